Source: an optimization exercise on an open RTL-to-GDS flow (aim: small area). Production flows keep margins and buffers that such runs may drop. Only simulation tests tie the RTL to the original design; equivalence was not proved. Runs are listed by start time; runs that overlapped did not see each other's results, and the first one shown may already differ from the original design. The series may have gaps, and a smaller design here may also do less where the tests do not look. Power is estimated from default activity; no workload was simulated.

<file path="flow/design.v">
module oregon_core (
    input  wire        clk,
    input  wire        rst,
    input  wire        pulse_valid,
    input  wire [23:0] pulse_d,
    input  wire        cmd_valid,
    input  wire [31:0] cmd,
    output reg         rsp_valid,
    output reg  [3:0]  rsp_status,
    output reg  [31:0] rsp_data
);
    localparam [23:0] T_MIN   = 24'd50;
    localparam [23:0] T_SPLIT = 24'd750;
    localparam [23:0] T_MAX   = 24'd1400;
    localparam        PQ_CAP  = 32;
    localparam        BQ_CAP  = 32;
    localparam        MSG_CAP = 32;
    localparam        REG_CAP = 10;
    localparam        MAX_FIELDS = 8;
    localparam        ID_NIB  = 5;    
    localparam        MIN_LEN = 7;    
    localparam [3:0] ST_OK = 4'd0, ST_EMPTY = 4'd1, ST_FULL = 4'd2,
                     ST_BUSY = 4'd3, ST_ILLEGAL = 4'd4, ST_BADARG = 4'd5;
    localparam [1:0] P_SYNC = 2'd0, P_IDENT = 2'd1, P_BODY = 2'd2, P_COMPLETE = 2'd3;
    localparam [1:0] SYM_ZERO = 2'b00, SYM_RESYNC = 2'b10;
    localparam [7:0] OP_NOP = 8'h00, OP_DEC_STEP = 8'h02, OP_PARSE_STEP = 8'h03,
                     OP_POP_SYMBOL = 8'h04, OP_FEED_BIT = 8'h05, OP_RESET = 8'h06,
                     OP_WR_CTRL = 8'h07, OP_RD_CSR = 8'h08, OP_RD_MSG = 8'h09,
                     OP_LOAD_ID_LO = 8'h0A, OP_LOAD_ID_HI = 8'h0B, OP_SET_FIELD = 8'h0C,
                     OP_REG_ADD = 8'h0D, OP_RD_SLOT = 8'h0E, OP_CLR_CNT = 8'h0F,
                     OP_LOOKUP = 8'h10;
    localparam C_PQ_OVF = 0, C_BQ_OVF = 1, C_RESYNC = 2, C_UNKNOWN = 3,
               C_CKS_FAIL = 4, C_CKS_OK = 5, C_BUFOVF = 6, C_DISCARD = 7;
    reg  [3:0]  ctrl;                  
    reg  [23:0] pq_buf [0:PQ_CAP-1];
    reg  [4:0]  pq_wr, pq_rd;
    reg  [5:0]  pq_cnt;
    reg  [1:0]  bq_buf [0:BQ_CAP-1];
    reg  [4:0]  bq_wr, bq_rd;
    reg  [5:0]  bq_cnt;
    reg         dec_cur, dec_hc, dec_first;
    reg  [1:0]  par_state;
    reg  [3:0]  par_nib;
    reg  [1:0]  par_sub;
    reg  [5:0]  par_idx;
    reg         par_bitpar;
    reg         par_matchv;
    reg  [3:0]  par_match;
    reg  [7:0]  par_mlen;
    reg  [3:0]  msg [0:MSG_CAP-1];
    reg         res_done, res_cksok;
    reg  [7:0]  res_calc, res_recv;
    reg  [3:0]  res_slot;
    reg  [7:0]  res_len;
    reg  [31:0] reg_id  [0:REG_CAP-1];
    reg  [7:0]  reg_ch  [0:REG_CAP-1];
    reg  [7:0]  reg_len [0:REG_CAP-1];
    reg  [4:0]  reg_nf  [0:REG_CAP-1];
    reg  [15:0] reg_fld [0:REG_CAP*MAX_FIELDS-1];    
    reg  [4:0]  reg_count;
    reg  [31:0] id_stage;
    reg  [15:0] fstage [0:MAX_FIELDS-1];
    reg         pq_ovf, bq_ovf;
    reg  [15:0] cnt [0:7];
    integer i;
    wire [7:0] op = cmd[31:24];
    reg  [31:0] op_mask;
    always @* begin
        case (op)
            OP_FEED_BIT:                       op_mask = 32'hFFFFFFFE;
            OP_RESET:                          op_mask = 32'hFFFFFFFC;
            OP_WR_CTRL:                        op_mask = 32'hFFFFFFF0;
            OP_RD_CSR, OP_RD_MSG, OP_LOOKUP:   op_mask = 32'hFFFFFF00;
            OP_LOAD_ID_LO, OP_LOAD_ID_HI:      op_mask = 32'hFFFF0000;
            OP_SET_FIELD:                      op_mask = 32'hFFF00000;
            OP_REG_ADD:                        op_mask = 32'hFFE00000;
            OP_RD_SLOT:                        op_mask = 32'hFFF0FFE0;
            default:                           op_mask = 32'hFFFFFFFF;
        endcase
    end
    wire legal = (op != 8'h01) && (op <= 8'h10) && ((cmd & op_mask) == {op, 24'h0});
    wire host  = cmd_valid;
    wire hcmd  = cmd_valid && legal;
    wire pq_empty = (pq_cnt == 6'd0);
    wire pq_full  = (pq_cnt == PQ_CAP);
    wire bq_empty = (bq_cnt == 6'd0);
    wire bq_full  = (bq_cnt == BQ_CAP);
    wire eng_parse = !host && ctrl[2] && !bq_empty;
    wire eng_dec   = !host && !eng_parse && ctrl[1] && !pq_empty;
    wire [23:0] pq_head = pq_buf[pq_rd];
    wire cls_out   = (pq_head < T_MIN) || (pq_head >= T_MAX);
    wire cls_short = !cls_out && (pq_head < T_SPLIT);
    wire [1:0] cls = cls_out ? 2'd2 : (cls_short ? 2'd0 : 2'd1);
    reg        d_cur, d_hc, d_first, d_long, d_prod;
    reg  [1:0] d_sym;
    always @* begin
        d_cur = dec_cur; d_hc = dec_hc; d_first = dec_first;
        d_long = 1'b0; d_prod = 1'b0; d_sym = SYM_ZERO;
        if (cls_out) begin
            d_cur = 1'b0; d_hc = 1'b0; d_first = 1'b1;
            d_prod = 1'b1; d_sym = SYM_RESYNC;
        end else begin
            if (!cls_short || dec_first) begin
                d_first = 1'b0;
                d_cur   = ~dec_cur;
                d_long  = 1'b1;
            end else begin
                d_hc = ~dec_hc;
            end
            if (d_hc == 1'b0) begin
                d_prod = 1'b1;
                d_sym  = {1'b0, d_cur};
            end
        end
    end
    wire        d_lost   = d_prod && bq_full;
    wire [31:0] d_result = {pq_head, 1'b0, d_long, cls, d_lost,
                            (d_prod ? d_sym : 2'b00), d_prod};
    reg         lk_found;
    reg  [3:0]  lk_slot;
    wire [31:0] lk_id;
    wire [7:0]  lk_ch;
    always @* begin
        lk_found = 1'b0;
        lk_slot  = 4'd0;
        for (i = REG_CAP - 1; i >= 0; i = i - 1) begin
            if (i < reg_count && reg_id[i] == lk_id && reg_ch[i] == lk_ch) begin
                lk_found = 1'b1;
                lk_slot  = i[3:0];
            end
        end
    end
    reg         hl_found;
    reg  [3:0]  hl_slot;
    always @* begin
        hl_found = 1'b0;
        hl_slot  = 4'd0;
        for (i = REG_CAP - 1; i >= 0; i = i - 1) begin
            if (i < reg_count && reg_id[i] == id_stage && reg_ch[i] == cmd[7:0]) begin
                hl_found = 1'b1;
                hl_slot  = i[3:0];
            end
        end
    end
    reg         p_en;         
    reg  [1:0]  p_sym;
    assign lk_id = {16'd0, msg[3], msg[2], msg[1], msg[0]};
    assign lk_ch = {4'd0, p_sym[0], par_nib[3:1]};
    reg  [1:0]  n_state;
    reg  [3:0]  n_nib;
    reg  [1:0]  n_sub;
    reg  [5:0]  n_idx;
    reg         n_bitpar, n_matchv;
    reg  [3:0]  n_match;
    reg  [7:0]  n_mlen;
    reg         p_completed, p_cksok, p_accepted, p_discarded;
    reg         p_msg_we;
    reg  [4:0]  p_msg_addr;
    reg  [3:0]  p_msg_data;
    reg         p_res_we;
    reg  [7:0]  p_calc, p_recv;
    reg         p_inc_unknown, p_inc_bufovf, p_inc_cksok, p_inc_cksfail, p_inc_discard;
    reg  [3:0]  nib_new;
    reg  [1:0]  sub_new;
    reg  [7:0]  sum;
    always @* begin
        n_state = par_state; n_nib = par_nib; n_sub = par_sub; n_idx = par_idx;
        n_bitpar = par_bitpar; n_matchv = par_matchv; n_match = par_match; n_mlen = par_mlen;
        p_completed = 1'b0; p_cksok = 1'b0; p_accepted = 1'b0; p_discarded = 1'b0;
        p_msg_we = 1'b0; p_msg_addr = par_idx[4:0]; p_msg_data = 4'd0;
        p_res_we = 1'b0; p_calc = 8'd0; p_recv = 8'd0;
        p_inc_unknown = 1'b0; p_inc_bufovf = 1'b0; p_inc_cksok = 1'b0;
        p_inc_cksfail = 1'b0; p_inc_discard = 1'b0;
        nib_new = {p_sym[0], par_nib[3:1]};
        sub_new = par_sub + 2'd1;
        sum = 8'd0;
        for (i = 0; i < MSG_CAP; i = i + 1)
            sum = sum + ({8{i + 2 < par_mlen}} & {4'd0, msg[i]});
        if (p_en) begin
            if (par_state == P_COMPLETE) begin
                p_inc_discard = 1'b1;
                p_discarded   = 1'b1;
            end else if (p_sym == SYM_RESYNC) begin
                n_state = P_SYNC; n_nib = 4'd0; n_sub = 2'd0; n_idx = 6'd0;
                n_matchv = 1'b0; n_match = 4'd0; n_mlen = 8'd0;
                n_bitpar = 1'b0;
            end else if (ctrl[3] && par_bitpar) begin
                n_bitpar = 1'b0;                        
            end else begin
                if (ctrl[3])
                    n_bitpar = 1'b1;
                p_accepted = 1'b1;
                n_nib = nib_new;
                if (par_state == P_SYNC) begin
                    if (nib_new == 4'hA) begin
                        n_state = P_IDENT; n_sub = 2'd0; n_idx = 6'd0;
                    end
                end else begin
                    n_sub = sub_new;
                    if (sub_new == 2'd0) begin
                        if (par_idx >= MSG_CAP) begin
                            p_inc_bufovf = 1'b1;
                            n_state = P_SYNC; n_nib = 4'd0; n_sub = 2'd0; n_idx = 6'd0;
                            n_matchv = 1'b0; n_match = 4'd0; n_mlen = 8'd0;
                        end else begin
                            p_msg_we   = 1'b1;
                            p_msg_data = nib_new;
                            n_idx      = par_idx + 6'd1;
                            if (par_state == P_IDENT && par_idx + 6'd1 == ID_NIB) begin
                                if (lk_found) begin
                                    n_matchv = 1'b1;
                                    n_match  = lk_slot;
                                    n_mlen   = reg_len[lk_slot];
                                    n_state  = P_BODY;
                                end else begin
                                    p_inc_unknown = 1'b1;
                                    n_state = P_SYNC; n_nib = 4'd0; n_sub = 2'd0; n_idx = 6'd0;
                                    n_matchv = 1'b0; n_match = 4'd0; n_mlen = 8'd0;
                                end
                            end else if (par_state == P_BODY && {2'd0, par_idx + 6'd1} == par_mlen) begin
                                p_completed = 1'b1;
                                p_res_we    = 1'b1;
                                p_calc      = sum;
                                p_recv      = {nib_new, msg[par_idx[4:0] - 5'd1]};
                                p_cksok     = (p_calc == p_recv);
                                if (p_cksok) begin
                                    p_inc_cksok = 1'b1;
                                    n_state = P_COMPLETE;
                                end else begin
                                    p_inc_cksfail = 1'b1;
                                    n_state = P_SYNC; n_nib = 4'd0; n_sub = 2'd0; n_idx = 6'd0;
                                    n_matchv = 1'b0; n_match = 4'd0; n_mlen = 8'd0;
                                end
                            end
                        end
                    end
                end
            end
        end
    end
    wire [31:0] p_result = {22'd0, n_state, 2'b00, p_sym, p_discarded, p_accepted,
                            p_cksok, p_completed};
    reg         csr_ok;
    reg  [31:0] csr_val;
    always @* begin
        csr_ok  = 1'b1;
        csr_val = 32'd0;
        case (cmd[7:0])
            8'h00: csr_val = {28'd0, ctrl};
            8'h01: csr_val = {22'd0, par_state, res_cksok, res_done, bq_ovf, pq_ovf,
                              bq_full, bq_empty, pq_full, pq_empty};
            8'h02: csr_val = {26'd0, pq_cnt};
            8'h03: csr_val = {26'd0, bq_cnt};
            8'h04: csr_val = {29'd0, dec_first, dec_hc, dec_cur};
            8'h05: csr_val = {par_mlen, 2'd0, par_match, par_matchv, par_bitpar,
                              2'd0, par_idx, par_sub, par_nib, par_state};
            8'h06: csr_val = {res_len, 4'd0, res_slot, res_recv, res_calc};
            8'h07: csr_val = id_stage;
            8'h08: csr_val = {27'd0, reg_count};
            8'h09: csr_val = {16'd0, 3'd0, pq_rd, 3'd0, pq_wr};
            8'h0A: csr_val = {16'd0, 3'd0, bq_rd, 3'd0, bq_wr};
            8'h10, 8'h11, 8'h12, 8'h13, 8'h14, 8'h15, 8'h16, 8'h17:
                   csr_val = {16'd0, cnt[cmd[2:0]]};
            8'h1B: csr_val = {8'd0, T_MAX};
            8'h1C: csr_val = {8'd0, T_SPLIT};
            8'h1D: csr_val = {8'd0, T_MIN};
            8'h1E: csr_val = 32'h00040408;
            8'h1F: csr_val = 32'h0A202020;
            default: csr_ok = 1'b0;
        endcase
    end
    reg         do_dec;           
    reg         do_bq_pop;        
    reg         do_dec_reset, do_par_reset, do_res_clear;
    reg         do_wr_ctrl, do_clr_cnt, do_reg_add, do_set_field;
    reg         do_id_lo, do_id_hi;
    reg  [3:0]  r_status;
    reg  [31:0] r_data;
    wire [4:0] ra_f = cmd[20:16];
    wire [7:0] ra_l = cmd[15:8];
    wire [3:0] rs_s = cmd[19:16];
    wire [4:0] rs_w = cmd[4:0];
    always @* begin
        do_dec = 1'b0; do_bq_pop = 1'b0; p_en = 1'b0; p_sym = bq_buf[bq_rd];
        do_dec_reset = 1'b0; do_par_reset = 1'b0; do_res_clear = 1'b0;
        do_wr_ctrl = 1'b0; do_clr_cnt = 1'b0; do_reg_add = 1'b0; do_set_field = 1'b0;
        do_id_lo = 1'b0; do_id_hi = 1'b0;
        r_status = ST_OK; r_data = 32'd0;
        if (!host) begin
            if (eng_parse) begin
                do_bq_pop = 1'b1;
                p_en      = 1'b1;
            end else if (eng_dec) begin
                do_dec = 1'b1;
            end
        end else if (!legal) begin
            r_status = ST_ILLEGAL;
        end else begin
            case (op)
                OP_NOP: ;
                OP_DEC_STEP:
                    if (ctrl[1])       r_status = ST_BUSY;
                    else if (pq_empty) r_status = ST_EMPTY;
                    else begin
                        do_dec = 1'b1;
                        r_data = d_result;
                    end
                OP_PARSE_STEP:
                    if (ctrl[2])       r_status = ST_BUSY;
                    else if (bq_empty) r_status = ST_EMPTY;
                    else begin
                        do_bq_pop = 1'b1;
                        p_en      = 1'b1;
                        r_data    = p_result;
                    end
                OP_POP_SYMBOL:
                    if (ctrl[2])       r_status = ST_BUSY;
                    else if (bq_empty) r_status = ST_EMPTY;
                    else begin
                        do_bq_pop = 1'b1;
                        r_data    = {30'd0, bq_buf[bq_rd]};
                    end
                OP_FEED_BIT:
                    if (ctrl[2])       r_status = ST_BUSY;
                    else begin
                        p_en   = 1'b1;
                        p_sym  = {1'b0, cmd[0]};
                        r_data = p_result;
                    end
                OP_RESET: begin
                    do_dec_reset = cmd[0];
                    do_par_reset = cmd[1];
                    do_res_clear = cmd[1];
                end
                OP_WR_CTRL: begin
                    do_wr_ctrl   = 1'b1;
                    do_par_reset = (cmd[3] != ctrl[3]);
                end
                OP_RD_CSR:
                    if (!csr_ok) r_status = ST_BADARG;
                    else         r_data   = csr_val;
                OP_RD_MSG:
                    if (cmd[7:0] >= MSG_CAP) r_status = ST_BADARG;
                    else                     r_data   = {28'd0, msg[cmd[4:0]]};
                OP_LOAD_ID_LO: begin
                    do_id_lo = 1'b1;
                    r_data   = {id_stage[31:16], cmd[15:0]};
                end
                OP_LOAD_ID_HI: begin
                    do_id_hi = 1'b1;
                    r_data   = {cmd[15:0], id_stage[15:0]};
                end
                OP_SET_FIELD:
                    if (cmd[19:16] >= MAX_FIELDS) r_status = ST_BADARG;
                    else                          do_set_field = 1'b1;
                OP_REG_ADD:
                    if (ctrl[2])                                 r_status = ST_BUSY;
                    else if (ra_f > MAX_FIELDS || ra_l < MIN_LEN) r_status = ST_BADARG;
                    else if (reg_count == REG_CAP)               r_status = ST_FULL;
                    else begin
                        do_reg_add = 1'b1;
                        r_data     = {27'd0, reg_count};
                    end
                OP_RD_SLOT:
                    if ({1'b0, rs_s} >= reg_count || rs_w >= MAX_FIELDS + 2)
                        r_status = ST_BADARG;
                    else if (rs_w == 5'd0)
                        r_data = reg_id[rs_s];
                    else if (rs_w == 5'd1)
                        r_data = {11'd0, reg_nf[rs_s], reg_len[rs_s], reg_ch[rs_s]};
                    else
                        r_data = {16'd0, reg_fld[{rs_s, 3'd0} + {4'd0, rs_w[2:0] - 3'd2}]};
                OP_CLR_CNT:
                    do_clr_cnt = 1'b1;
                OP_LOOKUP:
                    r_data = {23'd0, hl_found, 4'd0, hl_slot};
                default: r_status = ST_ILLEGAL;
            endcase
        end
        if (r_status != ST_OK)
            r_data = 32'd0;
    end
    wire        edge_en   = do_wr_ctrl ? cmd[0] : ctrl[0];
    wire [5:0]  pq_cnt_a  = pq_cnt - {5'd0, do_dec};
    wire        push      = pulse_valid && edge_en;
    wire        push_ovf  = push && (pq_cnt_a == PQ_CAP);
    wire        push_ok   = push && !push_ovf;
    wire        bq_push   = do_dec && d_prod && !bq_full;
    reg  [7:0]  inc;
    always @* begin
        inc = 8'd0;
        inc[C_PQ_OVF]   = push_ovf;
        inc[C_BQ_OVF]   = do_dec && d_lost;
        inc[C_RESYNC]   = do_dec && cls_out;
        inc[C_UNKNOWN]  = p_inc_unknown;
        inc[C_CKS_FAIL] = p_inc_cksfail;
        inc[C_CKS_OK]   = p_inc_cksok;
        inc[C_BUFOVF]   = p_inc_bufovf;
        inc[C_DISCARD]  = p_inc_discard;
    end
    always @(posedge clk) begin
        if (push_ok)
            pq_buf[pq_wr] <= pulse_d;
        if (bq_push)
            bq_buf[bq_wr] <= d_sym;
        if (do_reg_add) begin
            reg_id[reg_count[3:0]]  <= id_stage;
            reg_ch[reg_count[3:0]]  <= cmd[7:0];
            reg_len[reg_count[3:0]] <= ra_l;
            reg_nf[reg_count[3:0]]  <= ra_f;
            for (i = 0; i < MAX_FIELDS; i = i + 1)
                reg_fld[{reg_count[3:0], 3'd0} + i] <= fstage[i];
        end
    end
    always @(posedge clk) begin
        if (rst) begin
            ctrl <= 4'd0;
            pq_wr <= 5'd0; pq_rd <= 5'd0; pq_cnt <= 6'd0;
            bq_wr <= 5'd0; bq_rd <= 5'd0; bq_cnt <= 6'd0;
            dec_cur <= 1'b0; dec_hc <= 1'b0; dec_first <= 1'b1;
            par_state <= P_SYNC; par_nib <= 4'd0; par_sub <= 2'd0; par_idx <= 6'd0;
            par_bitpar <= 1'b0; par_matchv <= 1'b0; par_match <= 4'd0; par_mlen <= 8'd0;
            for (i = 0; i < MSG_CAP; i = i + 1)
                msg[i] <= 4'd0;
            res_done <= 1'b0; res_cksok <= 1'b0; res_calc <= 8'd0; res_recv <= 8'd0;
            res_slot <= 4'd0; res_len <= 8'd0;
            reg_count <= 5'd0;
            id_stage <= 32'd0;
            for (i = 0; i < MAX_FIELDS; i = i + 1)
                fstage[i] <= 16'd0;
            pq_ovf <= 1'b0; bq_ovf <= 1'b0;
            for (i = 0; i < 8; i = i + 1)
                cnt[i] <= 16'd0;
            rsp_valid <= 1'b0; rsp_status <= 4'd0; rsp_data <= 32'd0;
        end else begin
            rsp_valid  <= host;
            rsp_status <= host ? r_status : 4'd0;
            rsp_data   <= host ? r_data : 32'd0;
            if (do_wr_ctrl)
                ctrl <= cmd[3:0];
            if (do_dec)
                pq_rd <= pq_rd + 5'd1;
            if (push_ok)
                pq_wr <= pq_wr + 5'd1;
            pq_cnt <= pq_cnt_a + {5'd0, push_ok};
            if (push_ovf)
                pq_ovf <= 1'b1;
            else if (do_clr_cnt)
                pq_ovf <= 1'b0;
            if (bq_push) begin
                bq_wr  <= bq_wr + 5'd1;
                bq_cnt <= bq_cnt + 6'd1;
            end else if (do_bq_pop) begin
                bq_rd  <= bq_rd + 5'd1;
                bq_cnt <= bq_cnt - 6'd1;
            end
            if (do_dec && d_lost)
                bq_ovf <= 1'b1;
            else if (do_clr_cnt)
                bq_ovf <= 1'b0;
            if (do_dec) begin
                dec_cur <= d_cur; dec_hc <= d_hc; dec_first <= d_first;
            end else if (do_dec_reset) begin
                dec_cur <= 1'b0; dec_hc <= 1'b0; dec_first <= 1'b1;
            end
            if (do_par_reset) begin
                par_state <= P_SYNC; par_nib <= 4'd0; par_sub <= 2'd0; par_idx <= 6'd0;
                par_bitpar <= 1'b0; par_matchv <= 1'b0; par_match <= 4'd0; par_mlen <= 8'd0;
            end else if (p_en) begin
                par_state <= n_state; par_nib <= n_nib; par_sub <= n_sub; par_idx <= n_idx;
                par_bitpar <= n_bitpar; par_matchv <= n_matchv; par_match <= n_match;
                par_mlen <= n_mlen;
            end
            if (p_en && p_msg_we)
                msg[p_msg_addr] <= p_msg_data;
            if (p_en && p_res_we) begin
                res_done <= 1'b1; res_cksok <= p_cksok;
                res_calc <= p_calc; res_recv <= p_recv;
                res_slot <= par_match; res_len <= par_mlen;
            end else if (do_res_clear) begin
                res_done <= 1'b0; res_cksok <= 1'b0;
            end
            if (do_reg_add)
                reg_count <= reg_count + 5'd1;
            if (do_id_lo)
                id_stage[15:0] <= cmd[15:0];
            if (do_id_hi)
                id_stage[31:16] <= cmd[15:0];
            if (do_set_field)
                fstage[cmd[18:16]] <= cmd[15:0];
            for (i = 0; i < 8; i = i + 1) begin
                if (do_clr_cnt)
                    cnt[i] <= {15'd0, inc[i]};
                else if (inc[i] && cnt[i] != 16'hFFFF)
                    cnt[i] <= cnt[i] + 16'd1;
            end
        end
    end
endmodule
</file>
<file path="flow/run.sh">
#!/bin/bash
# synth_recipe.tcl (not shown) runs the flow's synth.tcl, then flattens the netlist and writes it again
# the make line also repeats each setting of config.mk as NAME=value (left out here)
make -C /OpenROAD-flow-scripts/flow DESIGN_CONFIG=/design/flow/config.mk WORK_HOME=/design/flow/orfs CLKGATE_MAP_FILE= SYNTH_SCRIPT=/design/flow/synth_recipe.tcl finish
</file>
<file path="flow/config.mk">
export PLATFORM = sky130hd
export DESIGN_NAME = oregon_core
export DESIGN_NICKNAME = oregon_core
export VERILOG_FILES = /design/flow/design.v
export SDC_FILE = /design/flow/constraint.sdc
export NUM_CORES = 4
export LEC_CHECK = 0
export CAP_MARGIN = 20
export CORE_MARGIN = 2
export CORE_UTILIZATION = 40
export PLACE_DENSITY = 0.6
export SLEW_MARGIN = 20
</file>
<file path="flow/constraint.sdc">
create_clock -name core_clock -period 15.0 [get_ports {clk}]
set_input_delay 3.0000 -clock core_clock [delete_from_list [all_inputs] [get_ports {clk}]]
set_output_delay 3.0000 -clock core_clock [all_outputs]
set_load 0.01 [all_outputs]
</file>
==> run summary, run 1 <==
----------------------------------------------------
[Floorplan]
  Number of placed I/O pins ... 97
  Die Span Y ... 620.5 um
  Initial cell density of the core ... 0.4016
  Row cnt ... 226
  Horizontal extent of the die ... 620.5 um
  Core Footprint ... 378,600 sq um
  Die Area ... 385,000 sq um

[Synthesis]
  Post-synthesis cell type count ... 96
  Yosys Warn Count ... 2
  Predominant post-synthesis flop cell ... sky130_fd_sc_hd__edfxtp_1
  Proportion of netlist area held by the largest area contributor ... 0.6198
  Post-synthesis instance total ... 9,113
  Number of storage elements in the synthesis netlist ... 3,448
  Post-synthesis area per instance ... 16.68 sq um
  Dominant cells by area after synthesis ... sky130_fd_sc_hd__edfxtp_1 62%, sky130_fd_sc_hd__mux4_2 14%, sky130_fd_sc_hd__dfxtp_1 4.1%
  Number of enable flip-flop cells after synthesis ... 3,138
  Cell area after technology mapping ... 152,000 sq um
  Top-count cell post-synth ... sky130_fd_sc_hd__edfxtp_1
  Post-Synthesis Net Count ... 9,361
  Async SR Flop Fraction ... 0
  Post-synth top area cell ... sky130_fd_sc_hd__edfxtp_1
  Top post-synthesis cells by count ... 3,138 x sky130_fd_sc_hd__edfxtp_1, 953 x sky130_fd_sc_hd__mux4_2, 500 x sky130_fd_sc_hd__nor2_1
  Sequential area share after synthesis ... 0.6606

[Global route]
  Via count of the first global-routing pass ... 87,760
  Global-route track usage on met2 ... 0.4025
  Largest net degree at the start of global routing ... 125
  First-pass GRT wire length ... 699.2 mm
  Layer with the highest usage ... met2
  Initial antenna violation count ... 49
  Total Routing Usage GR ... 0.2587
  Met1 track demand over resource ... 0.3511
  Aggregate global routing overflow ... 0
  Global routing usage on met3 ... 0.04939

[Detailed routing]
  Vias/cell ... 6.106
  1st-iter DRT viols ... 11,690
  Vias ... 89,050
  Final wirelength ... 505.9 mm
  Wire length per cell after detailed routing ... 34.69 um
  Final routed DRC violation total ... 0
  Initial DRT Pass Iterations ... 10
  Count of antenna-violating nets left after detailed routing ... 0

[STA]
  Worst slew margin relative to its limit ... 0.1664
  Highest Clock Rate ... 100.4 MHz
  Final period demand of the worst path ... 9.963 ns
  Worst clock skew ... 0.09074 ns
  RSZ-0062 raised after global routing ... false
  Sum of negative setup slack ... 0 ns
  Slew @ Worst Pin ... 1.235 ns
  Number of slew-limit violations in the final report ... 0
  Period utilization ... 0.6642
  Setup-failing EPs final ... 0
  Final hold violations ... 0
  Worst hold margin ... 0.4558 ns

[Worst hold path]
  Path class of the lowest-slack min-delay path ... reg2reg

[Clock tree]
  H-Tree Level Count ... 5
  Clk sinks ... 3,448
  Post-CTS setup repair buffer count ... 0
  Hold-fix buffer count after cts ... 0
  CTS tree ... built
  Total of cells resized after clock tree synthesis ... 0
  Cts bufs inserted ... 364
  Clock insertion delay at the later pin of the skew report ... 0.99 ns
  CTS clk-pin slew, worst paths ... 0.06 ns
  Buffer depth of the longest clock path ... 4
  CTS Root Buffer Type ... sky130_fd_sc_hd__clkbuf_16

[Cells and area]
  Final Net Count ... 9,506
  Fin util ... 0.4526
  Fraction of final layout cells with drive strength greater than 1 ... 0.2003
  P&R area growth vs syn ... 12.72%
  Layout fillers ... 32,330

[Power and ir drop]
  Total power per unit cell area ... 118.8 nW/um^2
  Final total power ... 20.36 mW
  Highest ir drop seen on vdd ... 105.0 uV
  Leakage dissipation ... 52.61 nW

[Worst setup path]
  Type of destination of the critical path ... flop
  Arrival time of data at the critical path endpoint ... 10.81 ns
  Largest fanout of any net on the critical path ... 10
  Slowest library cell on the worst path ... sky130_fd_sc_hd__nor4_4
  Start-to-end type of the worst setup path ... reg2reg
  Setup crit start kind ... flop
  Critical Path Most Common Cell ... sky130_fd_sc_hd__fa_1
  Req. time, crit path ... 15.85 ns
  Crit-path max cell delay ... 0.70 ns

[Placement]
  Count of buffers from port buffering ... 95
  Half-perimeter wire length of the detailed placement result ... 338.7 mm
  Weighted congestion at the end of routability-driven global placement ... 1.010

[Outcome]
  Outcome ... no timing/DRC/antenna violations

[Job]
  Number of maximum-capacitance constraint violations ... 0

----------------------------------------------------
logic make-up (layout without fill, tap and decap cells):
family,Yosys count,count (layout),synth area share
DFF,3448,3448,0.6606
and+or+nand+nor,2068,2068,0.06774
muxes,1127,1127,0.1530
AOI/OAI and AO/OA,775,775,0.03389
xor gates and xnor gates,755,755,0.04363
buffers and inverters,751,1196,0.01955
adders and majority gates,188,188,0.02154
other,1,11,0.00002466
final timing paths:
| check | start | endpoint | slack [ns] | cells past startpoint |
|---|---|---|---|---|
| worst max-delay path | par_mlen[5] | cnt[5][15] | 5.04 | 28 |
| worst min-delay path | res_len[0] | res_len[0] | 0.46 | 2 |
| worst max register to register | par_mlen[5] | cnt[5][15] | 5.04 | 28 |
| worst min register to register | res_len[0] | res_len[0] | 0.46 | 2 |
cell type report:
class,instances,area [sq um],share of cell area
sequential,3448,100500,0.5861
inverter,187,706.9,0.004125
antenna,10,25.02,0.0001460
clock inverter,200,2177,0.01270
tap,5016,6276,0.03662
clock buffer,466,9678,0.05647
timing repair buffer,343,2924,0.01706
multi-input combinational,4914,49150,0.2868
layout by cell type, fill, tap and decap left out, drive strengths merged, types with 180 or more instances in the layout:
cell type,n
a21oi,226
and2,186
buf,276
clkbuf,467
dfxtp,310
edfxtp,3138
inv,201
mux4,953
nand2,488
nand4,190
nor2,501
nor3,180
xnor2,494
xor2,260
report_power, final:
part	internal, mW	leakage, nW	switching [mW]
logic	0.283	16.5	0.501
registers	10.5	30.3	0.0850
clock network	5.16	5.74	3.86
total	15.9	52.6	4.45
worst max-delay path: cells and delay by family, from the launching register on:
| kind | cells | cell delay, ns |
|---|---|---|
| fa+ha+maj | 10 | 4.35 |
| simple gates | 9 | 3.67 |
| xor+xnor | 1 | 0.27 |
| buf+inv | 4 | 0.24 |
| compound gates | 4 | 0.94 |
| flops | 1 | 0.38 |
routing by layer:
metal  wire, um  vias up
met5        249        -
met4      27940       36
met3      42630     1071
met2     232500     4672
met1     202600    47080
li1           -    36190
stage by stage:
step	setup WS [ns]	instance area, sq um	std cells
finish	5.037	171400	14580
global route	4.553	171400	14580
CTS	5.274	171400	14570
detailed placement	5.311	159500	13910
global placement	5.309	159500	13910
floorplan	1.485	152100	9113
flip-flops by register name, summed over array words and instances (netlist names), 6 cells and up, named ones only:
signal and flops:
reg_nf 50, res_len 8, reg_fld 1280, par_mlen 8, res_calc 8, rsp_data 32, par_idx 6, fstage 128
bq_buf 64, pq_buf 768, reg_id 512, bq_cnt 6, cnt 128, msg 128, reg_ch 128, pq_cnt 6
res_recv 8, reg_len 80, id_stage 32
==> run 2: changes to the inputs <==
==> flow/design.v (replaced) <==
module oregon_core (
    input  wire        clk,
    input  wire        rst,
    input  wire        pulse_valid,
    input  wire [23:0] pulse_d,
    input  wire        cmd_valid,
    input  wire [31:0] cmd,
    output reg         rsp_valid,
    output wire [3:0]  rsp_status,
    output reg  [31:0] rsp_data
);
    localparam [23:0] T_MIN   = 24'd50;
    localparam [23:0] T_SPLIT = 24'd750;
    localparam [23:0] T_MAX   = 24'd1400;
    localparam        REG_CAP = 10;
    localparam [2:0] ST_OK = 3'd0, ST_EMPTY = 3'd1, ST_FULL = 3'd2,
                     ST_BUSY = 3'd3, ST_ILLEGAL = 3'd4, ST_BADARG = 3'd5;
    localparam [1:0] P_SYNC = 2'd0, P_IDENT = 2'd1, P_BODY = 2'd2, P_COMPLETE = 2'd3;
    integer i, k;
    reg  [3:0]  ctrl;                  
    reg  [23:0] pq_buf [0:31];
    reg  [4:0]  pq_wr, pq_rd;
    reg         pq_full;
    reg  [1:0]  bq_buf [0:31];
    reg  [4:0]  bq_wr, bq_rd;
    reg         bq_full;
    reg         dec_cur, dec_hc, dec_first;
    reg  [1:0]  par_state;
    reg  [3:0]  par_nib;
    reg  [1:0]  par_sub;
    reg  [5:0]  par_idx;
    reg         par_bitpar;
    reg         par_matchv;
    reg  [3:0]  par_match;
    reg  [7:0]  par_mlen;
    reg  [7:0]  par_acc;               
    reg  [3:0]  msg [0:31];
    reg         res_done, res_cksok;
    reg  [7:0]  res_calc, res_recv;
    reg  [3:0]  res_slot;
    reg  [7:0]  res_len;
    reg  [31:0] reg_id  [0:REG_CAP-1];
    reg  [7:0]  reg_ch  [0:REG_CAP-1];
    reg  [7:0]  reg_len [0:REG_CAP-1];
    reg  [3:0]  reg_nf  [0:REG_CAP-1];
    reg  [127:0] reg_fld [0:REG_CAP-1];
    reg  [3:0]  reg_count;
    reg  [31:0] id_stage;
    reg  [127:0] fstage;
    reg         pq_ovf, bq_ovf;
    reg  [15:0] cnt [0:7];
    reg  [2:0]  rsp_st;
    assign rsp_status = {1'b0, rsp_st};
    wire [7:0] op = cmd[31:24];
    reg  [23:0] arg_mask;
    always @* begin
        case (op)
            8'h05:               arg_mask = 24'hFFFFFE;
            8'h06:               arg_mask = 24'hFFFFFC;
            8'h07:               arg_mask = 24'hFFFFF0;
            8'h08, 8'h09, 8'h10: arg_mask = 24'hFFFF00;
            8'h0A, 8'h0B:        arg_mask = 24'hFF0000;
            8'h0C:               arg_mask = 24'hF00000;
            8'h0D:               arg_mask = 24'hE00000;
            8'h0E:               arg_mask = 24'hF0FFE0;
            default:             arg_mask = 24'hFFFFFF;
        endcase
    end
    wire legal = (op != 8'h01) && (op <= 8'h10) && ((cmd[23:0] & arg_mask) == 24'd0);
    wire host  = cmd_valid;
    wire [4:0] pq_diff = pq_wr - pq_rd;
    wire [4:0] bq_diff = bq_wr - bq_rd;
    wire pq_empty = !pq_full && (pq_wr == pq_rd);
    wire bq_empty = !bq_full && (bq_wr == bq_rd);
    wire [5:0] pq_cnt = {pq_full, pq_diff};
    wire [5:0] bq_cnt = {bq_full, bq_diff};
    wire eng_parse = !host && ctrl[2] && !bq_empty;
    wire eng_dec   = !host && !eng_parse && ctrl[1] && !pq_empty;
    reg  [23:0] pq_head;
    always @* begin
        pq_head = 24'd0;
        for (i = 0; i < 32; i = i + 1)
            pq_head = pq_head | (pq_buf[i] & {24{pq_rd == i}});
    end
    reg  [1:0] bq_head;
    always @* begin
        bq_head = 2'd0;
        for (i = 0; i < 32; i = i + 1)
            bq_head = bq_head | (bq_buf[i] & {2{bq_rd == i}});
    end
    wire cls_out   = (pq_head < T_MIN) || (pq_head >= T_MAX);
    wire cls_short = !cls_out && (pq_head < T_SPLIT);
    wire [1:0] cls = cls_out ? 2'd2 : (cls_short ? 2'd0 : 2'd1);
    reg        d_cur, d_hc, d_first, d_long, d_prod;
    reg  [1:0] d_sym;
    always @* begin
        d_cur = dec_cur; d_hc = dec_hc; d_first = dec_first;
        d_long = 1'b0; d_prod = 1'b0; d_sym = 2'b00;
        if (cls_out) begin
            d_cur = 1'b0; d_hc = 1'b0; d_first = 1'b1;
            d_prod = 1'b1; d_sym = 2'b10;
        end else begin
            if (!cls_short || dec_first) begin
                d_first = 1'b0;
                d_cur   = ~dec_cur;
                d_long  = 1'b1;
            end else begin
                d_hc = ~dec_hc;
            end
            if (d_hc == 1'b0) begin
                d_prod = 1'b1;
                d_sym  = {1'b0, d_cur};
            end
        end
    end
    wire        d_lost   = d_prod && bq_full;
    wire [31:0] d_result = {pq_head, 1'b0, d_long, cls, d_lost, d_sym, d_prod};
    wire       rdmsg_sel = cmd_valid && (op == 8'h09);
    wire [4:0] mrd_addr  = rdmsg_sel ? cmd[4:0] : (par_idx[4:0] - 5'd1);
    reg  [3:0] mrd;
    always @* begin
        mrd = 4'd0;
        for (i = 0; i < 32; i = i + 1)
            mrd = mrd | (msg[i] & {4{mrd_addr == i}});
    end
    reg         p_en;
    reg  [1:0]  p_sym;
    wire [3:0]  nib_new = {p_sym[0], par_nib[3:1]};
    wire        lk_host = cmd_valid && cmd[28];
    wire [31:0] key_id  = lk_host ? id_stage : {16'd0, msg[3], msg[2], msg[1], msg[0]};
    wire [7:0]  key_ch  = lk_host ? cmd[7:0] : {4'd0, nib_new};
    reg  [REG_CAP-1:0] lk_m, lk_oh;
    reg         lk_found;
    reg  [3:0]  lk_slot;
    reg  [7:0]  lk_len;
    always @* begin
        for (i = 0; i < REG_CAP; i = i + 1)
            lk_m[i] = (i < reg_count) && (reg_id[i] == key_id) && (reg_ch[i] == key_ch);
        lk_found = |lk_m;
        lk_oh    = lk_m & ~(lk_m << 1) & ~(lk_m << 2) & ~(lk_m << 3) & ~(lk_m << 4)
                 & ~(lk_m << 5) & ~(lk_m << 6) & ~(lk_m << 7) & ~(lk_m << 8) & ~(lk_m << 9);
        lk_slot  = 4'd0;
        lk_len   = 8'd0;
        for (i = 0; i < REG_CAP; i = i + 1) begin
            lk_slot = lk_slot | (i[3:0] & {4{lk_oh[i]}});
            lk_len  = lk_len | (reg_len[i] & {8{lk_oh[i]}});
        end
    end
    reg  [1:0]  n_state;
    reg  [3:0]  n_nib;
    reg  [1:0]  n_sub;
    reg  [5:0]  n_idx;
    reg         n_bitpar, n_matchv;
    reg  [3:0]  n_match;
    reg  [7:0]  n_mlen;
    reg         p_completed, p_cksok, p_accepted, p_discarded;
    reg         p_msg_we;
    reg         p_inc_unknown, p_inc_bufovf, p_inc_cksok, p_inc_cksfail, p_inc_discard;
    wire [1:0]  sub_new = par_sub + 2'd1;
    wire [7:0]  p_recv  = {nib_new, mrd};
    wire        p_cks_eq = (par_acc == p_recv);
    always @* begin
        n_state = par_state; n_nib = par_nib; n_sub = par_sub; n_idx = par_idx;
        n_bitpar = par_bitpar; n_matchv = par_matchv; n_match = par_match; n_mlen = par_mlen;
        p_completed = 1'b0; p_cksok = 1'b0; p_accepted = 1'b0; p_discarded = 1'b0;
        p_msg_we = 1'b0;
        p_inc_unknown = 1'b0; p_inc_bufovf = 1'b0; p_inc_cksok = 1'b0;
        p_inc_cksfail = 1'b0; p_inc_discard = 1'b0;
        if (par_state == P_COMPLETE) begin
            p_inc_discard = 1'b1;
            p_discarded   = 1'b1;
        end else if (p_sym == 2'b10) begin
            n_state = P_SYNC; n_nib = 4'd0; n_sub = 2'd0; n_idx = 6'd0;
            n_matchv = 1'b0; n_match = 4'd0; n_mlen = 8'd0;
            n_bitpar = 1'b0;
        end else if (ctrl[3] && par_bitpar) begin
            n_bitpar = 1'b0;
        end else begin
            if (ctrl[3])
                n_bitpar = 1'b1;
            p_accepted = 1'b1;
            n_nib = nib_new;
            if (par_state == P_SYNC) begin
                if (nib_new == 4'hA) begin
                    n_state = P_IDENT; n_sub = 2'd0; n_idx = 6'd0;
                end
            end else begin
                n_sub = sub_new;
                if (sub_new == 2'd0) begin
                    if (par_idx[5]) begin
                        p_inc_bufovf = 1'b1;
                        n_state = P_SYNC; n_nib = 4'd0; n_sub = 2'd0; n_idx = 6'd0;
                        n_matchv = 1'b0; n_match = 4'd0; n_mlen = 8'd0;
                    end else begin
                        p_msg_we = 1'b1;
                        n_idx    = par_idx + 6'd1;
                        if (par_state == P_IDENT && par_idx == 6'd4) begin
                            if (lk_found) begin
                                n_matchv = 1'b1;
                                n_match  = lk_slot;
                                n_mlen   = lk_len;
                                n_state  = P_BODY;
                            end else begin
                                p_inc_unknown = 1'b1;
                                n_state = P_SYNC; n_nib = 4'd0; n_sub = 2'd0; n_idx = 6'd0;
                                n_matchv = 1'b0; n_match = 4'd0; n_mlen = 8'd0;
                            end
                        end else if (par_state == P_BODY && {2'd0, n_idx} == par_mlen) begin
                            p_completed = 1'b1;
                            p_cksok     = p_cks_eq;
                            if (p_cks_eq) begin
                                p_inc_cksok = 1'b1;
                                n_state = P_COMPLETE;
                            end else begin
                                p_inc_cksfail = 1'b1;
                                n_state = P_SYNC; n_nib = 4'd0; n_sub = 2'd0; n_idx = 6'd0;
                                n_matchv = 1'b0; n_match = 4'd0; n_mlen = 8'd0;
                            end
                        end
                    end
                end
            end
        end
    end
    wire [31:0] p_result = {22'd0, n_state, 2'b00, p_sym, p_discarded, p_accepted,
                            p_cksok, p_completed};
    reg  [15:0] cnt_rd;
    always @* begin
        cnt_rd = 16'd0;
        for (i = 0; i < 8; i = i + 1)
            cnt_rd = cnt_rd | (cnt[i] & {16{cmd[2:0] == i}});
    end
    reg         csr_ok;
    reg  [31:0] csr_val;
    always @* begin
        csr_ok  = 1'b1;
        csr_val = 32'd0;
        case (cmd[7:0])
            8'h00: csr_val = {28'd0, ctrl};
            8'h01: csr_val = {22'd0, par_state, res_cksok, res_done, bq_ovf, pq_ovf,
                              bq_full, bq_empty, pq_full, pq_empty};
            8'h02: csr_val = {26'd0, pq_cnt};
            8'h03: csr_val = {26'd0, bq_cnt};
            8'h04: csr_val = {29'd0, dec_first, dec_hc, dec_cur};
            8'h05: csr_val = {par_mlen, 2'd0, par_match, par_matchv, par_bitpar,
                              2'd0, par_idx, par_sub, par_nib, par_state};
            8'h06: csr_val = {res_len, 4'd0, res_slot, res_recv, res_calc};
            8'h07: csr_val = id_stage;
            8'h08: csr_val = {28'd0, reg_count};
            8'h09: csr_val = {16'd0, 3'd0, pq_rd, 3'd0, pq_wr};
            8'h0A: csr_val = {16'd0, 3'd0, bq_rd, 3'd0, bq_wr};
            8'h10, 8'h11, 8'h12, 8'h13, 8'h14, 8'h15, 8'h16, 8'h17:
                   csr_val = {16'd0, cnt_rd};
            8'h1B: csr_val = {8'd0, T_MAX};
            8'h1C: csr_val = {8'd0, T_SPLIT};
            8'h1D: csr_val = {8'd0, T_MIN};
            8'h1E: csr_val = 32'h00040408;
            8'h1F: csr_val = 32'h0A202020;
            default: csr_ok = 1'b0;
        endcase
    end
    wire [3:0] rs_s = cmd[19:16];
    wire [4:0] rs_w = cmd[4:0];
    reg  [31:0]  sl_id;
    reg  [19:0]  sl_meta;
    reg  [127:0] sl_fld;
    always @* begin
        sl_id = 32'd0; sl_meta = 20'd0; sl_fld = 128'd0;
        for (i = 0; i < REG_CAP; i = i + 1) begin
            sl_id   = sl_id   | (reg_id[i]  & {32{rs_s == i}});
            sl_meta = sl_meta | ({reg_nf[i], reg_len[i], reg_ch[i]} & {20{rs_s == i}});
            sl_fld  = sl_fld  | (reg_fld[i] & {128{rs_s == i}});
        end
    end
    reg  [31:0] slot_word;
    always @* begin
        slot_word = 32'd0;
        if (rs_w == 5'd0) slot_word = sl_id;
        if (rs_w == 5'd1) slot_word = {12'd0, sl_meta};
        for (k = 0; k < 8; k = k + 1)
            if (rs_w == k + 2) slot_word = {16'd0, sl_fld[16*k +: 16]};
    end
    reg         do_dec, do_bq_pop;
    reg         do_dec_reset, do_par_reset;
    reg         do_wr_ctrl, do_clr_cnt, do_reg_add, do_set_field;
    reg         do_id_lo, do_id_hi;
    reg  [2:0]  r_status;
    reg  [31:0] r_data;
    wire [4:0] ra_f = cmd[20:16];
    wire [7:0] ra_l = cmd[15:8];
    always @* begin
        do_dec = 1'b0; do_bq_pop = 1'b0; p_en = 1'b0; p_sym = bq_head;
        do_dec_reset = 1'b0; do_par_reset = 1'b0;
        do_wr_ctrl = 1'b0; do_clr_cnt = 1'b0; do_reg_add = 1'b0; do_set_field = 1'b0;
        do_id_lo = 1'b0; do_id_hi = 1'b0;
        r_status = ST_OK; r_data = 32'd0;
        if (!host) begin
            if (eng_parse) begin
                do_bq_pop = 1'b1;
                p_en      = 1'b1;
            end else if (eng_dec) begin
                do_dec = 1'b1;
            end
        end else if (!legal) begin
            r_status = ST_ILLEGAL;
        end else begin
            case (op)
                8'h02:
                    if (ctrl[1])       r_status = ST_BUSY;
                    else if (pq_empty) r_status = ST_EMPTY;
                    else begin
                        do_dec = 1'b1;
                        r_data = d_result;
                    end
                8'h03:
                    if (ctrl[2])       r_status = ST_BUSY;
                    else if (bq_empty) r_status = ST_EMPTY;
                    else begin
                        do_bq_pop = 1'b1;
                        p_en      = 1'b1;
                        r_data    = p_result;
                    end
                8'h04:
                    if (ctrl[2])       r_status = ST_BUSY;
                    else if (bq_empty) r_status = ST_EMPTY;
                    else begin
                        do_bq_pop = 1'b1;
                        r_data    = {30'd0, bq_head};
                    end
                8'h05:
                    if (ctrl[2])       r_status = ST_BUSY;
                    else begin
                        p_en   = 1'b1;
                        p_sym  = {1'b0, cmd[0]};
                        r_data = p_result;
                    end
                8'h06: begin
                    do_dec_reset = cmd[0];
                    do_par_reset = cmd[1];
                end
                8'h07: begin
                    do_wr_ctrl   = 1'b1;
                    do_par_reset = (cmd[3] != ctrl[3]);
                end
                8'h08:
                    if (!csr_ok) r_status = ST_BADARG;
                    else         r_data   = csr_val;
                8'h09:
                    if (cmd[7:5] != 3'd0) r_status = ST_BADARG;
                    else                  r_data   = {28'd0, mrd};
                8'h0A: begin
                    do_id_lo = 1'b1;
                    r_data   = {id_stage[31:16], cmd[15:0]};
                end
                8'h0B: begin
                    do_id_hi = 1'b1;
                    r_data   = {cmd[15:0], id_stage[15:0]};
                end
                8'h0C:
                    if (cmd[19]) r_status = ST_BADARG;
                    else         do_set_field = 1'b1;
                8'h0D:
                    if (ctrl[2])                            r_status = ST_BUSY;
                    else if (ra_f > 5'd8 || ra_l < 8'd7)    r_status = ST_BADARG;
                    else if (reg_count == REG_CAP)          r_status = ST_FULL;
                    else begin
                        do_reg_add = 1'b1;
                        r_data     = {28'd0, reg_count};
                    end
                8'h0E:
                    if ({1'b0, rs_s} >= {1'b0, reg_count} || rs_w >= 5'd10)
                        r_status = ST_BADARG;
                    else
                        r_data = slot_word;
                8'h0F:
                    do_clr_cnt = 1'b1;
                8'h10:
                    r_data = {23'd0, lk_found, 4'd0, lk_slot};
                default: ;
            endcase
        end
    end
    wire        edge_en  = do_wr_ctrl ? cmd[0] : ctrl[0];
    wire        push     = pulse_valid && edge_en;
    wire        push_ovf = push && pq_full && !do_dec;
    wire        push_ok  = push && !push_ovf;
    wire        bq_push  = do_dec && d_prod && !bq_full;
    wire        p_store  = p_en && p_msg_we;
    wire        p_res_we = p_en && p_completed;
    reg  [7:0]  inc;
    always @* begin
        inc    = 8'd0;
        inc[0] = push_ovf;
        inc[1] = do_dec && d_lost;
        inc[2] = do_dec && cls_out;
        inc[3] = p_en && p_inc_unknown;
        inc[4] = p_en && p_inc_cksfail;
        inc[5] = p_en && p_inc_cksok;
        inc[6] = p_en && p_inc_bufovf;
        inc[7] = p_en && p_inc_discard;
    end
    always @(posedge clk) begin
        if (push_ok)
            pq_buf[pq_wr] <= pulse_d;
        if (bq_push)
            bq_buf[bq_wr] <= d_sym;
        if (do_reg_add) begin
            reg_id[reg_count]  <= id_stage;
            reg_ch[reg_count]  <= cmd[7:0];
            reg_len[reg_count] <= ra_l;
            reg_nf[reg_count]  <= ra_f[3:0];
            reg_fld[reg_count] <= fstage;
        end
        if (p_store)
            par_acc <= (par_idx[4:0] == 5'd0) ? 8'd0 : par_acc + {4'd0, mrd};
    end
    always @(posedge clk) begin
        if (rst) begin
            ctrl <= 4'd0;
            pq_wr <= 5'd0; pq_rd <= 5'd0; pq_full <= 1'b0;
            bq_wr <= 5'd0; bq_rd <= 5'd0; bq_full <= 1'b0;
            dec_cur <= 1'b0; dec_hc <= 1'b0; dec_first <= 1'b1;
            par_state <= P_SYNC; par_nib <= 4'd0; par_sub <= 2'd0; par_idx <= 6'd0;
            par_bitpar <= 1'b0; par_matchv <= 1'b0; par_match <= 4'd0; par_mlen <= 8'd0;
            for (i = 0; i < 32; i = i + 1)
                msg[i] <= 4'd0;
            res_done <= 1'b0; res_cksok <= 1'b0; res_calc <= 8'd0; res_recv <= 8'd0;
            res_slot <= 4'd0; res_len <= 8'd0;
            reg_count <= 4'd0;
            id_stage <= 32'd0;
            fstage <= 128'd0;
            pq_ovf <= 1'b0; bq_ovf <= 1'b0;
            for (i = 0; i < 8; i = i + 1)
                cnt[i] <= 16'd0;
            rsp_valid <= 1'b0; rsp_st <= 3'd0; rsp_data <= 32'd0;
        end else begin
            rsp_valid <= host;
            rsp_st    <= r_status;
            rsp_data  <= (r_status == ST_OK) ? r_data : 32'd0;
            if (do_wr_ctrl)
                ctrl <= cmd[3:0];
            if (do_dec)
                pq_rd <= pq_rd + 5'd1;
            if (push_ok)
                pq_wr <= pq_wr + 5'd1;
            if (pq_full)
                pq_full <= !(do_dec && !push);
            else
                pq_full <= push && !do_dec && (pq_diff == 5'd31);
            if (push_ovf)
                pq_ovf <= 1'b1;
            else if (do_clr_cnt)
                pq_ovf <= 1'b0;
            if (bq_push) begin
                bq_wr   <= bq_wr + 5'd1;
                bq_full <= (bq_diff == 5'd31);
            end else if (do_bq_pop) begin
                bq_rd   <= bq_rd + 5'd1;
                bq_full <= 1'b0;
            end
            if (do_dec && d_lost)
                bq_ovf <= 1'b1;
            else if (do_clr_cnt)
                bq_ovf <= 1'b0;
            if (do_dec) begin
                dec_cur <= d_cur; dec_hc <= d_hc; dec_first <= d_first;
            end else if (do_dec_reset) begin
                dec_cur <= 1'b0; dec_hc <= 1'b0; dec_first <= 1'b1;
            end
            if (do_par_reset) begin
                par_state <= P_SYNC; par_nib <= 4'd0; par_sub <= 2'd0; par_idx <= 6'd0;
                par_bitpar <= 1'b0; par_matchv <= 1'b0; par_match <= 4'd0; par_mlen <= 8'd0;
            end else if (p_en) begin
                par_state <= n_state; par_nib <= n_nib; par_sub <= n_sub; par_idx <= n_idx;
                par_bitpar <= n_bitpar; par_matchv <= n_matchv; par_match <= n_match;
                par_mlen <= n_mlen;
            end
            if (p_store)
                msg[par_idx[4:0]] <= nib_new;
            if (p_res_we) begin
                res_done <= 1'b1; res_cksok <= p_cks_eq;
                res_calc <= par_acc; res_recv <= p_recv;
                res_slot <= par_match; res_len <= par_mlen;
            end else if (do_par_reset && op == 8'h06) begin
                res_done <= 1'b0; res_cksok <= 1'b0;
            end
            if (do_reg_add)
                reg_count <= reg_count + 4'd1;
            if (do_id_lo)
                id_stage[15:0] <= cmd[15:0];
            if (do_id_hi)
                id_stage[31:16] <= cmd[15:0];
            if (do_set_field)
                fstage[16*cmd[18:16] +: 16] <= cmd[15:0];
            for (i = 0; i < 8; i = i + 1) begin
                if (do_clr_cnt)
                    cnt[i] <= {15'd0, inc[i]};
                else if (inc[i] && cnt[i] != 16'hFFFF)
                    cnt[i] <= cnt[i] + 16'd1;
            end
        end
    end
endmodule
==> run summary, run 2 <==
----------------------------------------------------
[Outcome]
  Outcome ... no timing/DRC/antenna violations

[Cells and area]
  Fin cells ... 14,570
  Fin util ... 0.4588
  Final Net Count ... 9,981
  Max FFs per register ... 1,280
  P&R area growth vs syn ... 14.21%
  Most common cell after layout, fill and taps aside ... sky130_fd_sc_hd__edfxtp_1
  Fraction of final layout cells with drive strength greater than 1 ... 0.1210
  Commonest non-fill, non-tap cells in the layout ... 2,768 x sky130_fd_sc_hd__edfxtp_1, 625 x sky130_fd_sc_hd__nand2_1, 565 x sky130_fd_sc_hd__nor2_1

[STA]
  Sum of negative setup slack ... 0 ns
  RSZ-0062 raised after global routing ... false
  Slew @ Worst Pin ... 1.303 ns
  Number of slew-limit violations in the final report ... 0
  Setup-failing EPs final ... 0
  Period utilization ... 0.6478
  Highest Clock Rate ... 102.9 MHz
  Final hold violations ... 0
  Final period demand of the worst path ... 9.717 ns
  Worst slew margin relative to its limit ... 0.1311
  Worst clock skew ... 0.1191 ns

[Detailed routing]
  1st-iter DRT viols ... 16,770
  Wire length per cell after detailed routing ... 39.48 um
  Vias ... 98,440
  Count of antenna-violating nets left after detailed routing ... 0
  Vias/cell ... 6.759
  Final routed DRC violation total ... 0
  Final wirelength ... 575.0 mm
  Initial DRT Pass Iterations ... 10

[Worst hold path]
  Path class of the lowest-slack min-delay path ... reg2reg
  Number of cells on the worst hold path ... 2

[Power and ir drop]
  Leakage dissipation ... 46.20 nW
  Total power per unit cell area ... 123.5 nW/um^2
  Highest ir drop seen on vdd ... 101.5 uV

[Clock tree]
  Total of cells resized after clock tree synthesis ... 0
  Post-CTS setup repair buffer count ... 0
  Hold-fix buffer count after cts ... 0
  H-Tree Level Count ... 5
  Cts bufs inserted ... 346
  CTS tree ... built
  Buffer depth of the longest clock path ... 4
  CTS Root Buffer Type ... sky130_fd_sc_hd__clkbuf_16
  CTS clk-pin slew, worst paths ... 0.06 ns
  Clk sinks ... 3,185
  Clock insertion delay at the later pin of the skew report ... 0.99 ns

[Floorplan]
  Initial cell density of the core ... 0.4017
  Die Span Y ... 582.4 um
  Row cnt ... 212
  Number of placed I/O pins ... 97
  Core Footprint ... 333,200 sq um
  Horizontal extent of the die ... 582.4 um
  Die Area ... 339,200 sq um

[Worst setup path]
  Number of cells on the worst reg-to-reg path ... 22
  Start-to-end type of the worst setup path ... in2reg
  Worst setup path endpoint ... pq_buf[8][17]
  Crit path from ... cmd[15]
  Type of destination of the critical path ... flop
  End of the worst register-to-register path ... par_mlen[7]
  Largest fanout of any net on the critical path ... 24
  Arrival time of data at the critical path endpoint ... 10.22 ns
  R2r setup slk ... 7.36 ns
  Source of the worst register-to-register timing path ... par_idx[0]
  Req. time, crit path ... 15.50 ns
  Setup crit start kind ... primary input

[Placement]
  Half-perimeter wire length of the detailed placement result ... 366.7 mm
  Number of placed instances with taps included ... 13,890
  Count of buffers from port buffering ... 95
  Weighted congestion at the end of routability-driven global placement ... 1.061

[Synthesis]
  Number of enable flip-flop cells after synthesis ... 2,768
  Yosys Warn Count ... 2
  Proportion of netlist area held by the largest area contributor ... 0.6211
  Cell area after technology mapping ... 133,800 sq um
  Dominant cells by area after synthesis ... sky130_fd_sc_hd__edfxtp_1 62%, sky130_fd_sc_hd__dfxtp_1 6.2%, sky130_fd_sc_hd__a22oi_1 3.1%
  Number of storage elements in the synthesis netlist ... 3,185
  Top-count cell post-synth ... sky130_fd_sc_hd__edfxtp_1
  Post-synth top area cell ... sky130_fd_sc_hd__edfxtp_1
  Post-synthesis area per instance ... 13.78 sq um
  Predominant post-synthesis flop cell ... sky130_fd_sc_hd__edfxtp_1
  Sequential area share after synthesis ... 0.6835
  Post-synthesis cell type count ... 124
  Async SR Flop Fraction ... 0
  Post-Synthesis Net Count ... 9,840
  Post-synthesis instance total ... 9,714
  Top post-synthesis cells by count ... 2,768 x sky130_fd_sc_hd__edfxtp_1, 628 x sky130_fd_sc_hd__nand2_1, 605 x sky130_fd_sc_hd__nor2_1

[Global route]
  Largest net degree at the start of global routing ... 127
  Via count of the first global-routing pass ... 91,570
  Initial antenna violation count ... 58
  Total Routing Usage GR ... 0.3284
  First-pass GRT wire length ... 779.0 mm
  Aggregate global routing overflow ... 0

[Job]
  Number of maximum-capacitance constraint violations ... 0

----------------------------------------------------
==> run 2: changes by cell type after synthesis, moves of 290 or more <==
cell                       previous run  this run
sky130_fd_sc_hd__edfxtp_1          3138      2768
sky130_fd_sc_hd__a221oi_1            33       366
sky130_fd_sc_hd__mux4_2             953        18
sky130_fd_sc_hd__a22o_1              21       315
sky130_fd_sc_hd__a22oi_1             38       544
sky130_fd_sc_hd__xnor2_1            493       203
==> run 2: worst max-delay path, cell delays in order <==
cell and delay [ns]:
sky130_fd_sc_hd__clkdlybuf4s50_1 0.47, sky130_fd_sc_hd__buf_4 0.29, sky130_fd_sc_hd__or4_1 0.59, sky130_fd_sc_hd__nor4_2 0.67, sky130_fd_sc_hd__o22ai_2 0.29, sky130_fd_sc_hd__or4_1 0.84
sky130_fd_sc_hd__o31ai_1 0.68, sky130_fd_sc_hd__nand2_1 0.33, sky130_fd_sc_hd__and4b_1 0.32, sky130_fd_sc_hd__nor2b_1 0.83, sky130_fd_sc_hd__nand2_1 0.70, sky130_fd_sc_hd__nor2_4 1.08
==> run 2: cell families (layout without fill, tap and decap cells) <==
| group | after synthesis | after routing | share of synthesized area |
|---|---|---|---|
| XOR/XNOR | 341 | 341 | 0.02232 |
| buffers and inverters | 839 | 1273 | 0.02573 |
| flip-flops | 3185 | 3185 | 0.6835 |
| adder cells (fa/ha/maj) | 66 | 66 | 0.006339 |
| other | 1 | 31 | 0.00002802 |
| multiplexers | 211 | 211 | 0.01878 |
| AO/OA/AOI/OAI | 2616 | 2616 | 0.1489 |
| AND/OR/NAND/NOR | 2455 | 2455 | 0.09448 |
==> run 2: cell type report <==
type | count | area, sq um
fillers | 29220 | 180300
flip-flops and latches | 3185 | 91480
multi-input cells | 5690 | 39710
clock buffers | 454 | 9434
well taps | 4387 | 5489
repair buffers | 464 | 3939
clock inverters | 187 | 2088
inverters | 168 | 630.6
diodes | 30 | 75.07
==> run 2: metal layers <==
| metal | vias up | track usage | wire length (um) |
|---|---|---|---|
| met1 | 50290 | 0.4401 | 220300 |
| li1 | 39260 | - | - |
| met3 | 1515 | 0.08311 | 67640 |
| met2 | 7334 | 0.4811 | 247000 |
| met4 | 40 | 0.1947 | 39830 |
| met5 | - | 0 | 252 |
==> run 2: metrics by stage <==
step | setup WS (ns) | total power [mW] | instance area, sq um | hold slack, ns
6_report | 5.283 | 18.88 | 152900 | 0.4568
5_1_grt | 5.128 | 19.26 | 152800 | 0.4735
4_1_cts | 5.667 | 18.90 | 152700 | 0.4533
3_5_place_dp | 4.707 | 10.32 | 141100 | 0.4455
3_3_place_gp | 4.606 | 10.32 | 141000 | 0.4412
2_1_floorplan | 4.921 | 10.01 | 133800 | 0.4297
==> run 2: worst min path at each step <==
stage | startpoint | slack, ns | end
finish | res_len[4] | 0.46 | res_len[4]
global route | res_recv[5] | 0.47 | res_recv[5]
detailed placement | res_len[4] | 0.45 | res_len[4]
global placement | res_len[1] | 0.44 | res_len[1]
floorplan | res_calc[0] | 0.43 | res_calc[0]
CTS | res_len[4] | 0.45 | res_len[4]
==> run 2: power by group <==
| group | internal [mW] | switching (mW) | leakage (nW) |
|---|---|---|---|
| registers | 9.55 | 0.0182 | 27.2 |
| clock network | 5.05 | 3.68 | 5.61 |
| logic | 0.146 | 0.439 | 13.4 |
==> run 3: changes to the inputs <==
--- a/flow/design.v
+++ b/flow/design.v
@@ -17,6 +17,8 @@
                      ST_BUSY = 3'd3, ST_ILLEGAL = 3'd4, ST_BADARG = 3'd5;
     localparam [1:0] P_SYNC = 2'd0, P_IDENT = 2'd1, P_BODY = 2'd2, P_COMPLETE = 2'd3;
     integer i, k;
+    reg  [19:0] sl_meta;               
+    reg  [7:0]  inc;                   
     reg  [3:0]  ctrl;                  
     reg  [23:0] pq_buf [0:31];
     reg  [4:0]  pq_wr, pq_rd;
@@ -224,12 +226,18 @@
     end
     wire [31:0] p_result = {22'd0, n_state, 2'b00, p_sym, p_discarded, p_accepted,
                             p_cksok, p_completed};
+    wire        rdcsr_sel = cmd_valid && (op == 8'h08);
+    reg  [7:0]  cnt_oh;
     reg  [15:0] cnt_rd;
     always @* begin
+        for (i = 0; i < 8; i = i + 1)
+            cnt_oh[i] = rdcsr_sel ? (cmd[2:0] == i) : ((i != 0 && i != 2) && inc[i]);
         cnt_rd = 16'd0;
         for (i = 0; i < 8; i = i + 1)
-            cnt_rd = cnt_rd | (cnt[i] & {16{cmd[2:0] == i}});
+            cnt_rd = cnt_rd | (cnt[i] & {16{cnt_oh[i]}});
     end
+    wire [15:0] cnt_rd_inc = cnt_rd + 16'd1;
+    wire        cnt_rd_sat = &cnt_rd;
     reg         csr_ok;
     reg  [31:0] csr_val;
     always @* begin
@@ -262,7 +270,6 @@
     wire [3:0] rs_s = cmd[19:16];
     wire [4:0] rs_w = cmd[4:0];
     reg  [31:0]  sl_id;
-    reg  [19:0]  sl_meta;
     reg  [127:0] sl_fld;
     always @* begin
         sl_id = 32'd0; sl_meta = 20'd0; sl_fld = 128'd0;
@@ -387,7 +394,6 @@
     wire        bq_push  = do_dec && d_prod && !bq_full;
     wire        p_store  = p_en && p_msg_we;
     wire        p_res_we = p_en && p_completed;
-    reg  [7:0]  inc;
     always @* begin
         inc    = 8'd0;
         inc[0] = push_ovf;
@@ -414,90 +420,77 @@
         if (p_store)
             par_acc <= (par_idx[4:0] == 5'd0) ? 8'd0 : par_acc + {4'd0, mrd};
     end
+    wire        nrst  = ~rst;
+    wire        par_clr = rst | do_par_reset;
+    wire        cnt_clr = rst | do_clr_cnt;
     always @(posedge clk) begin
-        if (rst) begin
-            ctrl <= 4'd0;
-            pq_wr <= 5'd0; pq_rd <= 5'd0; pq_full <= 1'b0;
-            bq_wr <= 5'd0; bq_rd <= 5'd0; bq_full <= 1'b0;
-            dec_cur <= 1'b0; dec_hc <= 1'b0; dec_first <= 1'b1;
-            par_state <= P_SYNC; par_nib <= 4'd0; par_sub <= 2'd0; par_idx <= 6'd0;
-            par_bitpar <= 1'b0; par_matchv <= 1'b0; par_match <= 4'd0; par_mlen <= 8'd0;
-            for (i = 0; i < 32; i = i + 1)
-                msg[i] <= 4'd0;
-            res_done <= 1'b0; res_cksok <= 1'b0; res_calc <= 8'd0; res_recv <= 8'd0;
-            res_slot <= 4'd0; res_len <= 8'd0;
-            reg_count <= 4'd0;
-            id_stage <= 32'd0;
-            fstage <= 128'd0;
-            pq_ovf <= 1'b0; bq_ovf <= 1'b0;
-            for (i = 0; i < 8; i = i + 1)
-                cnt[i] <= 16'd0;
-            rsp_valid <= 1'b0; rsp_st <= 3'd0; rsp_data <= 32'd0;
-        end else begin
-            rsp_valid <= host;
-            rsp_st    <= r_status;
-            rsp_data  <= (r_status == ST_OK) ? r_data : 32'd0;
-            if (do_wr_ctrl)
-                ctrl <= cmd[3:0];
-            if (do_dec)
-                pq_rd <= pq_rd + 5'd1;
-            if (push_ok)
-                pq_wr <= pq_wr + 5'd1;
-            if (pq_full)
-                pq_full <= !(do_dec && !push);
-            else
-                pq_full <= push && !do_dec && (pq_diff == 5'd31);
-            if (push_ovf)
-                pq_ovf <= 1'b1;
-            else if (do_clr_cnt)
-                pq_ovf <= 1'b0;
-            if (bq_push) begin
-                bq_wr   <= bq_wr + 5'd1;
-                bq_full <= (bq_diff == 5'd31);
-            end else if (do_bq_pop) begin
-                bq_rd   <= bq_rd + 5'd1;
-                bq_full <= 1'b0;
-            end
-            if (do_dec && d_lost)
-                bq_ovf <= 1'b1;
-            else if (do_clr_cnt)
-                bq_ovf <= 1'b0;
-            if (do_dec) begin
-                dec_cur <= d_cur; dec_hc <= d_hc; dec_first <= d_first;
-            end else if (do_dec_reset) begin
-                dec_cur <= 1'b0; dec_hc <= 1'b0; dec_first <= 1'b1;
-            end
-            if (do_par_reset) begin
-                par_state <= P_SYNC; par_nib <= 4'd0; par_sub <= 2'd0; par_idx <= 6'd0;
-                par_bitpar <= 1'b0; par_matchv <= 1'b0; par_match <= 4'd0; par_mlen <= 8'd0;
-            end else if (p_en) begin
-                par_state <= n_state; par_nib <= n_nib; par_sub <= n_sub; par_idx <= n_idx;
-                par_bitpar <= n_bitpar; par_matchv <= n_matchv; par_match <= n_match;
-                par_mlen <= n_mlen;
-            end
-            if (p_store)
-                msg[par_idx[4:0]] <= nib_new;
-            if (p_res_we) begin
-                res_done <= 1'b1; res_cksok <= p_cks_eq;
-                res_calc <= par_acc; res_recv <= p_recv;
-                res_slot <= par_match; res_len <= par_mlen;
-            end else if (do_par_reset && op == 8'h06) begin
-                res_done <= 1'b0; res_cksok <= 1'b0;
-            end
-            if (do_reg_add)
-                reg_count <= reg_count + 4'd1;
-            if (do_id_lo)
-                id_stage[15:0] <= cmd[15:0];
-            if (do_id_hi)
-                id_stage[31:16] <= cmd[15:0];
-            if (do_set_field)
-                fstage[16*cmd[18:16] +: 16] <= cmd[15:0];
-            for (i = 0; i < 8; i = i + 1) begin
-                if (do_clr_cnt)
-                    cnt[i] <= {15'd0, inc[i]};
-                else if (inc[i] && cnt[i] != 16'hFFFF)
-                    cnt[i] <= cnt[i] + 16'd1;
-            end
+        rsp_valid <= host & nrst;
+        rsp_st    <= r_status;
+        rsp_data  <= (r_status == ST_OK) ? r_data : 32'd0;
+    end
+    always @(posedge clk) begin
+        if (rst | do_wr_ctrl)
+            ctrl <= cmd[3:0] & {4{nrst}};
+        if (rst | do_dec)
+            pq_rd <= (pq_rd + 5'd1) & {5{nrst}};
+        if (rst | push_ok)
+            pq_wr <= (pq_wr + 5'd1) & {5{nrst}};
+        pq_full <= nrst & (pq_full ? !(do_dec && !push)
+                                   : (push && !do_dec && (pq_diff == 5'd31)));
+        pq_ovf  <= nrst & (push_ovf | (pq_ovf & ~do_clr_cnt));
+        if (rst | bq_push)
+            bq_wr <= (bq_wr + 5'd1) & {5{nrst}};
+        if (rst | do_bq_pop)
+            bq_rd <= (bq_rd + 5'd1) & {5{nrst}};
+        if (rst | bq_push | do_bq_pop)
+            bq_full <= nrst & bq_push & (bq_diff == 5'd31);
+        bq_ovf  <= nrst & ((do_dec & d_lost) | (bq_ovf & ~do_clr_cnt));
+        if (rst | do_dec | do_dec_reset) begin
+            dec_cur   <= nrst & do_dec & d_cur;
+            dec_hc    <= nrst & do_dec & d_hc;
+            dec_first <= rst | !do_dec | d_first;
         end
+        if (par_clr | p_en) begin
+            par_state  <= n_state  & {2{~par_clr}};
+            par_nib    <= n_nib    & {4{~par_clr}};
+            par_sub    <= n_sub    & {2{~par_clr}};
+            par_idx    <= n_idx    & {6{~par_clr}};
+            par_bitpar <= n_bitpar & ~par_clr;
+            par_matchv <= n_matchv & ~par_clr;
+            par_match  <= n_match  & {4{~par_clr}};
+            par_mlen   <= n_mlen   & {8{~par_clr}};
+        end
+        for (i = 0; i < 32; i = i + 1)
+            if (rst | (p_store && par_idx[4:0] == i))
+                msg[i] <= nib_new & {4{nrst}};
+        if (rst | p_res_we) begin
+            res_calc <= par_acc   & {8{nrst}};
+            res_recv <= p_recv    & {8{nrst}};
+            res_slot <= par_match & {4{nrst}};
+            res_len  <= par_mlen  & {8{nrst}};
+        end
+        if (rst | p_res_we | (do_par_reset && op == 8'h06)) begin
+            res_done  <= nrst & p_res_we;
+            res_cksok <= nrst & p_res_we & p_cks_eq;
+        end
+        if (rst | do_reg_add)
+            reg_count <= (reg_count + 4'd1) & {4{nrst}};
+        if (rst | do_id_lo)
+            id_stage[15:0] <= cmd[15:0] & {16{nrst}};
+        if (rst | do_id_hi)
+            id_stage[31:16] <= cmd[15:0] & {16{nrst}};
+        for (i = 0; i < 8; i = i + 1)
+            if (rst | (do_set_field && cmd[18:16] == i))
+                fstage[16*i +: 16] <= cmd[15:0] & {16{nrst}};
+        for (i = 0; i < 8; i = i + 1)
+            if (i == 0 || i == 2) begin
+                if (cnt_clr | (inc[i] && cnt[i] != 16'hFFFF))
+                    cnt[i] <= ((cnt[i] + 16'd1) & {16{~cnt_clr}})
+                            | {15'd0, cnt_clr & nrst & inc[i]};
+            end else begin
+                if (cnt_clr | (inc[i] && !cnt_rd_sat))
+                    cnt[i] <= (cnt_rd_inc & {16{~cnt_clr}})
+                            | {15'd0, cnt_clr & nrst & inc[i]};
+            end
     end
 endmodule
==> flow/flow/run.sh (new file) <==
#!/bin/bash
# Own layout flow: the standard flow (standard.sh) with two changes,
#  * synthesis maps the logic with an area-oriented ABC script (flow/abc_area.script)
#    instead of ORFS's delay-oriented one; everything else in the synthesis, including
#    the flip-flop mapping and naming, is synth_recipe.tcl unchanged;
#  * clock tree synthesis clusters up to 25 sinks per clkbuf_16 leaf buffer;
#  * ports are buffered with buf_1 cells.
# Each tool's output goes to the ORFS logs under orfs/logs; make's output to flow_make.log.
set -euo pipefail
W=$(pwd)
F=$W/flow

# ORFS's synth.tcl with only the ABC script replaced
sed 's#^\(  *\)log_cmd abc {\*}\$abc_args#\1set abc_args [lreplace $abc_args 1 1 '"$F"'/abc_area.script]\n\1log_cmd abc {*}$abc_args#' \
    "$FLOW_HOME/scripts/synth.tcl" > "$W/synth_area.tcl"
grep -q "abc_area.script" "$W/synth_area.tcl"
# The standard flow's synthesis script, sourcing that copy
sed 's#source \$::env(SCRIPTS_DIR)/synth.tcl#source '"$W"'/synth_area.tcl#' "$W/synth_recipe.tcl" > "$W/synth_own.tcl"
grep -q "synth_area.tcl" "$W/synth_own.tcl"

# standard.sh with the synthesis script swapped
sed 's#SYNTH_SCRIPT=[^ ]*#SYNTH_SCRIPT='"$W"'/synth_own.tcl#' "$W/standard.sh" > "$W/own.sh"
grep -q "synth_own.tcl" "$W/own.sh"

CTS="-sink_clustering_enable -repair_clock_nets -sink_clustering_size 25 -sink_clustering_max_diameter 100 -buf_list sky130_fd_sc_hd__clkbuf_16"
bash "$W/own.sh" "CTS_ARGS=$CTS" "BUFFER_PORTS_ARGS=-buffer_cell sky130_fd_sc_hd__buf_1" finish > "$W/flow_make.log" 2>&1
test -s "$W/out/final.def"
==> flow/flow/abc_area.script (new file) <==
&get -n
&st
&dch
&nf -R 1000 -p -C 32 -F 8 -A 8
&put
==> flow/standard.sh (new file) <==
#!/bin/bash
# synth_recipe.tcl (not shown) runs the flow's synth.tcl, then flattens the netlist and writes it again
# the make line also repeats each setting of config.mk as NAME=value (left out here)
make -C /OpenROAD-flow-scripts/flow DESIGN_CONFIG=/design/flow/config.mk WORK_HOME=/design/flow/orfs CLKGATE_MAP_FILE= SYNTH_SCRIPT=/design/flow/synth_recipe.tcl "${@:-finish}"
--- a/flow/config.mk
+++ b/flow/config.mk
@@ -7,6 +7,6 @@
 export LEC_CHECK = 0
 export CAP_MARGIN = 20
 export CORE_MARGIN = 2
-export CORE_UTILIZATION = 40
+export CORE_UTILIZATION = 45
 export PLACE_DENSITY = 0.6
 export SLEW_MARGIN = 20
removed: flow/run.sh
==> run summary, run 3 <==
----------------------------------------------------
[Detailed routing]
  Met3 Routed Length ... 49.45 mm
  Count of antenna-violating nets left after detailed routing ... 0
  Wire length per cell after detailed routing ... 38.77 um
  1st-iter DRT viols ... 16,810
  Met1 layer wirelength in the final routing ... 168.1 mm
  Initial DRT Pass Iterations ... 13
  Vias/cell ... 7.036
  Highest routing layer actually used ... met5
  Final routed DRC violation total ... 0
  Final wirelength ... 441.0 mm
  Met2 Routed Length ... 198.5 mm
  Vias ... 80,040

[Floorplan]
  Row cnt ... 191
  Die Area ... 275,800 sq um
  Number of placed I/O pins ... 97
  Initial cell density of the core ... 0.4519
  Die Span Y ... 525.2 um
  Horizontal extent of the die ... 525.2 um
  Core Footprint ... 270,500 sq um

[Worst setup path]
  Number of cells on the worst reg-to-reg path ... 29
  R2r setup slk ... 5.27 ns
  Type of destination of the critical path ... flop
  Setup crit start kind ... primary input
  Crit path from ... cmd[28]
  Crit-path max cell delay ... 0.71 ns
  Start-to-end type of the worst setup path ... in2reg
  Arrival time of data at the critical path endpoint ... 12.16 ns
  Source of the worst register-to-register timing path ... pq_rd[1]
  Critical Path Most Common Cell ... sky130_fd_sc_hd__nand2_1
  Slowest library cell on the worst path ... sky130_fd_sc_hd__nor3_1
  Largest fanout of any net on the critical path ... 16
  Req. time, crit path ... 15.58 ns
  End of the worst register-to-register path ... cnt[7][5]
  Worst setup path endpoint ... cnt[1][12]

[STA]
  Final period demand of the worst path ... 11.58 ns
  Number of slew-limit violations in the final report ... 0
  Final hold violations ... 0
  Slew @ Worst Pin ... 1.334 ns
  RSZ-0062 raised after global routing ... false
  Setup-failing EPs final ... 0
  Worst slew margin relative to its limit ... 0.1109
  Period utilization ... 0.7719
  Highest Clock Rate ... 86.37 MHz
  Sum of negative setup slack ... 0 ns
  Worst clock skew ... 0.03914 ns

[Global route]
  Aggregate global routing overflow ... 0
  First-pass GRT wire length ... 605.6 mm
  Via count of the first global-routing pass ... 74,630
  Initial antenna violation count ... 36
  Total Routing Usage GR ... 0.3105
  Largest net degree at the start of global routing ... 124

[Cells and area]
  P&R area growth vs syn ... 10.24%
  Fraction of final layout cells with drive strength greater than 1 ... 0.08369
  Final std cell area, no fill ... 134,800 sq um
  Max FFs per register ... 1,280
  Most common cell after layout, fill and taps aside ... sky130_fd_sc_hd__edfxtp_1
  Layout fillers ... 22,400
  Final Net Count ... 7,865
  Commonest non-fill, non-tap cells in the layout ... 3,146 x sky130_fd_sc_hd__edfxtp_1, 688 x sky130_fd_sc_hd__a222oi_1, 469 x sky130_fd_sc_hd__nand2_1

[Clock tree]
  Cts bufs inserted ... 149
  Total of cells resized after clock tree synthesis ... 0
  Clock insertion delay at the later pin of the skew report ... 0.88 ns
  Post-CTS setup repair buffer count ... 0
  Hold-fix buffer count after cts ... 0
  Buffer depth of the longest clock path ... 3
  CTS tree ... built
  H-Tree Level Count ... 4
  CTS Root Buffer Type ... sky130_fd_sc_hd__clkbuf_16
  CTS clk-pin slew, worst paths ... 0.10 ns
  Clk sinks ... 3,185

[Synthesis]
  Post-synth top area cell ... sky130_fd_sc_hd__edfxtp_1
  Proportion of netlist area held by the largest area contributor ... 0.7728
  Top post-synthesis cells by count ... 3,146 x sky130_fd_sc_hd__edfxtp_1, 688 x sky130_fd_sc_hd__a222oi_1, 469 x sky130_fd_sc_hd__nand2_1
  Post-synthesis instance total ... 7,179
  Post-synthesis cell type count ... 65
  Number of storage elements in the synthesis netlist ... 3,185
  Yosys Warn Count ... 3
  Cell area after technology mapping ... 122,200 sq um
  Predominant post-synthesis flop cell ... sky130_fd_sc_hd__edfxtp_1
  Async SR Flop Fraction ... 0
  Top-count cell post-synth ... sky130_fd_sc_hd__edfxtp_1
  Sequential area share after synthesis ... 0.7792
  Dominant cells by area after synthesis ... sky130_fd_sc_hd__edfxtp_1 77%, sky130_fd_sc_hd__a222oi_1 5.6%, sky130_fd_sc_hd__a22oi_1 1.5%
  Number of enable flip-flop cells after synthesis ... 3,146
  Post-Synthesis Net Count ... 7,296
  Post-synthesis area per instance ... 17.03 sq um

[Power and ir drop]
  Leakage dissipation ... 40.78 nW
  Highest ir drop seen on vdd ... 133.1 uV
  Total power per unit cell area ... 119.3 nW/um^2

[Placement]
  Half-perimeter wire length of the detailed placement result ... 271.1 mm
  Count of buffers from port buffering ... 95
  Weighted congestion at the end of routability-driven global placement ... 1.041
  Cell area after placement ... 130,400 sq um

[Outcome]
  Outcome ... no timing/DRC/antenna violations

[Job]
  Number of maximum-capacitance constraint violations ... 0

[Worst hold path]
  Path class of the lowest-slack min-delay path ... reg2reg

----------------------------------------------------
[run 3: where the power goes]
part           switching [mW]  internal [mW]
Combinational           0.938          0.343
Sequential              0.185           9.95
Clock                    2.75           1.92
[run 3: metal layers]
layer	track usage	up-vias
met5	0	-
met4	0.1505	16
met3	0.05877	876
met2	0.4721	5722
met1	0.4310	41190
li1	-	32240
[run 3: worst min-delay path by stage]
stage | end | slack (ns) | from | cells after the start
after floorplan | bq_ovf | 0.43 | bq_ovf | 2
final | pq_ovf | 0.47 | pq_ovf | 2
after global placement | bq_ovf | 0.44 | bq_ovf | 2
after detailed placement | pq_ovf | 0.45 | pq_ovf | 2
after CTS | pq_ovf | 0.47 | pq_ovf | 2
after global routing | pq_ovf | 0.53 | pq_ovf | 2
[run 3: critical path: cells and delay by family]
kind / cells / cell delay, ns
fa+ha+maj: 2 / 0.68
simple gates: 21 / 5.61
compound gates: 5 / 2.02
buf+inv: 3 / 0.80
[run 3: cell type report]
cell class	count	area, sq um	area share
antenna	15	37.54	0.0002785
inverter	61	229.0	0.001699
multi-input combinational	3932	27460	0.2038
clock inverter	43	505.5	0.003751
sequential	3185	95250	0.7068
clock buffer	151	3779	0.02804
tap	3570	4467	0.03314
timing repair buffer	419	3040	0.02256
[run 3: cells by family (layout without fill, tap and decap cells)]
family / Yosys count / in the layout / synth area share
fa+ha+maj: 57 / 57 / 0.006018
xor+xnor: 203 / 203 / 0.01454
other cells: 1 / 16 / 0.00003068
mux: 23 / 23 / 0.001914
simple gates: 1689 / 1689 / 0.06787
buf+inv: 62 / 674 / 0.001934
compound gates: 1959 / 1959 / 0.1285
flops: 3185 / 3185 / 0.7792
[run 3: metrics by stage]
step / instances / setup WS [ns] / power [mW] / hold WS (ns) / util
floorplan: 7179 / -0.3685 / 10.87 / 0.4255 / -
global placement: 11170 / 2.836 / 11.55 / 0.4440 / 0.4820
detailed placement: 11170 / 2.395 / 11.57 / 0.4503 / 0.4820
CTS: 11360 / 3.258 / 16.09 / 0.4704 / 0.4979
global route: 11370 / 2.797 / 16.48 / 0.5271 / 0.4981
finish: 11380 / 3.421 / 16.08 / 0.4724 / 0.4982
==> run 4: changes to the inputs <==
==> flow/run.sh (new file) <==
#!/bin/bash
# synth_recipe.tcl (not shown) runs the flow's synth.tcl, then flattens the netlist and writes it again
# the make line also repeats each setting of config.mk as NAME=value (left out here)
make -C /OpenROAD-flow-scripts/flow DESIGN_CONFIG=/design/flow/config.mk WORK_HOME=/design/flow/orfs CLKGATE_MAP_FILE= SYNTH_SCRIPT=/design/flow/synth_recipe.tcl finish
--- a/flow/config.mk
+++ b/flow/config.mk
@@ -8,5 +8,8 @@
 export CAP_MARGIN = 20
 export CORE_MARGIN = 2
 export CORE_UTILIZATION = 45
+export CTS_BUF_LIST = sky130_fd_sc_hd__clkbuf_16
+export CTS_CLUSTER_DIAMETER = 100
+export CTS_CLUSTER_SIZE = 25
 export PLACE_DENSITY = 0.6
 export SLEW_MARGIN = 20
removed: flow/flow/run.sh
removed: flow/flow/abc_area.script
removed: flow/standard.sh
==> run summary, run 4 <==
----------------------------------------------------
[Outcome]
  Outcome ... no timing/DRC/antenna violations

[Detailed routing]
  Initial DRT Pass Iterations ... 13
  Wire length per cell after detailed routing ... 42.06 um
  1st-iter DRT viols ... 16,970
  Final routed DRC violation total ... 0
  Count of antenna-violating nets left after detailed routing ... 0
  Final wirelength ... 537.1 mm
  Vias/cell ... 7.114
  Vias ... 90,840

[STA]
  Number of slew-limit violations in the final report ... 0
  Final hold violations ... 0
  Sum of negative setup slack ... 0 ns
  Worst clock skew ... 0.08916 ns
  Setup-failing EPs final ... 0
  Worst hold margin ... 0.4782 ns
  Worst slew margin relative to its limit ... 0.08887
  Period utilization ... 0.8161
  RSZ-0062 raised after global routing ... false
  Highest Clock Rate ... 81.69 MHz
  Final period demand of the worst path ... 12.24 ns
  Slew @ Worst Pin ... 1.367 ns

[Worst setup path]
  End of the worst register-to-register path ... cnt[7][6]
  Number of cells on the worst reg-to-reg path ... 31
  Cell depth of the worst setup path ... 31
  Req. time, crit path ... 15.60 ns
  Crit path from ... cmd_valid
  Setup crit start kind ... primary input
  Type of destination of the critical path ... flop
  Start-to-end type of the worst setup path ... in2reg
  Crit-path max cell delay ... 0.90 ns
  Source of the worst register-to-register timing path ... par_idx[0]
  Critical Path Most Common Cell ... sky130_fd_sc_hd__buf_4
  Arrival time of data at the critical path endpoint ... 12.84 ns
  Bufs and invs on worst path ... 10
  Largest fanout of any net on the critical path ... 26
  Gate family responsible for the most delay along the worst path ... buffers and inverters
  Slowest library cell on the worst path ... sky130_fd_sc_hd__mux2i_2
  Worst setup path endpoint ... cnt[7][6]
  R2r setup slk ... 5.20 ns

[Clock tree]
  Cts bufs inserted ... 160
  CTS clk-pin slew, worst paths ... 0.11 ns
  Buffer depth of the longest clock path ... 4
  CTS tree ... built
  Post-CTS setup repair buffer count ... 0
  Clock insertion delay at the later pin of the skew report ... 0.94 ns
  Hold-fix buffer count after cts ... 0
  CTS Root Buffer Type ... sky130_fd_sc_hd__clkbuf_16
  Clk sinks ... 3,185
  H-Tree Level Count ... 4
  Total of cells resized after clock tree synthesis ... 0

[Cells and area]
  Fraction of final layout cells with drive strength greater than 1 ... 0.09684
  Area occupied by registers ... 95,250 sq um
  Fin util ... 0.4940
  Most common cell after layout, fill and taps aside ... sky130_fd_sc_hd__edfxtp_1
  P&R area growth vs syn ... 9.210%
  Max FFs per register ... 1,280
  Final std cell area, no fill ... 143,800 sq um
  Layout fillers ... 24,490
  Commonest non-fill, non-tap cells in the layout ... 3,146 x sky130_fd_sc_hd__edfxtp_1, 599 x sky130_fd_sc_hd__a22oi_1, 399 x sky130_fd_sc_hd__nand2_1
  Final Net Count ... 8,901
  Footprint of the multi-input gates ... 34,480 sq um

[Synthesis]
  Sequential area share after synthesis ... 0.7233
  Top post-synthesis cells by count ... 3,146 x sky130_fd_sc_hd__edfxtp_1, 599 x sky130_fd_sc_hd__a22oi_1, 408 x sky130_fd_sc_hd__clkbuf_1
  Post-synthesis cell type count ... 106
  Number of enable flip-flop cells after synthesis ... 3,146
  Yosys Warn Count ... 3
  Predominant post-synthesis flop cell ... sky130_fd_sc_hd__edfxtp_1
  Post-synth top area cell ... sky130_fd_sc_hd__edfxtp_1
  Post-synthesis instance total ... 8,702
  Cell area after technology mapping ... 131,700 sq um
  Post-Synthesis Net Count ... 8,819
  Proportion of netlist area held by the largest area contributor ... 0.7174
  Post-synthesis area per instance ... 15.13 sq um
  Async SR Flop Fraction ... 0
  Number of storage elements in the synthesis netlist ... 3,185
  Dominant cells by area after synthesis ... sky130_fd_sc_hd__edfxtp_1 72%, sky130_fd_sc_hd__a22oi_1 3.4%, sky130_fd_sc_hd__nand3_1 1.5%
  Top-count cell post-synth ... sky130_fd_sc_hd__edfxtp_1

[Floorplan]
  Die Area ... 297,000 sq um
  Horizontal extent of the die ... 545.0 um
  Initial cell density of the core ... 0.4524
  Row cnt ... 198
  Core Footprint ... 291,100 sq um
  Number of placed I/O pins ... 97
  Die Span Y ... 545.0 um

[Global route]
  Via count of the first global-routing pass ... 82,980
  Aggregate global routing overflow ... 0
  Initial antenna violation count ... 49
  Largest net degree at the start of global routing ... 111
  First-pass GRT wire length ... 722.2 mm
  Total Routing Usage GR ... 0.3532

[Power and ir drop]
  Total power per unit cell area ... 117.8 nW/um^2
  Reported net switching power ... 4.432 mW
  Fraction of power consumed by sequential logic ... 0.599
  Comb power frac ... 0.109
  Switching share of power ... 0.2617
  Proportion of power drawn by the clock network ... 0.292
  Highest ir drop seen on vdd ... 117.9 uV
  Cell-internal power ... 12.50 mW
  Leakage dissipation ... 43.77 nW
  Final total power ... 16.93 mW

[Worst hold path]
  Path class of the lowest-slack min-delay path ... reg2reg

[Placement]
  Cell area after placement ... 139,100 sq um
  Half-perimeter wire length of the detailed placement result ... 345.0 mm
  Count of buffers from port buffering ... 95
  Weighted congestion at the end of routability-driven global placement ... 1.038

[Job]
  Number of maximum-capacitance constraint violations ... 0

----------------------------------------------------
-- run 4: cell count changes after synthesis, sizes merged, moves of 53 or more --
cell and delta:
nand2 -69, a221oi +88, buf +145, nand3 +269, mux2i +124, a22oi +355
o22ai +79, inv +137, xnor2 +70, nand4 -147, clkbuf +408, a22o +116
nor4bb +53, a222oi -496
-- run 4: power groups by stage --
| stage | Combinational (mW) | Sequential [mW] | Clock [mW] |
|---|---|---|---|
| after global placement | 1.76 | 10.3 | 0 |
| after floorplan | 0.911 | 10.3 | 0 |
| after detailed placement | 1.77 | 10.3 | 0 |
| after global routing | 1.88 | 10.2 | 5.25 |
| final | 1.85 | 10.1 | 4.94 |
| after CTS | 1.78 | 10.1 | 4.97 |
-- run 4: tightest hold or removal path, cell delays in order, from the launching register on --
cell and delay [ns]:
sky130_fd_sc_hd__dfxtp_1 0.33, sky130_fd_sc_hd__nand2_1 0.05, sky130_fd_sc_hd__a21oi_1 0.05
-- run 4: through the flow --
step                std cells  setup slack, ns
floorplan                8702            3.406
global placement        12520            1.800
detailed placement      12520            1.848
CTS                     12740            2.761
global route            12740            1.996
finish                  12770            2.758
-- run 4: metal layers --
| metal | share of wire | track usage |
|---|---|---|
| met1 | 0.38 | 0.4840 |
| met2 | 0.44 | 0.5256 |
| met3 | 0.12 | 0.08171 |
| met4 | 0.061 | 0.1834 |
| met5 | 0.00035 | 0 |
-- run 4: layout make-up --
cell class / count / share of cell area
Antenna cell: 31 / 0.0005394
Tap cell: 3900 / 0.03393
Clock inverter: 55 / 0.003880
Multi-Input combinational cell: 4811 / 0.2398
Sequential cell: 3185 / 0.6623
Timing Repair Buffer: 474 / 0.02737
Inverter: 152 / 0.003967
Clock buffer: 162 / 0.02819
-- run 4: cell families (layout without fill, tap and decap cells) --
kind of cell	count (synthesis)	after routing	synth area share
other	1	32	0.00002848
AND/OR/NAND/NOR	1916	1916	0.07637
adder cells (fa/ha/maj)	57	57	0.005587
buffers and inverters	706	843	0.02069
XOR/XNOR	307	307	0.02042
multiplexers	196	196	0.01810
AO/OA/AOI/OAI	2334	2334	0.1355
flip-flops	3185	3185	0.7233
-- run 4: how the worst min path moves through the flow --
stage / from / to / slack (ns) / depth (start not counted)
4_1_cts: pq_ovf / pq_ovf / 0.47 / 2
3_5_place_dp: pq_ovf / pq_ovf / 0.46 / 2
5_1_grt: pq_ovf / pq_ovf / 0.51 / 2
3_3_place_gp: pq_ovf / pq_ovf / 0.45 / 2
6_report: pq_ovf / pq_ovf / 0.48 / 2
2_1_floorplan: pq_ovf / pq_ovf / 0.44 / 2
==> run 5: changes to the inputs <==
==> flow/flow/run.sh (new file) <==
#!/bin/bash
# Own layout flow: the standard flow (standard.sh) with these changes:
#  * synthesis maps the logic with an area-oriented ABC script (flow/abc_area.script)
#    instead of ORFS's delay-oriented one; everything else in the synthesis, including
#    the flip-flop mapping and naming, is synth_recipe.tcl unchanged;
#  * clock tree synthesis clusters up to 25 sinks per clkbuf_16 leaf buffer, without dummy loads;
#  * ports are buffered with buf_1 cells.
# Each tool's output goes to the ORFS logs under orfs/logs; make's output to flow_make.log.
set -euo pipefail
W=$(pwd)
F=$W/flow

# ORFS's synth.tcl with only the ABC script replaced
sed 's#^\(  *\)log_cmd abc {\*}\$abc_args#\1set abc_args [lreplace $abc_args 1 1 '"$F"'/abc_area.script]\n\1log_cmd abc {*}$abc_args#' \
    "$FLOW_HOME/scripts/synth.tcl" > "$W/synth_area.tcl"
grep -q "abc_area.script" "$W/synth_area.tcl"
# The standard flow's synthesis script, sourcing that copy
sed 's#source \$::env(SCRIPTS_DIR)/synth.tcl#source '"$W"'/synth_area.tcl#' "$W/synth_recipe.tcl" > "$W/synth_own.tcl"
grep -q "synth_area.tcl" "$W/synth_own.tcl"

# standard.sh with the synthesis script swapped
sed 's#SYNTH_SCRIPT=[^ ]*#SYNTH_SCRIPT='"$W"'/synth_own.tcl#' "$W/standard.sh" > "$W/own.sh"
grep -q "synth_own.tcl" "$W/own.sh"

CTS="-sink_clustering_enable -repair_clock_nets -sink_clustering_size 25 -sink_clustering_max_diameter 100 -buf_list sky130_fd_sc_hd__clkbuf_16 -dont_use_dummy_load"
bash "$W/own.sh" "CTS_ARGS=$CTS" "BUFFER_PORTS_ARGS=-buffer_cell sky130_fd_sc_hd__buf_1" finish > "$W/flow_make.log" 2>&1
test -s "$W/out/final.def"
==> flow/flow/abc_area.script (new file) <==
&get -n
&st
&dch
&nf -R 1000 -p -C 32 -F 8 -A 8
&put
==> flow/standard.sh (new file) <==
#!/bin/bash
# synth_recipe.tcl (not shown) runs the flow's synth.tcl, then flattens the netlist and writes it again
# the make line also repeats each setting of config.mk as NAME=value (left out here)
make -C /OpenROAD-flow-scripts/flow DESIGN_CONFIG=/design/flow/config.mk WORK_HOME=/design/flow/orfs CLKGATE_MAP_FILE= SYNTH_SCRIPT=/design/flow/synth_recipe.tcl "${@:-finish}"
--- a/flow/config.mk
+++ b/flow/config.mk
@@ -8,8 +8,5 @@
 export CAP_MARGIN = 20
 export CORE_MARGIN = 2
 export CORE_UTILIZATION = 45
-export CTS_BUF_LIST = sky130_fd_sc_hd__clkbuf_16
-export CTS_CLUSTER_DIAMETER = 100
-export CTS_CLUSTER_SIZE = 25
 export PLACE_DENSITY = 0.6
 export SLEW_MARGIN = 20
removed: flow/run.sh
==> run summary, run 5 <==
----------------------------------------------------
[Synthesis]
  Post-synth top area cell ... sky130_fd_sc_hd__edfxtp_1
  Predominant post-synthesis flop cell ... sky130_fd_sc_hd__edfxtp_1
  Yosys Warn Count ... 3
  Post-synthesis cell type count ... 65
  Post-synthesis area per instance ... 17.03 sq um
  Proportion of netlist area held by the largest area contributor ... 0.7728
  Number of storage elements in the synthesis netlist ... 3,185
  Top post-synthesis cells by count ... 3,146 x sky130_fd_sc_hd__edfxtp_1, 688 x sky130_fd_sc_hd__a222oi_1, 469 x sky130_fd_sc_hd__nand2_1
  Cell area after technology mapping ... 122,200 sq um
  Number of enable flip-flop cells after synthesis ... 3,146
  Post-synthesis instance total ... 7,179
  Dominant cells by area after synthesis ... sky130_fd_sc_hd__edfxtp_1 77%, sky130_fd_sc_hd__a222oi_1 5.6%, sky130_fd_sc_hd__a22oi_1 1.5%
  Post-Synthesis Net Count ... 7,296
  Top-count cell post-synth ... sky130_fd_sc_hd__edfxtp_1
  Async SR Flop Fraction ... 0
  Sequential area share after synthesis ... 0.7792

[STA]
  Setup-failing EPs final ... 0
  Sum of negative setup slack ... 0 ns
  Final period demand of the worst path ... 11.60 ns
  Worst hold margin ... 0.4658 ns
  Period utilization ... 0.7733
  RSZ-0062 raised after global routing ... false
  Post-layout worst setup margin ... 3.401 ns
  Worst clock skew ... 0.08899 ns
  Slew @ Worst Pin ... 1.258 ns
  Final hold violations ... 0
  Worst slew margin relative to its limit ... 0.1544
  Highest Clock Rate ... 86.21 MHz
  Number of slew-limit violations in the final report ... 0

[Power and ir drop]
  Proportion of power drawn by the clock network ... 0.278
  Reported net switching power ... 3.740 mW
  Leakage dissipation ... 40.46 nW
  Highest ir drop seen on vdd ... 132.2 uV
  Fraction of power consumed by sequential logic ... 0.641
  Switching share of power ... 0.2365
  Comb power frac ... 0.081
  Total power per unit cell area ... 117.8 nW/um^2
  Final total power ... 15.81 mW
  Cell-internal power ... 12.07 mW

[Detailed routing]
  Initial DRT Pass Iterations ... 13
  Final wirelength ... 440.6 mm
  Count of antenna-violating nets left after detailed routing ... 0
  Final routed DRC violation total ... 0
  Vias ... 79,850
  Vias/cell ... 7.046
  1st-iter DRT viols ... 16,240
  Wire length per cell after detailed routing ... 38.88 um

[Global route]
  Aggregate global routing overflow ... 0
  First-pass GRT wire length ... 604.9 mm
  Via count of the first global-routing pass ... 74,580
  Initial antenna violation count ... 39
  Total Routing Usage GR ... 0.3101
  Largest net degree at the start of global routing ... 124

[Worst hold path]
  Path class of the lowest-slack min-delay path ... reg2reg
  Worst Hold Endpoint ... pq_ovf
  Worst min-delay path startpoint ... pq_ovf
  Number of cells on the worst hold path ... 2

[Worst setup path]
  Slowest library cell on the worst path ... sky130_fd_sc_hd__nor4_2
  R2r setup slk ... 5.29 ns
  Start-to-end type of the worst setup path ... in2reg
  Number of cells on the worst reg-to-reg path ... 31
  Req. time, crit path ... 15.55 ns
  Setup crit start kind ... primary input
  Arrival time of data at the critical path endpoint ... 12.14 ns
  End of the worst register-to-register path ... cnt[7][0]
  Critical Path Most Common Cell ... sky130_fd_sc_hd__nand2_1
  Crit path from ... cmd[28]
  Source of the worst register-to-register timing path ... pq_rd[1]
  Crit-path max cell delay ... 0.68 ns
  Largest fanout of any net on the critical path ... 16
  Type of destination of the critical path ... flop

[Cells and area]
  Max FFs per register ... 1,280
  Commonest non-fill, non-tap cells in the layout ... 3,146 x sky130_fd_sc_hd__edfxtp_1, 688 x sky130_fd_sc_hd__a222oi_1, 469 x sky130_fd_sc_hd__nand2_1
  Fraction of final layout cells with drive strength greater than 1 ... 0.08119
  Final Net Count ... 7,866
  Fin cells ... 11,330
  Layout fillers ... 22,450
  P&R area growth vs syn ... 9.803%
  Most common cell after layout, fill and taps aside ... sky130_fd_sc_hd__edfxtp_1

[Floorplan]
  Die Span Y ... 525.2 um
  Row cnt ... 191
  Horizontal extent of the die ... 525.2 um
  Initial cell density of the core ... 0.4519
  Core Footprint ... 270,500 sq um
  Number of placed I/O pins ... 97
  Die Area ... 275,800 sq um

[Placement]
  Half-perimeter wire length of the detailed placement result ... 271.1 mm
  Weighted congestion at the end of routability-driven global placement ... 1.041
  Number of placed instances with taps included ... 11,170
  Count of buffers from port buffering ... 95
  Worst setup timing slack at the placement stage ... 2.395 ns

[Clock tree]
  CTS tree ... built
  Hold-fix buffer count after cts ... 0
  Buffer depth of the longest clock path ... 3
  CTS Root Buffer Type ... sky130_fd_sc_hd__clkbuf_16
  Post-CTS setup repair buffer count ... 0
  H-Tree Level Count ... 4
  Clk sinks ... 3,185
  Total of cells resized after clock tree synthesis ... 0
  Cts bufs inserted ... 149
  CTS clk-pin slew, worst paths ... 0.10 ns
  Clock insertion delay at the later pin of the skew report ... 0.88 ns

[Job]
  Number of maximum-capacitance constraint violations ... 0

[Outcome]
  Outcome ... no timing/DRC/antenna violations

----------------------------------------------------
-- run 5: power by group through the flow --
stage	sequential (mW)	combinational (mW)	clock [mW]
3_5_place_dp	10.3	1.24	0
6_report	10.1	1.28	4.40
4_1_cts	10.1	1.25	4.44
2_1_floorplan	10.3	0.616	0
3_3_place_gp	10.3	1.23	0
5_1_grt	10.2	1.33	4.72
-- run 5: worst max-delay path, delay by kind of cell --
| family | cells | cell delay [ns] |
|---|---|---|
| simple gates | 21 | 5.58 |
| compound gates | 5 | 2.04 |
| fa+ha+maj | 2 | 0.68 |
| buf+inv | 3 | 0.79 |
-- run 5: cell type report --
cell class                      count  area (sq um)  share of cell area
Inverter                           61         229.0            0.001706
Antenna cell                       16         40.04           0.0002983
Sequential cell                  3185         95250              0.7096
Timing Repair Buffer              420          3048             0.02271
Tap cell                         3570          4467             0.03328
Multi-Input combinational cell   3932         27470              0.2046
Clock buffer                      149          3729             0.02778
-- run 5: worst max-delay path by stage --
stage                  end  slack, ns  cells past startpoint
6_report        cnt[6][12]       3.40                     31
4_1_cts         cnt[3][12]       3.22                     31
5_1_grt         cnt[5][12]       2.73                     32
3_5_place_dp    cnt[5][12]       2.40                     31
3_3_place_gp    cnt[7][12]       2.84                     31
2_1_floorplan  rsp_data[8]      -0.37                     15
-- run 5: cells by family (layout without fill, tap and decap cells) --
kind of cell    Yosys count  count (layout)  synth area share
compound gates         1959            1959            0.1285
xor+xnor                203             203           0.01454
fa+ha+maj                57              57          0.006018
buf+inv                  62             630          0.001934
flops                  3185            3185            0.7792
mux                      23              23          0.001914
other cells               1              17        0.00003068
simple gates           1689            1689           0.06787
-- run 5: stage by stage --
| stage | instance area, sq um | utilization |
|---|---|---|
| 6_report | 134200 | 0.4962 |
| 5_1_grt | 134200 | 0.4961 |
| 4_1_cts | 134100 | 0.4958 |
| 3_5_place_dp | 130400 | 0.4820 |
| 3_3_place_gp | 130400 | 0.4820 |
| 2_1_floorplan | 122300 | - |
-- run 5: per-layer routing --
metal  GRT usage  wire length, um  vias to the layer above
met3     0.05944            48380                      870
met4      0.1509            24960                       20
li1            -                -                    32190
met1      0.4282           168100                    41220
met2      0.4731           199000                     5551
met5           0              148                        -
==> run 6: changes to the inputs <==
--- a/flow/config.mk
+++ b/flow/config.mk
@@ -7,6 +7,6 @@
 export LEC_CHECK = 0
 export CAP_MARGIN = 20
 export CORE_MARGIN = 2
-export CORE_UTILIZATION = 45
-export PLACE_DENSITY = 0.6
+export CORE_UTILIZATION = 50
+export PLACE_DENSITY = 0.68
 export SLEW_MARGIN = 20
==> run summary, run 6 <==
----------------------------------------------------
[Worst setup path]
  Arrival time of data at the critical path endpoint ... 11.83 ns
  Bufs and invs on worst path ... 4
  Req. time, crit path ... 15.52 ns
  Start-to-end type of the worst setup path ... in2reg
  Type of destination of the critical path ... flop
  Crit-path max cell delay ... 0.74 ns
  Critical Path Most Common Cell ... sky130_fd_sc_hd__nand2_1
  Gate family responsible for the most delay along the worst path ... simple AND/OR/NAND/NOR gates
  Largest fanout of any net on the critical path ... 16
  Setup crit start kind ... primary input
  Slowest library cell on the worst path ... sky130_fd_sc_hd__nor3_1

[Synthesis]
  Post-synthesis cell type count ... 65
  Proportion of netlist area held by the largest area contributor ... 0.7728
  Number of storage elements in the synthesis netlist ... 3,185
  Post-Synthesis Net Count ... 7,296
  Async SR Flop Fraction ... 0
  Top post-synthesis cells by count ... 3,146 x sky130_fd_sc_hd__edfxtp_1, 688 x sky130_fd_sc_hd__a222oi_1, 469 x sky130_fd_sc_hd__nand2_1
  Predominant post-synthesis flop cell ... sky130_fd_sc_hd__edfxtp_1
  Post-synthesis area per instance ... 17.03 sq um
  Post-synth top area cell ... sky130_fd_sc_hd__edfxtp_1
  Cell area after technology mapping ... 122,200 sq um
  Sequential area share after synthesis ... 0.7792
  Yosys Warn Count ... 3
  Post-synthesis instance total ... 7,179
  Top-count cell post-synth ... sky130_fd_sc_hd__edfxtp_1
  Number of enable flip-flop cells after synthesis ... 3,146
  Dominant cells by area after synthesis ... sky130_fd_sc_hd__edfxtp_1 77%, sky130_fd_sc_hd__a222oi_1 5.6%, sky130_fd_sc_hd__a22oi_1 1.5%

[Floorplan]
  Die Area ... 248,500 sq um
  Core Footprint ... 243,200 sq um
  Horizontal extent of the die ... 498.5 um
  Initial cell density of the core ... 0.5026
  Die Span Y ... 498.5 um
  Row cnt ... 181
  Number of placed I/O pins ... 97

[STA]
  RSZ-0062 raised after global routing ... false
  Final period demand of the worst path ... 11.31 ns
  Highest Clock Rate ... 88.45 MHz
  Final hold violations ... 0
  Setup-failing EPs final ... 0
  Post-layout worst setup margin ... 3.695 ns
  Period utilization ... 0.7537
  Slew @ Worst Pin ... 1.392 ns
  Number of slew-limit violations in the final report ... 0
  Sum of negative setup slack ... 0 ns
  Worst slew margin relative to its limit ... 0.06373
  Worst clock skew ... 0.1102 ns

[Placement]
  Worst setup timing slack at the placement stage ... 2.997 ns
  Weighted congestion at the end of routability-driven global placement ... 1.032
  Count of buffers from port buffering ... 95
  Half-perimeter wire length of the detailed placement result ... 269.1 mm
  Number of placed instances with taps included ... 10,800

[Cells and area]
  Final Net Count ... 7,863
  Fin util ... 0.5501
  Most common cell after layout, fill and taps aside ... sky130_fd_sc_hd__edfxtp_1
  Commonest non-fill, non-tap cells in the layout ... 3,146 x sky130_fd_sc_hd__edfxtp_1, 688 x sky130_fd_sc_hd__a222oi_1, 469 x sky130_fd_sc_hd__nand2_1
  Layout fillers ... 19,040
  Area occupied by registers ... 95,250 sq um
  P&R area growth vs syn ... 9.446%
  Footprint of the multi-input gates ... 27,440 sq um
  Fraction of final layout cells with drive strength greater than 1 ... 0.07916
  Fin cells ... 10,970
  Max FFs per register ... 1,280

[Detailed routing]
  Met3 Routed Length ... 54.93 mm
  Count of antenna-violating nets left after detailed routing ... 0
  Final routed DRC violation total ... 0
  Final wirelength ... 433.0 mm
  1st-iter DRT viols ... 16,760
  Highest routing layer actually used ... met5
  Initial DRT Pass Iterations ... 13
  Wire length per cell after detailed routing ... 39.46 um
  Vias ... 80,590
  Vias/cell ... 7.345
  Met1 layer wirelength in the final routing ... 158.3 mm
  Met2 Routed Length ... 192.1 mm

[Clock tree]
  Clock insertion delay at the later pin of the skew report ... 0.86 ns
  Post-CTS setup repair buffer count ... 0
  Clk sinks ... 3,185
  CTS Root Buffer Type ... sky130_fd_sc_hd__clkbuf_16
  CTS tree ... built
  Hold-fix buffer count after cts ... 0
  Total of cells resized after clock tree synthesis ... 0
  Cts bufs inserted ... 150
  H-Tree Level Count ... 4
  Buffer depth of the longest clock path ... 3
  CTS clk-pin slew, worst paths ... 0.09 ns

[Global route]
  First-pass GRT wire length ... 597.3 mm
  Aggregate global routing overflow ... 0
  Via count of the first global-routing pass ... 75,220
  Largest net degree at the start of global routing ... 123
  Initial antenna violation count ... 33
  Total Routing Usage GR ... 0.3396

[Power and ir drop]
  Final total power ... 15.82 mW
  Leakage dissipation ... 40.46 nW
  Highest ir drop seen on vdd ... 121.0 uV
  Total power per unit cell area ... 118.3 nW/um^2

[Job]
  Number of maximum-capacitance constraint violations ... 0

[Outcome]
  Outcome ... no timing/DRC/antenna violations

[Worst hold path]
  Path class of the lowest-slack min-delay path ... reg2reg

----------------------------------------------------
## run 6: tightest hold or removal path: stages (launching register included)
cell and delay (ns):
sky130_fd_sc_hd__dfxtp_1 0.34, sky130_fd_sc_hd__nand2_1 0.05, sky130_fd_sc_hd__o21ai_0 0.06
## run 6: final cells by class
| cell class | instances | area share |
|---|---|---|
| Multi-Input combinational cell | 3932 | 0.2051 |
| Timing Repair Buffer | 416 | 0.02283 |
| Antenna cell | 26 | 0.0004863 |
| Clock buffer | 150 | 0.02805 |
| Inverter | 61 | 0.001711 |
| Sequential cell | 3185 | 0.7119 |
| Tap cell | 3202 | 0.02994 |
## run 6: cells by family after synthesis
group | share of synthesized area
and+or+nand+nor | 0.06787
DFF | 0.7792
xor gates and xnor gates | 0.01454
AOI/OAI and AO/OA | 0.1285
adders and majority gates | 0.006018
other | 0.00003068
buffers and inverters | 0.001934
muxes | 0.001914
## run 6: power by group
group	internal [mW]	leakage [nW]	switching, mW
Combinational	0.346	9.48	0.942
Sequential	9.95	29.1	0.188
Clock	1.79	1.85	2.61
## run 6: final timing paths
kind,slack (ns),start,to,depth (start not counted)
max,3.69,cmd[28],cnt[6][12],33
min,0.48,bq_ovf,bq_ovf,2
max reg2reg,4.93,pq_rd[1],cnt[6][12],31
min reg2reg,0.48,bq_ovf,bq_ovf,2
## run 6: metal layers
metal | track usage | vias to the layer above
met5 | 0 | -
met4 | 0.1852 | 6
met3 | 0.07670 | 998
met2 | 0.5064 | 6332
met1 | 0.4662 | 41030
li1 | - | 32230
## run 6: metrics by stage
step	hold slack, ns	cell area (sq um)
after floorplan	0.4255	122300
after global placement	0.4421	129900
after detailed placement	0.4636	129900
after CTS	0.4803	133700
after global routing	0.5061	133700
final	0.4791	133800
==> run 7: changes to the inputs <==
--- a/flow/config.mk
+++ b/flow/config.mk
@@ -7,6 +7,6 @@
 export LEC_CHECK = 0
 export CAP_MARGIN = 20
 export CORE_MARGIN = 2
-export CORE_UTILIZATION = 50
-export PLACE_DENSITY = 0.68
+export CORE_UTILIZATION = 45
+export PLACE_DENSITY = 0.72
 export SLEW_MARGIN = 20
==> run summary, run 7 <==
----------------------------------------------------
[Cells and area]
  Most common cell after layout, fill and taps aside ... sky130_fd_sc_hd__edfxtp_1
  Max FFs per register ... 1,280
  P&R area growth vs syn ... 9.759%
  Final std cell area, no fill ... 134,200 sq um
  Commonest non-fill, non-tap cells in the layout ... 3,146 x sky130_fd_sc_hd__edfxtp_1, 688 x sky130_fd_sc_hd__a222oi_1, 469 x sky130_fd_sc_hd__nand2_1
  Final Net Count ... 7,856
  Fraction of final layout cells with drive strength greater than 1 ... 0.07755
  Layout fillers ... 22,050

[Floorplan]
  Die Span Y ... 525.2 um
  Number of placed I/O pins ... 97
  Core Footprint ... 270,500 sq um
  Row cnt ... 191
  Die Area ... 275,800 sq um
  Horizontal extent of the die ... 525.2 um
  Initial cell density of the core ... 0.4519

[STA]
  Worst slew margin relative to its limit ... 0.1213
  Highest Clock Rate ... 83.41 MHz
  Number of slew-limit violations in the final report ... 0
  Final period demand of the worst path ... 11.99 ns
  Post-layout worst setup margin ... 3.011 ns
  Slew @ Worst Pin ... 1.318 ns
  Period utilization ... 0.7993
  Worst hold margin ... 0.4835 ns
  RSZ-0062 raised after global routing ... false
  Final hold violations ... 0
  Setup-failing EPs final ... 0
  Worst clock skew ... 0.09125 ns
  Sum of negative setup slack ... 0 ns

[Worst setup path]
  Start-to-end type of the worst setup path ... in2reg
  Arrival time of data at the critical path endpoint ... 12.55 ns
  Largest fanout of any net on the critical path ... 16
  Crit-path max cell delay ... 0.70 ns
  Critical Path Most Common Cell ... sky130_fd_sc_hd__nand2_1
  Req. time, crit path ... 15.56 ns
  Gate family responsible for the most delay along the worst path ... simple AND/OR/NAND/NOR gates
  Type of destination of the critical path ... flop
  Slowest library cell on the worst path ... sky130_fd_sc_hd__o21ai_1
  Crit path from ... cmd[28]
  Bufs and invs on worst path ... 4
  Source of the worst register-to-register timing path ... pq_rd[4]
  Setup crit start kind ... primary input

[Clock tree]
  CTS clk-pin slew, worst paths ... 0.12 ns
  Clk sinks ... 3,185
  Clock insertion delay at the later pin of the skew report ... 0.91 ns
  H-Tree Level Count ... 4
  CTS tree ... built
  Total of cells resized after clock tree synthesis ... 0
  Hold-fix buffer count after cts ... 0
  Cts bufs inserted ... 156
  CTS Root Buffer Type ... sky130_fd_sc_hd__clkbuf_16
  Post-CTS setup repair buffer count ... 0
  Buffer depth of the longest clock path ... 4

[Detailed routing]
  Final routed DRC violation total ... 0
  Wire length per cell after detailed routing ... 37.85 um
  Count of antenna-violating nets left after detailed routing ... 0
  Vias/cell ... 7.139
  Vias ... 80,840
  Final wirelength ... 428.6 mm
  Initial DRT Pass Iterations ... 14
  1st-iter DRT viols ... 17,260

[Synthesis]
  Post-synthesis adder-cell area fraction ... 0.006018
  Yosys Warn Count ... 3
  Post-Synthesis Net Count ... 7,296
  Sequential area share after synthesis ... 0.7792
  Compound-gate portion of the synthesized area ... 0.1285
  Cell area after technology mapping ... 122,200 sq um
  Post-synth top area cell ... sky130_fd_sc_hd__edfxtp_1
  Dominant cells by area after synthesis ... sky130_fd_sc_hd__edfxtp_1 77%, sky130_fd_sc_hd__a222oi_1 5.6%, sky130_fd_sc_hd__a22oi_1 1.5%
  Fraction of synthesized area in multiplexers ... 0.001914
  Area fraction in and, or, nand and nor cells after synthesis ... 0.06787
  Top-count cell post-synth ... sky130_fd_sc_hd__edfxtp_1
  Post-synthesis area per instance ... 17.03 sq um
  Number of enable flip-flop cells after synthesis ... 3,146
  Proportion of netlist area held by the largest area contributor ... 0.7728
  Predominant post-synthesis flop cell ... sky130_fd_sc_hd__edfxtp_1
  Post-synthesis cell type count ... 65
  Largest family of logic cells by synthesized area ... compound AO/OA/AOI/OAI gates
  Post-synthesis instance total ... 7,179
  Top post-synthesis cells by count ... 3,146 x sky130_fd_sc_hd__edfxtp_1, 688 x sky130_fd_sc_hd__a222oi_1, 469 x sky130_fd_sc_hd__nand2_1
  Synthesized-area fraction occupied by xor and xnor cells ... 0.01454
  Async SR Flop Fraction ... 0
  Number of storage elements in the synthesis netlist ... 3,185

[Placement]
  Count of buffers from port buffering ... 95
  Half-perimeter wire length of the detailed placement result ... 267.7 mm
  Worst setup timing slack at the placement stage ... 2.051 ns
  Cell area after placement ... 130,200 sq um
  Weighted congestion at the end of routability-driven global placement ... 1.060

[Worst hold path]
  Path class of the lowest-slack min-delay path ... reg2reg
  Worst min-delay path startpoint ... pq_ovf

[Global route]
  First-pass GRT wire length ... 591.1 mm
  Aggregate global routing overflow ... 0
  Largest net degree at the start of global routing ... 117
  Total Routing Usage GR ... 0.2999
  Initial antenna violation count ... 31
  Via count of the first global-routing pass ... 74,800

[Power and ir drop]
  Leakage dissipation ... 40.45 nW
  Total power per unit cell area ... 118.4 nW/um^2
  Highest ir drop seen on vdd ... 134.5 uV

[Job]
  Number of maximum-capacitance constraint violations ... 0

[Outcome]
  Outcome ... no timing/DRC/antenna violations

----------------------------------------------------
==> run 7: cell counts after synthesis <==
No cell type changed its count.
==> run 7: metal layers <==
metal,global-route usage,part of all wire,up-vias
met3,0.07288,0.14,949
li1,-,-,32160
met2,0.4470,0.44,6877
met4,0.1476,0.059,18
met1,0.4126,0.36,40830
met5,0,0.00038,-
==> run 7: where the power goes <==
part | switching, mW | internal (mW)
sequential | 0.195 | 9.95
clock | 2.63 | 1.87
combinational | 0.906 | 0.337
total | 3.73 | 12.2
==> run 7: path summary, 6_finish.rpt <==
kind / cells after the start / slack, ns / end
max: 32 / 3.01 / cnt[7][3]
min: 2 / 0.48 / pq_ovf
max reg2reg: 28 / 4.17 / cnt[7][3]
min reg2reg: 2 / 0.48 / pq_ovf
==> run 7: logic make-up after synthesis <==
group | Yosys count
other cells | 1
mux | 23
flops | 3185
simple gates | 1689
buf+inv | 62
fa+ha+maj | 57
compound gates | 1959
xor+xnor | 203
==> run 7: worst reg2reg max path, delay by kind of cell, from the launching register on <==
| kind | cells | cell delay, ns |
|---|---|---|
| and+or+nand+nor | 14 | 4.53 |
| AOI/OAI and AO/OA | 5 | 1.87 |
| DFF | 1 | 0.96 |
| buffers and inverters | 6 | 2.23 |
| xor gates and xnor gates | 1 | 0.16 |
| adders and majority gates | 2 | 0.76 |
==> run 7: layout make-up <==
type                    instances  area [sq um]  area share
diodes                         16         40.04   0.0002984
clock buffers                 156          3904     0.02909
inverters                      61         229.0    0.001706
multi-input cells            3932         27420      0.2044
flip-flops and latches       3185         95250      0.7099
well taps                    3570          4467     0.03329
repair buffers                403          2867     0.02136
==> run 7: stage by stage <==
| stage | total power [mW] | util | std cells |
|---|---|---|---|
| after floorplan | 10.87 | - | 7179 |
| after global placement | 11.50 | 0.4811 | 11150 |
| after CTS | 15.85 | 0.4956 | 11310 |
| after global routing | 16.24 | 0.4959 | 11310 |
| final | 15.89 | 0.4960 | 11320 |
| after detailed placement | 11.53 | 0.4812 | 11150 |

==> what the ideal ports hide <==
In the flow no input, the clock included, has a driving cell. The finished layouts below were timed again as built, in two steps. Step 1 (the two cells are an assumption about what drives the block):
set clk [get_ports {clk}]
set_driving_cell -lib_cell sky130_fd_sc_hd__clkbuf_16 $clk
set_driving_cell -lib_cell sky130_fd_sc_hd__buf_2 [delete_from_list [all_inputs] $clk]
Step 2, shift: input delay + t, output delay - t, t = (earliest + latest rising clock arrival at the registers) / 2. This alone moves slack from input paths to output paths. Slacks: ideal ports / drivers / drivers and shift; pairs: ideal ports / drivers.
| run | shift t [ns] | setup slack, ns | worst setup path at the end | worst register clock-pin slew, ns |
|---|---|---|---|---|
| run 1 | 1.040 | 5.037 / 5.037 / 5.037 | register to register | 0.07 / 0.07 |
| run 2 | 1.051 | 5.283 / 5.362 / 4.311 | input to register | 0.07 / 0.07 |
| run 3 | 0.954 | 3.421 / 3.495 / 2.541 | input to register | 0.11 / 0.11 |
| run 4 | 0.992 | 2.758 / 2.836 / 1.844 | input to register | 0.11 / 0.11 |
| run 5 | 0.917 | 3.401 / 3.462 / 2.545 | input to register | 0.11 / 0.11 |
| run 6 | 0.911 | 3.695 / 3.769 / 2.857 | input to register | 0.11 / 0.11 |
| run 7 | 0.964 | 3.011 / 3.069 / 2.105 | input to register | 0.12 / 0.12 |
After both steps every run listed still meets setup and hold. The setup slack of run 2, which loses most, moves by +0.079 ns with the drivers and by -0.972 ns with both steps.
